Context: an optimization exercise on an open-source flow, tuned for a short achievable clock period and few clock cycles per item. The choices shown serve that exercise and are no tape-out recipe. RTL that was checked went through simulation tests only; none was proved equivalent to the original. The runs stand in the order in which they began. Some may have run side by side, so a run need not build on the results above it, and the first need not be the original design. The series may have gaps, and a smaller design here may also do less where the tests do not look. No functional check of the RTL was part of runs 2 and 4. Power and IR drop assume default switching activity.

===== design.v =====
module fxd #(
    parameter W  = 32,           
    parameter K  = 6,            
    parameter EW = 8             
) (
    input  wire            clk,
    input  wire            rst,
    input  wire            cmd_valid,
    input  wire [W+6:0]    cmd_word,
    output wire            cmd_ready,
    output wire            busy,
    output wire            done,
    output wire [1:0]      result,
    output wire [7:0]      ocount,
    output wire [EW-1:0]   errcode,
    output wire [16+EW-1:0] status,
    output wire            out_valid,
    output reg  [7:0]      out_byte,
    output wire [1:0]      out_seg,
    output reg             out_seg_last,
    output wire            out_end,
    input  wire            snk_ready,
    input  wire            snk_err,
    input  wire [EW-1:0]   snk_code
);
    localparam D  = (W == 8) ? 3 : (W == 16) ? 5 : 10;
    localparam IB = D + 1;
    localparam [2:0] IDLE       = 3'd0,
                     RESOLVE    = 3'd1,
                     INTDIG     = 3'd2,
                     FRACDIG    = 3'd3,
                     EMIT_SIGN  = 3'd4,
                     EMIT_INT   = 3'd5,
                     EMIT_POINT = 3'd6,
                     EMIT_FRAC  = 3'd7;
    localparam [1:0] R_NONE = 2'd0, R_OK = 2'd1, R_FBITS = 2'd2, R_SINK = 2'd3;
    reg [2:0]    phase;
    reg [W-1:0]  raw_q;
    reg [5:0]    fb;
    reg          sgn;
    reg [W-1:0]  mag;
    reg          pol;
    reg [W-1:0]  irem;
    reg [W-1:0]  frem;
    reg [7:0]    ibuf [0:IB-1];
    reg [3:0]    istart;
    reg [7:0]    fbuf [0:K-1];
    reg [6:0]    fcnt;
    reg [6:0]    ecur;
    reg [7:0]    ocnt;
    reg [1:0]    res;
    reg [EW-1:0] ecode;
    reg          done_q;
    wire [W-1:0] cmd_raw   = cmd_word[W-1:0];
    wire [5:0]   cmd_fbits = cmd_word[W+5:W];
    wire         cmd_s     = cmd_word[W+6];
    wire         cmd_legal = (cmd_fbits <= W);
    reg [W-1:0] fmask;
    integer m;
    always @(*) begin
        for (m = 0; m < W; m = m + 1)
            fmask[m] = (m < fb);
    end
    wire         res_neg = sgn & raw_q[W-1];
    wire [W-1:0] res_mag = res_neg ? (~raw_q + 1'b1) : raw_q;
    wire [W-1:0] res_ip  = res_mag >> fb;
    wire [W-1:0] res_fp  = res_mag & fmask;
    wire [W-1:0] int_q = irem / 10;
    wire [W-1:0] int_r = irem % 10;
    wire [7:0]   int_ch = 8'h30 + int_r[7:0];
    wire         pre    = (fb + 6'd4 > W);
    wire [W-1:0] wv     = pre ? (frem >> 4) : frem;
    wire [5:0]   wf     = pre ? (fb - 6'd4) : fb;
    wire [W-1:0] wprod  = wv * 10;
    wire [W-1:0] wdig   = wprod >> wf;
    wire [W-1:0] f2     = (frem * 10) & fmask;
    wire [7:0]   frac_ch = 8'h30 + {4'd0, wdig[3:0]};
    assign cmd_ready = (phase == IDLE);
    assign busy      = (phase != IDLE);
    assign done      = done_q;
    assign result    = res;
    assign ocount    = ocnt;
    assign errcode   = ecode;
    assign status    = {ecode, ocnt, 4'b0000, res, done_q, busy};
    assign out_valid = phase[2];
    assign out_seg   = phase[2] ? phase[1:0] : 2'd0;
    assign out_end   = (phase == EMIT_FRAC) && (ecur == fcnt - 7'd1);
    always @(*) begin
        case (phase)
            EMIT_SIGN, EMIT_INT: out_byte = ibuf[ecur];
            EMIT_POINT:          out_byte = 8'h2E;
            EMIT_FRAC:           out_byte = fbuf[ecur];
            default:             out_byte = 8'h00;
        endcase
        case (phase)
            EMIT_SIGN:  out_seg_last = 1'b1;
            EMIT_INT:   out_seg_last = (ecur == IB - 1);
            EMIT_POINT: out_seg_last = 1'b1;
            EMIT_FRAC:  out_seg_last = (ecur == fcnt - 7'd1);
            default:    out_seg_last = 1'b0;
        endcase
    end
    integer i;
    always @(posedge clk) begin
        if (rst) begin
            phase  <= IDLE;
            raw_q  <= {W{1'b0}};
            fb     <= 6'd0;
            sgn    <= 1'b0;
            mag    <= {W{1'b0}};
            pol    <= 1'b0;
            irem   <= {W{1'b0}};
            frem   <= {W{1'b0}};
            for (i = 0; i < IB; i = i + 1) ibuf[i] <= 8'h00;
            for (i = 0; i < K;  i = i + 1) fbuf[i] <= 8'h00;
            istart <= 4'd0;
            fcnt   <= 7'd0;
            ecur   <= 7'd0;
            ocnt   <= 8'd0;
            res    <= R_NONE;
            ecode  <= {EW{1'b0}};
            done_q <= 1'b0;
        end else begin
            done_q <= 1'b0;
            case (phase)
                IDLE: begin
                    if (cmd_valid) begin
                        if (cmd_legal) begin
                            raw_q  <= cmd_raw;
                            fb     <= cmd_fbits;
                            sgn    <= cmd_s;
                            mag    <= {W{1'b0}};
                            pol    <= 1'b0;
                            irem   <= {W{1'b0}};
                            frem   <= {W{1'b0}};
                            for (i = 0; i < IB; i = i + 1) ibuf[i] <= 8'h00;
                            for (i = 0; i < K;  i = i + 1) fbuf[i] <= 8'h00;
                            istart <= IB;
                            fcnt   <= 7'd0;
                            ecur   <= 7'd0;
                            ocnt   <= 8'd0;
                            res    <= R_NONE;
                            ecode  <= {EW{1'b0}};
                            phase  <= RESOLVE;
                        end else begin
                            ocnt   <= 8'd0;
                            res    <= R_FBITS;
                            ecode  <= {EW{1'b0}};
                            done_q <= 1'b1;
                        end
                    end
                end
                RESOLVE: begin
                    mag   <= res_mag;
                    pol   <= res_neg;
                    irem  <= res_ip;
                    frem  <= res_fp;
                    phase <= INTDIG;
                end
                INTDIG: begin
                    ibuf[istart - 1] <= int_ch;
                    irem <= int_q;
                    if (int_q == 0) begin
                        if (pol) begin
                            ibuf[istart - 2] <= 8'h2D;
                            istart <= istart - 4'd2;
                        end else begin
                            istart <= istart - 4'd1;
                        end
                        phase <= FRACDIG;
                    end else begin
                        istart <= istart - 4'd1;
                    end
                end
                FRACDIG: begin
                    fbuf[fcnt] <= frac_ch;
                    fcnt <= fcnt + 7'd1;
                    frem <= f2;
                    if (f2 == 0 || fcnt + 7'd1 == K) begin
                        ecur  <= {3'd0, istart};
                        phase <= pol ? EMIT_SIGN : EMIT_INT;
                    end
                end
                default: begin  
                    if (snk_err) begin
                        res    <= R_SINK;
                        ecode  <= snk_code;
                        done_q <= 1'b1;
                        phase  <= IDLE;
                    end else if (snk_ready) begin
                        ocnt <= ocnt + 8'd1;
                        case (phase)
                            EMIT_SIGN: begin
                                ecur  <= ecur + 7'd1;
                                phase <= EMIT_INT;
                            end
                            EMIT_INT: begin
                                ecur <= ecur + 7'd1;
                                if (ecur + 7'd1 == IB) phase <= EMIT_POINT;
                            end
                            EMIT_POINT: begin
                                ecur  <= 7'd0;
                                phase <= EMIT_FRAC;
                            end
                            default: begin  
                                ecur <= ecur + 7'd1;
                                if (ecur + 7'd1 == fcnt) begin
                                    res    <= R_OK;
                                    ecode  <= {EW{1'b0}};
                                    done_q <= 1'b1;
                                    phase  <= IDLE;
                                end
                            end
                        endcase
                    end
                end
            endcase
        end
    end
endmodule

===== run.sh =====
#!/bin/bash
# synth_recipe.tcl (not shown) runs the flow's synth.tcl, then flattens the netlist and writes it again
# the make line also repeats each setting of config.mk as NAME=value (left out here)
make -C /OpenROAD-flow-scripts/flow DESIGN_CONFIG=/design/flow/config.mk WORK_HOME=/design/flow/orfs CLKGATE_MAP_FILE= SYNTH_SCRIPT=/design/flow/synth_recipe.tcl finish

===== config.mk =====
export PLATFORM = sky130hd
export DESIGN_NAME = fxd
export DESIGN_NICKNAME = fxd
export VERILOG_FILES = /design/flow/design.v
export SDC_FILE = /design/flow/constraint.sdc
export NUM_CORES = 4
export LEC_CHECK = 0
export CAP_MARGIN = 20
export CORE_MARGIN = 2
export CORE_UTILIZATION = 40
export SLEW_MARGIN = 20

===== constraint.sdc =====
create_clock -name core_clock -period 17.0 [get_ports {clk}]
set_input_delay 3.4000 -clock core_clock [delete_from_list [all_inputs] [get_ports {clk}]]
set_output_delay 3.4000 -clock core_clock [all_outputs]
set_load 0.01 [all_outputs]

==> flow_summary.ini, run 1 <==
[logic_synthesis]
yosysSeqAreaShare = 0.261
synthMuxAreaShare = 0.103
synth-compound-area-share = 0.250
synth_comb_area_leader = compound AO/OA/AOI/OAI gates
synth_top_area_frac = 0.223
synth_area_sq_um = 25300
synth_xor_area_frac = 0.0470
ys_warn_count = 1
synth_simple_gate_area_frac = 0.216
synth_area_per_cell_sq_um = 7.91
ys_types = 119
synth_fa_ha_area_frac = 0.0676
synth_edf_count = 32
async_flop_share = 0
synth_top_cell_by_area = dfxtp_1
synthFlopType = dfxtp_1
ys_top_cells_by_area = dfxtp_1 22%, ha_1 6.5%, nor2_1 6.2%
ys_ff_latch = 314
synth_cells = 3200

[critical_path]
crit_required_ps = 17470
reg2reg_to = ibuf[9][0]
max_stage_delay_ps = 820
crit_fanout = 19
critPathSlowestCell = o32ai_2
reg2regPathDepth = 37
rr_startpoint = irem[30]
crit_arrival_ps = 14450
ff2ff_setup_slack_ps = 3020
path_class = reg2reg
endpoint_kind = register
cp-start-kind = register

[place]
dp_hpwl_mm = 60.3
port_buffers = 105
place.gp.congestion = 0.920
dpl_cell_area_sq_um = 26600

[timing]
post-route-period-util = 0.822
hold_violations = 0
finalWorstPathRequiredPeriod_ps = 13980
skew_ps = 29.9
rsz0062_at_grt = false
fmax_mhz = 71.5
max_slew_margin = 0.186
maxSlewViolCount = 0
fin_tns_setup_ps = 0
finalSetupViolCount = 0
worst_pin_slew_ps = 1210

[drt]
wire_per_inst_um = 20.5
vias_per_cell = 6.08
vias = 24444
ant_nets = 0
drtIter0Drc = 2484
drc = 0
dr.pass1.iters = 9
route.final.wire_length_mm = 82.4

[clocking]
post-cts-setup-buffers = 0
clockBufferDepth = 3
cts_resized = 0
cts_root_buffer = clkbuf_16
htree_levels = 2
clk_pin_slew_ps = 60
cts_tree = done
numClockSinks = 314
clock_latency_ps = 590
hold_buffers = 0
numCtsBuffers = 39

[hold_path]
hold_start = ibuf[7][7]
hp-class = reg2reg
min_to = ibuf[7][7]
worstHoldPathCells = 2

[finish]
multiInputGateArea_sq_um = 17400
most-common-layout-cells = 418 x nor2_1, 325 x nand2_1, 303 x a21oi_1, 279 x dfxtp_1, 143 x o21ai_0
nFillCells = 6222
stdcell_area_sq_um = 28000
seq_area_sq_um = 6610
mostFrequentLayoutCell = nor2_1
areaGrowthSynthToFinish_pct = 10.7
drive_gt1_frac = 0.0866
nets = 3330

[floorplan]
fp.dieW_um = 256
dieHeight_um = 256
initial_utilization = 0.403
die_area_sq_um = 65300
pin_count = 110
rows = 92
coreArea_sq_um = 62900

[grt]
grt_pass1_wl_mm = 131
globalRouteTotalUtil = 0.243
grt_pass1_vias = 23099
grt_max_degree = 78
antenna_found_initial = 4
grt-ovfl-total = 0

[status]
outcome = no timing/DRC/antenna violations

[job]
maxCapViolCount = 0
## registers in the layout, indices dropped and copies added, names as in the netlist, 6 cells and up, named ones only
register	cells
frem	32
ecode	8
ecur	7
ibuf	128
fcnt	7
irem	32
ocnt	8
fb	6
raw_q	32
fbuf	38
## cell families (layout without fill, tap and decap cells)
kind of cell,count (synthesis),count (layout)
xor+xnor,134,134
mux,186,186
compound gates,932,932
buf+inv,330,300
other cells,2,7
simple gates,1166,1166
flops,314,314
fa+ha+maj,136,136
## synth_stat cells (27+ instances only)
| library cell | count |
|---|---|
| nor2_1 | 419 |
| nand2_1 | 325 |
| a21oi_1 | 303 |
| dfxtp_1 | 282 |
| clkbuf_1 | 158 |
| o21ai_0 | 143 |
| ha_1 | 132 |
| xnor2_1 | 88 |
| inv_1 | 85 |
| mux2i_1 | 82 |
| nor3_1 | 79 |
| nand3_1 | 70 |
| mux4_2 | 55 |
| a211oi_1 | 48 |
| mux2_2 | 46 |
| xor2_1 | 44 |
| or2_1 | 35 |
| and2_1 | 34 |
| a31oi_1 | 32 |
| edfxtp_1 | 32 |
| o211ai_1 | 29 |
| buf_4 | 27 |
## worst max-delay path, delay by kind of cell, from the launching register on
kind | cells | cell delay (ps)
buf+inv | 1 | 200
flops | 1 | 710
compound gates | 24 | 8940
mux | 2 | 680
simple gates | 9 | 3090
xor+xnor | 1 | 230
## per-stage QoR
step / worst slack (ps) / utilization / cells / hold slack, ps
finish: 3020 / 0.445 / 4021 / 431
floorplan: 6220 / - / 3204 / 406
CTS: 2860 / 0.445 / 4018 / 431
global route: 2060 / 0.445 / 4021 / 444
detailed placement: 2950 / 0.424 / 3947 / 420
global placement: 3430 / 0.424 / 3947 / 415
## how the worst max path moves through the flow
stage                     slack, ps  startpoint          end
after global placement         3430    irem[26]   ibuf[9][0]
final                          3020    irem[30]   ibuf[9][0]
after floorplan                6220    irem[26]  ibuf[11][7]
after detailed placement       2950    irem[28]  ibuf[10][5]
after global routing           2060    irem[28]  ibuf[10][5]
after CTS                      2860    irem[28]   ibuf[9][0]
## area by class of cell
type | instances | area share
sequential | 314 | 0.236
clock inverter | 13 | 0.00639
inverter | 93 | 0.0125
multi-input combinational | 2560 | 0.620
tap | 846 | 0.0378
clock buffer | 58 | 0.0406
antenna | 1 | 0.0000894
timing repair buffer | 136 | 0.0464
## per-layer routing
layer	share of wire	GRT usage	up-vias	routed length, um
met5	0.00028	0	-	23
met4	0.033	0.0848	4	2680
met3	0.069	0.0380	167	5720
met2	0.45	0.390	909	37300
met1	0.44	0.333	11732	36700
li1	-	-	11632	-
Testbench counts, summed over its fixed seeds: cycles 658,291, items 32,000.
Power of run 1 is not shown: the default activity estimate is doubtful for this run.
==> run 2, diff against run 1 <==
==> design.v (replaced) <==
module fxd #(
    parameter W  = 32,           
    parameter K  = 6,            
    parameter EW = 8             
) (
    input  wire            clk,
    input  wire            rst,
    input  wire            cmd_valid,
    input  wire [W+6:0]    cmd_word,
    output wire            cmd_ready,
    output wire            busy,
    output wire            done,
    output wire [1:0]      result,
    output wire [7:0]      ocount,
    output wire [EW-1:0]   errcode,
    output wire [16+EW-1:0] status,
    output wire            out_valid,
    output wire [7:0]      out_byte,
    output wire [1:0]      out_seg,
    output wire            out_seg_last,
    output wire            out_end,
    input  wire            snk_ready,
    input  wire            snk_err,
    input  wire [EW-1:0]   snk_code
);
    localparam [1:0] R_NONE = 2'd0, R_OK = 2'd1, R_FBITS = 2'd2, R_SINK = 2'd3;
    localparam [2:0] P_S1   = 3'd0,
                     P_S2   = 3'd1,
                     P_INT  = 3'd2,
                     P_PT   = 3'd3,
                     P_FRAC = 3'd4,
                     P_END  = 3'd5;
    function [33:0] p10;
        input integer k;
        integer q;
        begin
            p10 = 34'd1;
            for (q = 0; q < k; q = q + 1) p10 = p10 * 10;
        end
    endfunction
    reg          busy_q;
    reg          rdy_q;
    reg          done_q;
    reg [1:0]    res_q;
    reg [7:0]    ocnt_q;
    reg [EW-1:0] ecode_q;
    reg          ov_q;
    reg [11:0]   ob_q;
    reg          sv_q;
    reg [11:0]   sb_q;
    reg [2:0]    ph_q;
    reg [W-1:0]  raw_q;
    reg [5:0]    fb_q;
    reg          neg_q;
    reg [W-1:0]  ipx_q;      
    reg          c_q;        
    reg [W-1:0]  fax_q;      
    reg [W-1:0]  fu_q;       
    reg [W-1:0]  fa_q;       
    reg [6:0]    fk_q;       
    reg [29:0]   rem_q;      
    reg [9:0]    k_q;        
    reg [29:0]   cj_q [1:9]; 
    reg [2:0]    fc_q;       
    assign cmd_ready    = rdy_q;
    assign busy         = busy_q;
    assign done         = done_q;
    assign result       = res_q;
    assign ocount       = ocnt_q;
    assign errcode      = ecode_q;
    assign status       = {ecode_q, ocnt_q, 4'b0000, res_q, done_q, busy_q};
    assign out_valid    = ov_q;
    assign out_byte     = ob_q[11:4];
    assign out_seg      = ob_q[3:2];
    assign out_seg_last = ob_q[1];
    assign out_end      = ob_q[0];
    wire cmd_legal = ~cmd_word[W+5] | (cmd_word[W+4:W] == 5'd0);
    wire cmd_neg   = cmd_word[W+6] & cmd_word[W-1];
    wire [W-1:0]   s1_x  = raw_q ^ {W{neg_q}};
    wire [2*W-1:0] s1_sh = {s1_x, {W{1'b0}}} >> fb_q;
    wire [2*W-1:0] s1_rs = {raw_q, {W{1'b0}}} >> fb_q;      
    wire [2*W-1:0] s1_u  = {{W-1{1'b0}}, neg_q, {W{1'b0}}} >> fb_q;
    reg  [6:0]     s1_fk;
    integer t;
    always @(*) begin
        for (t = 0; t < 7; t = t + 1)
            s1_fk[t] = ~((fb_q > 6'd28) && (t < 36 - fb_q));
    end
    reg [9:0]  s2_ge [0:9];          
    reg [29:0] s2_df [0:9][1:9];     
    reg [9:0]  s2_pos;               
    reg [3:0]  s2_dig;
    reg [29:0] s2_rem;
    reg [3:0]  dk;
    integer a, b;
    always @(*) begin
        for (a = 0; a < 10; a = a + 1) begin
            s2_ge[a][0] = 1'b1;
            for (b = 1; b < 10; b = b + 1) begin
                s2_ge[a][b] = ({2'b00, ipx_q} + c_q) >= b * p10(a);
                s2_df[a][b] = ipx_q + c_q - b * p10(a);
            end
        end
        for (a = 0; a < 10; a = a + 1)
            s2_pos[a] = s2_ge[a][1] && !(a < 9 && s2_ge[a+1][1]);
        s2_pos[0] = !s2_ge[1][1];
        s2_dig = 4'd0;
        s2_rem = 30'd0;
        for (a = 0; a < 10; a = a + 1) begin
            dk = 4'd0;
            for (b = 1; b < 10; b = b + 1)
                if (s2_ge[a][b]) dk = b;
            if (s2_pos[a]) s2_dig = s2_dig | dk;
            for (b = 1; b < 10; b = b + 1)
                if (s2_pos[a] && s2_ge[a][b] && !(b < 9 && s2_ge[a][b+1]))
                    s2_rem = s2_rem | s2_df[a][b];
        end
    end
    wire s2_one = s2_pos[0];             
    reg [29:0] s2_cj [1:9];
    integer e;
    always @(*) begin
        for (b = 1; b < 10; b = b + 1) begin
            s2_cj[b] = 30'd0;
            for (e = 1; e < 10; e = e + 1)
                if (s2_pos[e]) s2_cj[b] = s2_cj[b] | (b * p10(e - 1));
        end
    end
    reg [30:0] in_df [1:9];
    reg [9:0]  in_ge;
    reg [3:0]  in_dig;
    reg [29:0] in_rem;
    reg [29:0] in_cj [1:9];
    always @(*) begin
        in_ge[0] = 1'b1;
        for (b = 1; b < 10; b = b + 1) begin
            in_df[b] = {1'b0, rem_q} - {1'b0, cj_q[b]};
            in_ge[b] = ~in_df[b][30];
        end
        in_dig = 4'd0;
        in_rem = rem_q;
        for (b = 1; b < 10; b = b + 1)
            if (in_ge[b] && !(b < 9 && in_ge[b+1])) begin
                in_dig = in_dig | b;
                in_rem = in_df[b][29:0];
            end
        for (b = 1; b < 10; b = b + 1) begin
            in_cj[b] = 30'd0;
            for (e = 1; e < 10; e = e + 1)
                if (k_q[e]) in_cj[b] = in_cj[b] | (b * p10(e - 1));
        end
    end
    wire in_last = k_q[0];
    wire [W-1:0] fr_x    = {fa_q[W-1:7], fa_q[6:0] & fk_q};
    wire [W+3:0] fr_px   = {fr_x, 3'b000} + {2'b00, fr_x, 1'b0};
    wire [3:0]   fr_dig  = fr_px[W+3:W];
    wire [W-1:0] fr_next = {fa_q[W-4:0], 3'b000} + {fa_q[W-2:0], 1'b0};
    wire         fr_last = (fa_q[W-2:0] == 0) || (fc_q == K - 1);
    reg        pv;
    reg [11:0] pr;
    always @(*) begin
        pv = 1'b0;
        pr = 12'd0;
        case (ph_q)
            P_S2:   begin pv = 1'b1; pr = {4'h3, s2_dig, 2'd1, s2_one, 1'b0}; end
            P_INT:  begin pv = 1'b1; pr = {4'h3, in_dig, 2'd1, in_last, 1'b0}; end
            P_PT:   begin pv = 1'b1; pr = {8'h2E, 2'd2, 1'b1, 1'b0}; end
            P_FRAC: begin pv = 1'b1; pr = {4'h3, fr_dig, 2'd3, fr_last, fr_last}; end
            default: ;
        endcase
    end
    wire adv = ~sv_q;
    always @(posedge clk) begin
        if (rst)
            ph_q <= P_END;
        else if (rdy_q)
            ph_q <= P_S1;
        else if (adv) begin
            case (ph_q)
                P_S1:   ph_q <= P_S2;
                P_S2:   ph_q <= s2_one ? P_PT : P_INT;
                P_INT:  if (in_last) ph_q <= P_PT;
                P_PT:   ph_q <= P_FRAC;
                P_FRAC: if (fr_last) ph_q <= P_END;
                default: ;
            endcase
        end
    end
    integer g;
    always @(posedge clk) begin
        if (rdy_q) begin
            raw_q <= cmd_word[W-1:0];
            fb_q  <= cmd_word[W+5:W];
            neg_q <= cmd_neg;
        end
        if (!rdy_q && adv) begin
            case (ph_q)
                P_S1: begin
                    ipx_q <= s1_sh[2*W-1:W];
                    fax_q <= s1_sh[W-1:0];
                    fu_q  <= s1_u[W-1:0];
                    c_q   <= neg_q && (s1_rs[W-1:0] == {W{1'b0}});
                    fk_q  <= s1_fk;
                end
                P_S2: begin
                    fa_q  <= fax_q + fu_q;
                    rem_q <= s2_rem;
                    k_q   <= s2_pos >> 1;
                    for (g = 1; g < 10; g = g + 1) cj_q[g] <= s2_cj[g];
                end
                P_INT: begin
                    rem_q <= in_rem;
                    k_q   <= k_q >> 1;
                    for (g = 1; g < 10; g = g + 1) cj_q[g] <= in_cj[g];
                end
                P_PT:   fc_q <= 3'd0;
                P_FRAC: begin
                    fa_q <= fr_next;
                    fc_q <= fc_q + 3'd1;
                end
                default: ;
            endcase
        end
    end
    wire take = ov_q & snk_ready & ~snk_err;
    wire fail = ov_q & snk_err;
    always @(posedge clk) begin
        if (rst) begin
            busy_q  <= 1'b0;
            rdy_q   <= 1'b1;
            done_q  <= 1'b0;
            res_q   <= R_NONE;
            ocnt_q  <= 8'd0;
            ecode_q <= {EW{1'b0}};
            ov_q    <= 1'b0;
            sv_q    <= 1'b0;
        end else if (rdy_q) begin
            sv_q <= 1'b0;
            if (cmd_valid) begin
                ocnt_q  <= 8'd0;
                ecode_q <= {EW{1'b0}};
                if (cmd_legal) begin
                    busy_q <= 1'b1;
                    rdy_q  <= 1'b0;
                    done_q <= 1'b0;
                    res_q  <= R_NONE;
                    ov_q   <= cmd_neg;
                end else begin
                    done_q <= 1'b1;
                    res_q  <= R_FBITS;
                    ov_q   <= 1'b0;
                end
            end else begin
                done_q <= 1'b0;
                ov_q   <= 1'b0;
            end
        end else begin
            done_q <= 1'b0;
            if (fail) begin
                busy_q  <= 1'b0;
                rdy_q   <= 1'b1;
                done_q  <= 1'b1;
                res_q   <= R_SINK;
                ecode_q <= snk_code;
                ov_q    <= 1'b0;
                sv_q    <= 1'b0;
            end else begin
                if (take) ocnt_q <= ocnt_q + 8'd1;
                if (take && ob_q[0]) begin
                    busy_q <= 1'b0;
                    rdy_q  <= 1'b1;
                    done_q <= 1'b1;
                    res_q  <= R_OK;
                    ov_q   <= 1'b0;
                    sv_q   <= 1'b0;
                end else if (take || !ov_q) begin
                    if (sv_q) begin
                        ov_q <= 1'b1;
                        sv_q <= 1'b0;
                    end else begin
                        ov_q <= pv;
                    end
                end else if (!sv_q) begin
                    sv_q <= pv;
                end
            end
        end
    end
    always @(posedge clk) begin
        if (rdy_q)
            ob_q <= {8'h2D, 2'd0, 1'b1, 1'b0};
        else if (take || !ov_q)
            ob_q <= sv_q ? sb_q : pr;
        if (!rdy_q && !take && ov_q && !sv_q)
            sb_q <= pr;
    end
endmodule
==> flow/run.sh (new file) <==
#!/bin/bash
# Own layout flow: the standard ORFS flow (standard synthesis, same
# constraints and clock period), with timing repair asked to leave extra
# setup slack so that the layout is optimised below the clock period.
set -euo pipefail
MARGIN=$(cat flow/margin.txt)
bash standard.sh SETUP_SLACK_MARGIN=$MARGIN TNS_END_PERCENT=100 finish > standard_flow.log 2>&1
==> flow/margin.txt (new file) <==
12
==> standard.sh (new file) <==
#!/bin/bash
# synth_recipe.tcl (not shown) runs the flow's synth.tcl, then flattens the netlist and writes it again
# the make line also repeats each setting of config.mk as NAME=value (left out here)
make -C /OpenROAD-flow-scripts/flow DESIGN_CONFIG=/design/flow/config.mk WORK_HOME=/design/flow/orfs CLKGATE_MAP_FILE= SYNTH_SCRIPT=/design/flow/synth_recipe.tcl "${@:-finish}"
removed: run.sh
==> run 2 against run 1 <==
Net effect:
- the run now fails in global routing
- synthesized cell count grew to 2.9 times the previous value
- synthesized area increased by 150%
==> flow_summary.ini, run 2 <==
[status]
outcome = aborted with a tool error
stop_stage = global routing
error_line = [ERROR GRT-0116] Global routing finished with congestion. Check the congestion regions in the DRC Viewer.

[logic_synthesis]
synth_edf_count = 285
ys_types = 132
synth_top_area_frac = 0.136
async_flop_share = 0
yosysSeqAreaShare = 0.148
synth_area_sq_um = 62800
synth_top_cell_by_area = edfxtp_1
synthTopCellsByCount = 1,011 x nand2_1, 907 x nor2_1, 864 x a21oi_1
synth_area_per_cell_sq_um = 6.84
ys_top_cells_by_area = edfxtp_1 14%, a21oi_1 6.9%, ha_1 6.3%
yosysMostFrequentCell = nand2_1
synth_cells = 9172
ys_ff_latch = 320
synthFlopType = edfxtp_1
ys_warn_count = 18

[place]
dp.cells = 11154
place_ws_ps = 7800
dp_hpwl_mm = 439
place.gp.congestion = 1.34
port_buffers = 103

[clocking]
numCtsBuffers = 40
clockBufferDepth = 3
cts_root_buffer = clkbuf_16
htree_levels = 2
numClockSinks = 320

[floorplan]
fp.dieW_um = 400
dieHeight_um = 400
pin_count = 110
initial_utilization = 0.402
rows = 145

[grt]
grt-ovfl-total = 2339
grt_pass1_wl_mm = 1020
grt_pass1_vias = 110458
globalRouteTotalUtil = 0.877
grt_max_degree = 87
run 2: cell count changes after synthesis, sizes merged, moves of 182 or more:
cell	delta
nor3	+288
o21ai	+530
edfxtp	+253
nand2	+694
dfxtp	-247
nor2	+478
ha	+182
clkbuf	+349
nand3	+288
a21oi	+568
run 2: worst max-delay path by stage:
| stage | from | end | slack [ps] | cells past startpoint |
|---|---|---|---|---|
| CTS | c_q | rem_q[23] | 10940 | 27 |
| floorplan | c_q | rem_q[18] | 10810 | 31 |
| detailed placement | ipx_q[2] | rem_q[20] | 7800 | 22 |
| global placement | c_q | ob_q[4] | 7650 | 20 |
run 2: timing repair:
action / CTS
setup endpoints to repair: 181
gates cloned: 38
hold buffers: 0
gates resized for setup: 1820
pin swaps: 375
setup buffers: 808
run 2: logic make-up after synthesis:
logic type | synth area share
AOI/OAI and AO/OA | 0.363
xor gates and xnor gates | 0.0483
adders and majority gates | 0.0653
buffers and inverters | 0.0626
DFF | 0.148
muxes | 0.0231
other | 0.0000597
and+or+nand+nor | 0.291
run 2: per-layer routing:
metal	overflow	global-route usage
met1	208	0.871
met2	1070	0.981
met3	270	0.790
met4	769	0.867
met5	22	0.612
run 2: stage by stage:
step,instance area [sq um],utilization
CTS,86700,0.556
detailed placement,68900,0.441
global placement,68800,0.441
floorplan,63900,-
==> run 3, diff against run 2 <==
--- a/design.v
+++ b/design.v
@@ -25,17 +25,37 @@
 );
     localparam [1:0] R_NONE = 2'd0, R_OK = 2'd1, R_FBITS = 2'd2, R_SINK = 2'd3;
     localparam [2:0] P_S1   = 3'd0,
-                     P_S2   = 3'd1,
-                     P_INT  = 3'd2,
-                     P_PT   = 3'd3,
-                     P_FRAC = 3'd4,
-                     P_END  = 3'd5;
+                     P_INT  = 3'd1,
+                     P_PT   = 3'd2,
+                     P_FRAC = 3'd3,
+                     P_END  = 3'd4;
     function [33:0] p10;
         input integer k;
         integer q;
         begin
             p10 = 34'd1;
             for (q = 0; q < k; q = q + 1) p10 = p10 * 10;
+        end
+    endfunction
+    function [W:0] addp;
+        input [W-1:0] a;
+        input [W-1:0] b;
+        input         ci;
+        reg   [W-1:0] p, g, gg, pp, c;
+        integer d, i;
+        begin
+            p  = a ^ b;
+            g  = a & b;
+            gg = g;
+            pp = p;
+            gg[0] = g[0] | (p[0] & ci);
+            for (d = 1; d < W; d = d * 2)
+                for (i = W - 1; i >= d; i = i - 1) begin
+                    gg[i] = gg[i] | (pp[i] & gg[i-d]);
+                    pp[i] = pp[i] & pp[i-d];
+                end
+            c = {gg[W-2:0], ci};
+            addp = {gg[W-1], p ^ c};
         end
     endfunction
     reg          busy_q;
@@ -52,15 +72,14 @@
     reg [W-1:0]  raw_q;
     reg [5:0]    fb_q;
     reg          neg_q;
-    reg [W-1:0]  ipx_q;      
-    reg          c_q;        
     reg [W-1:0]  fax_q;      
     reg [W-1:0]  fu_q;       
     reg [W-1:0]  fa_q;       
     reg [6:0]    fk_q;       
-    reg [29:0]   rem_q;      
+    reg [W-1:0]  rem_q;      
     reg [9:0]    k_q;        
-    reg [29:0]   cj_q [1:9]; 
+    reg [W-1:0]  cj_q [1:9]; 
+    reg [9:5]    cbig_q;     
     reg [2:0]    fc_q;       
     assign cmd_ready    = rdy_q;
     assign busy         = busy_q;
@@ -76,93 +95,80 @@
     assign out_end      = ob_q[0];
     wire cmd_legal = ~cmd_word[W+5] | (cmd_word[W+4:W] == 5'd0);
     wire cmd_neg   = cmd_word[W+6] & cmd_word[W-1];
-    wire [W-1:0]   s1_x  = raw_q ^ {W{neg_q}};
-    wire [2*W-1:0] s1_sh = {s1_x, {W{1'b0}}} >> fb_q;
-    wire [2*W-1:0] s1_rs = {raw_q, {W{1'b0}}} >> fb_q;      
-    wire [2*W-1:0] s1_u  = {{W-1{1'b0}}, neg_q, {W{1'b0}}} >> fb_q;
+    wire [W-1:0]   s1_x   = raw_q ^ {W{neg_q}};
+    wire [2*W-1:0] s1_sh  = {s1_x, {W{1'b0}}} >> fb_q;
+    wire [2*W-1:0] s1_rs  = {raw_q, {W{1'b0}}} >> fb_q;     
+    wire [2*W-1:0] s1_u   = {{W-1{1'b0}}, neg_q, {W{1'b0}}} >> fb_q;
+    wire           s1_c   = neg_q & (s1_rs[W-1:0] == {W{1'b0}});
+    wire [W-1:0]   s1_ipx = s1_sh[2*W-1:W];
+    wire [W:0]     s1_ipa = addp(s1_ipx, {W{1'b0}}, s1_c);
+    wire [W-1:0]   s1_ip  = s1_ipa[W-1:0];
     reg  [6:0]     s1_fk;
     integer t;
     always @(*) begin
         for (t = 0; t < 7; t = t + 1)
             s1_fk[t] = ~((fb_q > 6'd28) && (t < 36 - fb_q));
     end
-    reg [9:0]  s2_ge [0:9];          
-    reg [29:0] s2_df [0:9][1:9];     
-    reg [9:0]  s2_pos;               
-    reg [3:0]  s2_dig;
-    reg [29:0] s2_rem;
-    reg [3:0]  dk;
+    reg  [9:0]     s1_ge;
+    reg  [9:0]     s1_pos;       
+    reg  [W:0]     s1_t0, s1_t1;
+    reg  [W-1:0]   s1_cj [1:9];
     integer a, b;
     always @(*) begin
-        for (a = 0; a < 10; a = a + 1) begin
-            s2_ge[a][0] = 1'b1;
-            for (b = 1; b < 10; b = b + 1) begin
-                s2_ge[a][b] = ({2'b00, ipx_q} + c_q) >= b * p10(a);
-                s2_df[a][b] = ipx_q + c_q - b * p10(a);
-            end
-        end
-        for (a = 0; a < 10; a = a + 1)
-            s2_pos[a] = s2_ge[a][1] && !(a < 9 && s2_ge[a+1][1]);
-        s2_pos[0] = !s2_ge[1][1];
-        s2_dig = 4'd0;
-        s2_rem = 30'd0;
-        for (a = 0; a < 10; a = a + 1) begin
-            dk = 4'd0;
-            for (b = 1; b < 10; b = b + 1)
-                if (s2_ge[a][b]) dk = b;
-            if (s2_pos[a]) s2_dig = s2_dig | dk;
-            for (b = 1; b < 10; b = b + 1)
-                if (s2_pos[a] && s2_ge[a][b] && !(b < 9 && s2_ge[a][b+1]))
-                    s2_rem = s2_rem | s2_df[a][b];
-        end
-    end
-    wire s2_one = s2_pos[0];             
-    reg [29:0] s2_cj [1:9];
-    integer e;
-    always @(*) begin
+        s1_ge[0] = 1'b1;
+        for (a = 1; a < 10; a = a + 1) begin
+            s1_t0 = addp(s1_ipx, ~p10(a), 1'b1);           
+            s1_t1 = addp(s1_ipx, ~(p10(a) - 1), 1'b1);     
+            s1_ge[a] = s1_c ? s1_t1[W] : s1_t0[W];
+        end
+        for (a = 0; a < 9; a = a + 1)
+            s1_pos[a] = s1_ge[a] & ~s1_ge[a+1];
+        s1_pos[9] = s1_ge[9];
         for (b = 1; b < 10; b = b + 1) begin
-            s2_cj[b] = 30'd0;
-            for (e = 1; e < 10; e = e + 1)
-                if (s2_pos[e]) s2_cj[b] = s2_cj[b] | (b * p10(e - 1));
-        end
-    end
-    reg [30:0] in_df [1:9];
-    reg [9:0]  in_ge;
-    reg [3:0]  in_dig;
-    reg [29:0] in_rem;
-    reg [29:0] in_cj [1:9];
+            s1_cj[b] = {W{1'b0}};
+            for (a = 0; a < 10; a = a + 1)
+                if (s1_pos[a] && b * p10(a) < 34'h1_0000_0000)
+                    s1_cj[b] = s1_cj[b] | (b * p10(a));
+        end
+    end
+    reg [W:0]   in_df [1:9];
+    reg [9:0]   in_ge;
+    reg [3:0]   in_dig;
+    reg [W-1:0] in_rem;
+    reg [W-1:0] in_cj [1:9];
     always @(*) begin
         in_ge[0] = 1'b1;
         for (b = 1; b < 10; b = b + 1) begin
-            in_df[b] = {1'b0, rem_q} - {1'b0, cj_q[b]};
-            in_ge[b] = ~in_df[b][30];
+            in_df[b] = addp(rem_q, ~cj_q[b], 1'b1);       
+            in_ge[b] = in_df[b][W] & ~(b >= 5 && cbig_q[b]);
         end
         in_dig = 4'd0;
         in_rem = rem_q;
         for (b = 1; b < 10; b = b + 1)
             if (in_ge[b] && !(b < 9 && in_ge[b+1])) begin
                 in_dig = in_dig | b;
-                in_rem = in_df[b][29:0];
+                in_rem = in_df[b][W-1:0];
             end
         for (b = 1; b < 10; b = b + 1) begin
-            in_cj[b] = 30'd0;
-            for (e = 1; e < 10; e = e + 1)
-                if (k_q[e]) in_cj[b] = in_cj[b] | (b * p10(e - 1));
+            in_cj[b] = {W{1'b0}};
+            for (a = 1; a < 10; a = a + 1)
+                if (k_q[a]) in_cj[b] = in_cj[b] | (b * p10(a - 1));
         end
     end
     wire in_last = k_q[0];
     wire [W-1:0] fr_x    = {fa_q[W-1:7], fa_q[6:0] & fk_q};
-    wire [W+3:0] fr_px   = {fr_x, 3'b000} + {2'b00, fr_x, 1'b0};
-    wire [3:0]   fr_dig  = fr_px[W+3:W];
-    wire [W-1:0] fr_next = {fa_q[W-4:0], 3'b000} + {fa_q[W-2:0], 1'b0};
+    wire [W:0]   fr_pl   = addp({fr_x[W-4:0], 3'b000}, {fr_x[W-2:0], 1'b0}, 1'b0);
+    wire [3:0]   fr_dig  = {1'b0, fr_x[W-1:W-3]} + {3'b000, fr_x[W-1]} + {3'b000, fr_pl[W]};
+    wire [W:0]   fr_nx   = addp({fa_q[W-4:0], 3'b000}, {fa_q[W-2:0], 1'b0}, 1'b0);
+    wire [W-1:0] fr_next = fr_nx[W-1:0];
     wire         fr_last = (fa_q[W-2:0] == 0) || (fc_q == K - 1);
+    wire [W:0]   fa_init = addp(fax_q, fu_q, 1'b0);
     reg        pv;
     reg [11:0] pr;
     always @(*) begin
         pv = 1'b0;
         pr = 12'd0;
         case (ph_q)
-            P_S2:   begin pv = 1'b1; pr = {4'h3, s2_dig, 2'd1, s2_one, 1'b0}; end
             P_INT:  begin pv = 1'b1; pr = {4'h3, in_dig, 2'd1, in_last, 1'b0}; end
             P_PT:   begin pv = 1'b1; pr = {8'h2E, 2'd2, 1'b1, 1'b0}; end
             P_FRAC: begin pv = 1'b1; pr = {4'h3, fr_dig, 2'd3, fr_last, fr_last}; end
@@ -177,8 +183,7 @@
             ph_q <= P_S1;
         else if (adv) begin
             case (ph_q)
-                P_S1:   ph_q <= P_S2;
-                P_S2:   ph_q <= s2_one ? P_PT : P_INT;
+                P_S1:   ph_q <= P_INT;
                 P_INT:  if (in_last) ph_q <= P_PT;
                 P_PT:   ph_q <= P_FRAC;
                 P_FRAC: if (fr_last) ph_q <= P_END;
@@ -193,24 +198,23 @@
             fb_q  <= cmd_word[W+5:W];
             neg_q <= cmd_neg;
         end
+        if (ph_q == P_INT)
+            fa_q <= fa_init[W-1:0];
         if (!rdy_q && adv) begin
             case (ph_q)
                 P_S1: begin
-                    ipx_q <= s1_sh[2*W-1:W];
                     fax_q <= s1_sh[W-1:0];
                     fu_q  <= s1_u[W-1:0];
-                    c_q   <= neg_q && (s1_rs[W-1:0] == {W{1'b0}});
                     fk_q  <= s1_fk;
-                end
-                P_S2: begin
-                    fa_q  <= fax_q + fu_q;
-                    rem_q <= s2_rem;
-                    k_q   <= s2_pos >> 1;
-                    for (g = 1; g < 10; g = g + 1) cj_q[g] <= s2_cj[g];
+                    rem_q <= s1_ip;
+                    k_q   <= s1_pos;
+                    cbig_q <= {5{s1_pos[9]}};
+                    for (g = 1; g < 10; g = g + 1) cj_q[g] <= s1_cj[g];
                 end
                 P_INT: begin
                     rem_q <= in_rem;
                     k_q   <= k_q >> 1;
+                    cbig_q <= 5'd0;
                     for (g = 1; g < 10; g = g + 1) cj_q[g] <= in_cj[g];
                 end
                 P_PT:   fc_q <= 3'd0;
@@ -291,7 +295,7 @@
             ob_q <= {8'h2D, 2'd0, 1'b1, 1'b0};
         else if (take || !ov_q)
             ob_q <= sv_q ? sb_q : pr;
-        if (!rdy_q && !take && ov_q && !sv_q)
+        if (!sv_q)
             sb_q <= pr;
     end
 endmodule
==> run 3 against run 2 <==
Net effect:
- the run now finishes clean
- synthesized cell count is 52% lower
- synthesized area down 44%
==> flow_summary.ini, run 3 <==
[logic_synthesis]
synth_comb_area_leader = compound AO/OA/AOI/OAI gates
synth_area_per_cell_sq_um = 8.01
synth_xor_area_frac = 0.0674
synthFlopType = edfxtp_1
synthMuxAreaShare = 0.0564
synth_edf_count = 226
async_flop_share = 0
ys_types = 112
synth_area_sq_um = 35400
synth_top_area_frac = 0.192
ys_warn_count = 10
ys_top_cells_by_area = edfxtp_1 19%, ha_1 9.9%, a21oi_1 5.5%
synth-compound-area-share = 0.282
synthTopCellsByCount = 386 x a21oi_1, 372 x nand2_1, 357 x nor2_1
synth_simple_gate_area_frac = 0.202
synth_cells = 4417
yosysSeqAreaShare = 0.238
yosysMostFrequentCell = a21oi_1
synth_fa_ha_area_frac = 0.102
synth_top_cell_by_area = edfxtp_1
ys_ff_latch = 308

[place]
dp_hpwl_mm = 106
port_buffers = 105
place.gp.congestion = 1.02

[critical_path]
ff2ff_setup_slack_ps = 12010
cp-start-kind = register
path_class = reg2reg
reg2reg_to = cj_q[7][6]
max_stage_delay_ps = 560
endpoint_kind = register
cpMostUsedCell = or4_1
worst_path_dominant_cell_family = simple AND/OR/NAND/NOR gates
crit_required_ps = 17310
critPathSlowestCell = or4_1
worst-path-buf-inv = 3
crit_arrival_ps = 5300
rr_startpoint = fb_q[0]
reg2regPathDepth = 14
crit_fanout = 20
cp_cell_sequence = buf_4 > clkbuf_16 > mux2i_1 > mux2i_4 > a211oi_4 > or2_0 > or4_1 > a211o_1 > or4_1 > a31o_1 > a31oi_2 > buf_6 > and2_4 > nand4_1

[timing]
hold_violations = 0
rsz0062_at_grt = true
post-route-period-util = 0.293
finalWorstPathRequiredPeriod_ps = 4990
max_slew_margin = 0.242
finalSetupViolCount = 0
skew_ps = 44.8
fin_tns_setup_ps = 0
worst_pin_slew_ps = 1130
fmax_mhz = 200
maxSlewViolCount = 0

[finish]
regMostFlops = cj_q
largest_register_ffs = 72
mostFrequentLayoutCell = a21oi_1
most-common-layout-cells = 381 x a21oi_1, 365 x nand2_1, 345 x nor2_1, 276 x ha_1, 269 x o21ai_0
drive_gt1_frac = 0.0936
areaGrowthSynthToFinish_pct = 12.5
nets = 4771
antenna_cells = 0

[grt]
grt_pass1_wl_mm = 210
grt_pass1_vias = 33453
grt-ovfl-total = 0
grt_max_degree = 75
globalRouteTotalUtil = 0.298
antenna_found_initial = 2

[hold_path]
hp-class = reg2reg
hold_start = sb_q[0]
worstHoldPathCells = 2
min_to = sb_q[0]

[clocking]
cts_root_buffer = clkbuf_16
clk_pin_slew_ps = 60
clockBufferDepth = 3
cts_tree = done
clock_latency_ps = 620
htree_levels = 2
numCtsBuffers = 39
numClockSinks = 308

[status]
outcome = no timing/DRC/antenna violations

[drt]
drtIter0Drc = 4518
ant_nets = 0
vias_per_cell = 6.51
wire_per_inst_um = 25.2
drc = 0
route.final.wire_length_mm = 142
dr.pass1.iters = 6
vias = 36659

[power]
p_total_mw = 3.15
vdd_ir_drop_max_uv = 73.3
p_leak_nw = 16.0
p_per_area_nw_per_um2 = 79.3

[floorplan]
rows = 109
initial_utilization = 0.402
dieHeight_um = 301
fp.dieW_um = 301
die_area_sq_um = 90800
coreArea_sq_um = 88000
pin_count = 110

[job]
maxCapViolCount = 0
run 3: routing by layer:
metal	vias up	global-route usage	part of all wire
met2	2166	0.428	0.40
met3	493	0.0644	0.11
met1	17247	0.418	0.43
li1	16751	-	-
met5	-	0	0.000056
met4	2	0.152	0.063
run 3: through the flow:
stage               hold WS, ps   util  setup WS [ps]  instance area, sq um  instances
finish                      456  0.452          12010                 39800       5630
global route                482  0.452          11920                 39800       5630
CTS                         457  0.445          11940                 39200       5600
detailed placement          440  0.424          10560                 37300       5502
global placement            427  0.424          10650                 37300       5500
floorplan                   416      -          12350                 35400       4420
run 3: cell families after synthesis:
| group | after synthesis |
|---|---|
| AO/OA/AOI/OAI | 1493 |
| XOR/XNOR | 272 |
| adder cells (fa/ha/maj) | 285 |
| buffers and inverters | 440 |
| flip-flops | 308 |
| multiplexers | 183 |
| other | 1 |
| AND/OR/NAND/NOR | 1435 |
run 3: worst max path at each step:
stage                        from          end  slack, ps  cells past startpoint
after floorplan           snk_err    ocnt_q[7]      12350                      6
after global routing      fb_q[2]    rem_q[30]      11920                     17
final                     fb_q[0]   cj_q[7][6]      12010                     14
after detailed placement  fb_q[0]  cj_q[6][10]      10560                     12
after global placement    fb_q[0]  cj_q[6][10]      10650                     13
after CTS                 fb_q[0]   cj_q[7][6]      11940                     13
run 3: what timing repair did:
action	4_1_cts	5_1_grt
pin swaps	3	9
endpoints found under the setup margin	163	149
setup buffers	24	27
cloned	2	3
hold buffers	0	0
gates resized for setup	89	85
run 3: tightest hold or removal path: cells and delay by family (launching register included):
kind | cells | cell delay [ps]
flops | 1 | 310
simple gates | 2 | 110
run 3: area by class of cell:
| class | count | area, sq um |
|---|---|---|
| clock buffer | 48 | 1080 |
| clock inverter | 24 | 256 |
| fill | 8806 | 48200 |
| inverter | 189 | 728 |
| multi-input combinational | 3674 | 25700 |
| sequential | 308 | 8440 |
| tap | 1165 | 1460 |
| timing repair buffer | 221 | 2060 |
| timing repair inverter | 1 | 7.51 |
run 3: where the power goes:
group | leakage, nW | internal (mW) | switching (mW)
clock | 0.660 | 0.496 | 0.374
combinational | 12.6 | 0.495 | 0.834
sequential | 2.76 | 0.881 | 0.0748
total | 16.0 | 1.87 | 1.28
Testbench counts for the RTL of run 3, summed over its fixed seeds: cycles 405,384, items 32,000.
==> run 4, diff against run 3 <==
--- a/design.v
+++ b/design.v
@@ -58,6 +58,27 @@
             addp = {gg[W-1], p ^ c};
         end
     endfunction
+    function [W+2:0] addq;
+        input [W+1:0] a;
+        input [W+1:0] b;
+        input         ci;
+        reg   [W+1:0] p, g, gg, pp, c;
+        integer d, i;
+        begin
+            p  = a ^ b;
+            g  = a & b;
+            gg = g;
+            pp = p;
+            gg[0] = g[0] | (p[0] & ci);
+            for (d = 1; d < W + 2; d = d * 2)
+                for (i = W + 1; i >= d; i = i - 1) begin
+                    gg[i] = gg[i] | (pp[i] & gg[i-d]);
+                    pp[i] = pp[i] & pp[i-d];
+                end
+            c = {gg[W:0], ci};
+            addq = {gg[W+1], p ^ c};
+        end
+    endfunction
     reg          busy_q;
     reg          rdy_q;
     reg          done_q;
@@ -69,8 +90,10 @@
     reg          sv_q;
     reg [11:0]   sb_q;
     reg [2:0]    ph_q;
-    reg [W-1:0]  raw_q;
+    reg [W-1:0]  x_q;        
     reg [5:0]    fb_q;
+    reg [W:0]    fh_q;       
+    reg [W-1:0]  tm_q;       
     reg          neg_q;
     reg [W-1:0]  fax_q;      
     reg [W-1:0]  fu_q;       
@@ -78,8 +101,7 @@
     reg [6:0]    fk_q;       
     reg [W-1:0]  rem_q;      
     reg [9:0]    k_q;        
-    reg [W-1:0]  cj_q [1:9]; 
-    reg [9:5]    cbig_q;     
+    reg [W:0]    cj_q [0:9]; 
     reg [2:0]    fc_q;       
     assign cmd_ready    = rdy_q;
     assign busy         = busy_q;
@@ -95,12 +117,25 @@
     assign out_end      = ob_q[0];
     wire cmd_legal = ~cmd_word[W+5] | (cmd_word[W+4:W] == 5'd0);
     wire cmd_neg   = cmd_word[W+6] & cmd_word[W-1];
-    wire [W-1:0]   s1_x   = raw_q ^ {W{neg_q}};
-    wire [2*W-1:0] s1_sh  = {s1_x, {W{1'b0}}} >> fb_q;
-    wire [2*W-1:0] s1_rs  = {raw_q, {W{1'b0}}} >> fb_q;     
-    wire [2*W-1:0] s1_u   = {{W-1{1'b0}}, neg_q, {W{1'b0}}} >> fb_q;
-    wire           s1_c   = neg_q & (s1_rs[W-1:0] == {W{1'b0}});
-    wire [W-1:0]   s1_ipx = s1_sh[2*W-1:W];
+    reg  [W-1:0]   s1_ipx;       
+    reg  [W-1:0]   s1_fax;       
+    reg  [W-1:0]   s1_u;         
+    integer f, i;
+    always @(*) begin
+        s1_ipx = {W{1'b0}};
+        s1_fax = {W{1'b0}};
+        s1_u   = {W{1'b0}};
+        for (f = 0; f <= W; f = f + 1)
+            for (i = 0; i < W; i = i + 1) begin
+                if (i + f < W)
+                    s1_ipx[i] = s1_ipx[i] | (fh_q[f] & x_q[i + f]);
+                if (i + f >= W)
+                    s1_fax[i] = s1_fax[i] | (fh_q[f] & x_q[i + f - W]);
+                if (i + f == W)
+                    s1_u[i] = s1_u[i] | (fh_q[f] & neg_q);
+            end
+    end
+    wire           s1_c   = neg_q & (&(x_q | ~tm_q));
     wire [W:0]     s1_ipa = addp(s1_ipx, {W{1'b0}}, s1_c);
     wire [W-1:0]   s1_ip  = s1_ipa[W-1:0];
     reg  [6:0]     s1_fk;
@@ -109,48 +144,66 @@
         for (t = 0; t < 7; t = t + 1)
             s1_fk[t] = ~((fb_q > 6'd28) && (t < 36 - fb_q));
     end
-    reg  [9:0]     s1_ge;
+    reg  [9:0]     s1_ge [0:9];
     reg  [9:0]     s1_pos;       
-    reg  [W:0]     s1_t0, s1_t1;
-    reg  [W-1:0]   s1_cj [1:9];
-    integer a, b;
+    reg  [9:0]     s1_dh;        
+    reg  [3:0]     s1_dig;
+    reg  [W:0]     s1_cj [0:9];
+    reg  [3:0]     dk;
+    integer a, b, m;
     always @(*) begin
-        s1_ge[0] = 1'b1;
-        for (a = 1; a < 10; a = a + 1) begin
-            s1_t0 = addp(s1_ipx, ~p10(a), 1'b1);           
-            s1_t1 = addp(s1_ipx, ~(p10(a) - 1), 1'b1);     
-            s1_ge[a] = s1_c ? s1_t1[W] : s1_t0[W];
+        for (a = 0; a < 10; a = a + 1) begin
+            s1_ge[a][0] = 1'b1;
+            for (b = 1; b < 10; b = b + 1)
+                s1_ge[a][b] = s1_c ? ({2'b00, s1_ipx} >= b * p10(a) - 1)
+                                   : ({2'b00, s1_ipx} >= b * p10(a));
         end
         for (a = 0; a < 9; a = a + 1)
-            s1_pos[a] = s1_ge[a] & ~s1_ge[a+1];
-        s1_pos[9] = s1_ge[9];
-        for (b = 1; b < 10; b = b + 1) begin
-            s1_cj[b] = {W{1'b0}};
-            for (a = 0; a < 10; a = a + 1)
-                if (s1_pos[a] && b * p10(a) < 34'h1_0000_0000)
-                    s1_cj[b] = s1_cj[b] | (b * p10(a));
+            s1_pos[a] = ~s1_ge[a+1][1];
+        for (a = 1; a < 10; a = a + 1)
+            s1_pos[a] = s1_ge[a][1] & ~(a < 9 && s1_ge[a+1][1]);
+        s1_pos[0] = ~s1_ge[1][1];
+        s1_dh  = 10'd0;
+        s1_dig = 4'd0;
+        for (a = 0; a < 10; a = a + 1) begin
+            dk = 4'd0;
+            for (b = 1; b < 10; b = b + 1)
+                if (s1_ge[a][b]) dk = b;
+            if (s1_pos[a]) s1_dig = s1_dig | dk;
+            for (b = 0; b < 10; b = b + 1)
+                if (s1_pos[a] && s1_ge[a][b] && !(b < 9 && s1_ge[a][b+1]))
+                    s1_dh[b] = 1'b1;
+        end
+        for (b = 0; b < 10; b = b + 1) begin
+            s1_cj[b] = {W+1{1'b0}};
+            for (a = 1; a < 10; a = a + 1)
+                for (m = 1; m < 10; m = m + 1)
+                    if (s1_pos[a] && s1_dh[m])
+                        s1_cj[b] = s1_cj[b] | (((10 * m + b) * p10(a - 1) > 34'h1_0000_0000)
+                                               ? {1'b1, {W{1'b0}}}
+                                               : (10 * m + b) * p10(a - 1));
         end
     end
-    reg [W:0]   in_df [1:9];
+    wire s1_one = s1_pos[0];             
+    reg [W+2:0] in_df [0:9];
     reg [9:0]   in_ge;
     reg [3:0]   in_dig;
     reg [W-1:0] in_rem;
-    reg [W-1:0] in_cj [1:9];
+    reg [W:0]   in_cj [0:9];
     always @(*) begin
-        in_ge[0] = 1'b1;
-        for (b = 1; b < 10; b = b + 1) begin
-            in_df[b] = addp(rem_q, ~cj_q[b], 1'b1);       
-            in_ge[b] = in_df[b][W] & ~(b >= 5 && cbig_q[b]);
+        for (b = 0; b < 10; b = b + 1) begin
+            in_df[b] = addq({2'b00, rem_q}, ~{1'b0, cj_q[b]}, 1'b1);    
+            in_ge[b] = in_df[b][W+2];
         end
         in_dig = 4'd0;
-        in_rem = rem_q;
+        in_rem = in_df[0][W-1:0];
         for (b = 1; b < 10; b = b + 1)
             if (in_ge[b] && !(b < 9 && in_ge[b+1])) begin
                 in_dig = in_dig | b;
                 in_rem = in_df[b][W-1:0];
             end
-        for (b = 1; b < 10; b = b + 1) begin
-            in_cj[b] = {W{1'b0}};
+        for (b = 0; b < 10; b = b + 1) begin
+            in_cj[b] = {W+1{1'b0}};
             for (a = 1; a < 10; a = a + 1)
                 if (k_q[a]) in_cj[b] = in_cj[b] | (b * p10(a - 1));
         end
@@ -169,6 +222,7 @@
         pv = 1'b0;
         pr = 12'd0;
         case (ph_q)
+            P_S1:   begin pv = 1'b1; pr = {4'h3, s1_dig, 2'd1, s1_one, 1'b0}; end
             P_INT:  begin pv = 1'b1; pr = {4'h3, in_dig, 2'd1, in_last, 1'b0}; end
             P_PT:   begin pv = 1'b1; pr = {8'h2E, 2'd2, 1'b1, 1'b0}; end
             P_FRAC: begin pv = 1'b1; pr = {4'h3, fr_dig, 2'd3, fr_last, fr_last}; end
@@ -183,7 +237,7 @@
             ph_q <= P_S1;
         else if (adv) begin
             case (ph_q)
-                P_S1:   ph_q <= P_INT;
+                P_S1:   ph_q <= s1_one ? P_PT : P_INT;
                 P_INT:  if (in_last) ph_q <= P_PT;
                 P_PT:   ph_q <= P_FRAC;
                 P_FRAC: if (fr_last) ph_q <= P_END;
@@ -194,28 +248,28 @@
     integer g;
     always @(posedge clk) begin
         if (rdy_q) begin
-            raw_q <= cmd_word[W-1:0];
+            x_q   <= cmd_word[W-1:0] ^ {W{cmd_neg}};
             fb_q  <= cmd_word[W+5:W];
+            for (g = 0; g <= W; g = g + 1) fh_q[g] <= (cmd_word[W+5:W] == g);
+            for (g = 0; g < W; g = g + 1)  tm_q[g] <= (cmd_word[W+5:W] > g);
             neg_q <= cmd_neg;
         end
-        if (ph_q == P_INT)
+        if (ph_q == P_INT || ph_q == P_PT)
             fa_q <= fa_init[W-1:0];
         if (!rdy_q && adv) begin
             case (ph_q)
                 P_S1: begin
-                    fax_q <= s1_sh[W-1:0];
-                    fu_q  <= s1_u[W-1:0];
+                    fax_q <= s1_fax;
+                    fu_q  <= s1_u;
                     fk_q  <= s1_fk;
                     rem_q <= s1_ip;
-                    k_q   <= s1_pos;
-                    cbig_q <= {5{s1_pos[9]}};
-                    for (g = 1; g < 10; g = g + 1) cj_q[g] <= s1_cj[g];
+                    k_q   <= s1_pos >> 1;
+                    for (g = 0; g < 10; g = g + 1) cj_q[g] <= s1_cj[g];
                 end
                 P_INT: begin
                     rem_q <= in_rem;
                     k_q   <= k_q >> 1;
-                    cbig_q <= 5'd0;
-                    for (g = 1; g < 10; g = g + 1) cj_q[g] <= in_cj[g];
+                    for (g = 0; g < 10; g = g + 1) cj_q[g] <= in_cj[g];
                 end
                 P_PT:   fc_q <= 3'd0;
                 P_FRAC: begin
==> flow/margin.txt (replaced) <==
12.6
==> run 4 against run 3 <==
Net effect:
- the flow now stops in global routing
- synthesized cell count grew 72%
- synthesized area increased by 68%
==> flow_summary.ini, run 4 <==
[logic_synthesis]
synth_cells = 7598
synthFlopType = edfxtp_1
yosysMostFrequentCell = nand2_1
async_flop_share = 0
ys_types = 108
synth_edf_count = 501
synth_top_area_frac = 0.253
ys_warn_count = 17
synth_top_cell_by_area = edfxtp_1
synth_area_per_cell_sq_um = 7.83
ys_top_cells_by_area = edfxtp_1 25%, ha_1 7.5%, a22oi_1 4.7%
yosysSeqAreaShare = 0.281
synthTopCellsByCount = 674 x nand2_1, 661 x nor2_1, 506 x a21oi_1
ys_ff_latch = 583
synth_area_sq_um = 59500

[status]
outcome = aborted with a tool error
stop_stage = global routing
error_line = [ERROR GRT-0232] Routing congestion too high. Check the congestion heatmap in the GUI.

[place]
port_buffers = 105
place_ws_ps = 9140
dp_hpwl_mm = 332
place.gp.congestion = 1.21
dpl_cell_area_sq_um = 63600

[clocking]
numCtsBuffers = 71
cts_root_buffer = clkbuf_16
clockBufferDepth = 3
numClockSinks = 583
htree_levels = 3

[floorplan]
rows = 141
fp.dieW_um = 390
initial_utilization = 0.403
pin_count = 110
dieHeight_um = 390

[grt]
grt-ovfl-total = 7
globalRouteTotalUtil = 0.661
grt_max_degree = 137
-- run 4: cell types whose count changed after synthesis, moves of 186 or more --
cell and change:
inv_1 +217, nor2_1 +304, nand2_1 +302, a22oi_1 +347, nand3_1 +194, edfxtp_1 +275, nor3_1 +186
-- run 4: worst min-delay path by stage --
| stage | end | slack (ps) |
|---|---|---|
| floorplan | sb_q[5] | 420 |
| global placement | sb_q[5] | 430 |
| CTS | ob_q[10] | 460 |
| detailed placement | sb_q[9] | 440 |
-- run 4: logic make-up after synthesis --
logic type | share of synthesized area
DFF | 0.281
xor gates and xnor gates | 0.0517
buffers and inverters | 0.0638
adders and majority gates | 0.0766
AOI/OAI and AO/OA | 0.267
muxes | 0.00137
other | 0.0000631
and+or+nand+nor | 0.259
-- run 4: routing by layer --
metal / track usage / GRT overflow
met4: 0.663 / 4
met2: 0.870 / 3
met3: 0.423 / 0
met1: 0.682 / 0
met5: 0.130 / 0
-- run 4: through the flow --
step | instances | hold WS, ps | util
after CTS | 10436 | 459 | 0.583
after detailed placement | 9433 | 443 | 0.431
after global placement | 9429 | 434 | 0.430
after floorplan | 7602 | 422 | -
-- run 4: timing repair --
action	in CTS
gates resized for setup	2887
hold buffers	0
pin swaps	497
cloned	34
setup buffers	837
endpoints found under the setup margin	518
==> run 5, diff against run 4 <==
--- a/design.v
+++ b/design.v
@@ -58,27 +58,6 @@
             addp = {gg[W-1], p ^ c};
         end
     endfunction
-    function [W+2:0] addq;
-        input [W+1:0] a;
-        input [W+1:0] b;
-        input         ci;
-        reg   [W+1:0] p, g, gg, pp, c;
-        integer d, i;
-        begin
-            p  = a ^ b;
-            g  = a & b;
-            gg = g;
-            pp = p;
-            gg[0] = g[0] | (p[0] & ci);
-            for (d = 1; d < W + 2; d = d * 2)
-                for (i = W + 1; i >= d; i = i - 1) begin
-                    gg[i] = gg[i] | (pp[i] & gg[i-d]);
-                    pp[i] = pp[i] & pp[i-d];
-                end
-            c = {gg[W:0], ci};
-            addq = {gg[W+1], p ^ c};
-        end
-    endfunction
     reg          busy_q;
     reg          rdy_q;
     reg          done_q;
@@ -101,7 +80,8 @@
     reg [6:0]    fk_q;       
     reg [W-1:0]  rem_q;      
     reg [9:0]    k_q;        
-    reg [W:0]    cj_q [0:9]; 
+    reg [W-1:0]  cj_q [1:9]; 
+    reg [9:5]    cbig_q;     
     reg [2:0]    fc_q;       
     assign cmd_ready    = rdy_q;
     assign busy         = busy_q;
@@ -144,66 +124,48 @@
         for (t = 0; t < 7; t = t + 1)
             s1_fk[t] = ~((fb_q > 6'd28) && (t < 36 - fb_q));
     end
-    reg  [9:0]     s1_ge [0:9];
+    reg  [9:0]     s1_ge;
     reg  [9:0]     s1_pos;       
-    reg  [9:0]     s1_dh;        
-    reg  [3:0]     s1_dig;
-    reg  [W:0]     s1_cj [0:9];
-    reg  [3:0]     dk;
-    integer a, b, m;
+    reg  [W:0]     s1_t0, s1_t1;
+    reg  [W-1:0]   s1_cj [1:9];
+    integer a, b;
     always @(*) begin
-        for (a = 0; a < 10; a = a + 1) begin
-            s1_ge[a][0] = 1'b1;
-            for (b = 1; b < 10; b = b + 1)
-                s1_ge[a][b] = s1_c ? ({2'b00, s1_ipx} >= b * p10(a) - 1)
-                                   : ({2'b00, s1_ipx} >= b * p10(a));
+        s1_ge[0] = 1'b1;
+        for (a = 1; a < 10; a = a + 1) begin
+            s1_t0 = addp(s1_ipx, ~p10(a), 1'b1);           
+            s1_t1 = addp(s1_ipx, ~(p10(a) - 1), 1'b1);     
+            s1_ge[a] = s1_c ? s1_t1[W] : s1_t0[W];
         end
         for (a = 0; a < 9; a = a + 1)
-            s1_pos[a] = ~s1_ge[a+1][1];
-        for (a = 1; a < 10; a = a + 1)
-            s1_pos[a] = s1_ge[a][1] & ~(a < 9 && s1_ge[a+1][1]);
-        s1_pos[0] = ~s1_ge[1][1];
-        s1_dh  = 10'd0;
-        s1_dig = 4'd0;
-        for (a = 0; a < 10; a = a + 1) begin
-            dk = 4'd0;
-            for (b = 1; b < 10; b = b + 1)
-                if (s1_ge[a][b]) dk = b;
-            if (s1_pos[a]) s1_dig = s1_dig | dk;
-            for (b = 0; b < 10; b = b + 1)
-                if (s1_pos[a] && s1_ge[a][b] && !(b < 9 && s1_ge[a][b+1]))
-                    s1_dh[b] = 1'b1;
-        end
-        for (b = 0; b < 10; b = b + 1) begin
-            s1_cj[b] = {W+1{1'b0}};
-            for (a = 1; a < 10; a = a + 1)
-                for (m = 1; m < 10; m = m + 1)
-                    if (s1_pos[a] && s1_dh[m])
-                        s1_cj[b] = s1_cj[b] | (((10 * m + b) * p10(a - 1) > 34'h1_0000_0000)
-                                               ? {1'b1, {W{1'b0}}}
-                                               : (10 * m + b) * p10(a - 1));
+            s1_pos[a] = s1_ge[a] & ~s1_ge[a+1];
+        s1_pos[9] = s1_ge[9];
+        for (b = 1; b < 10; b = b + 1) begin
+            s1_cj[b] = {W{1'b0}};
+            for (a = 0; a < 10; a = a + 1)
+                if (s1_pos[a] && b * p10(a) < 34'h1_0000_0000)
+                    s1_cj[b] = s1_cj[b] | (b * p10(a));
         end
     end
-    wire s1_one = s1_pos[0];             
-    reg [W+2:0] in_df [0:9];
+    reg [W:0]   in_df [1:9];
     reg [9:0]   in_ge;
     reg [3:0]   in_dig;
     reg [W-1:0] in_rem;
-    reg [W:0]   in_cj [0:9];
+    reg [W-1:0] in_cj [1:9];
     always @(*) begin
-        for (b = 0; b < 10; b = b + 1) begin
-            in_df[b] = addq({2'b00, rem_q}, ~{1'b0, cj_q[b]}, 1'b1);    
-            in_ge[b] = in_df[b][W+2];
+        in_ge[0] = 1'b1;
+        for (b = 1; b < 10; b = b + 1) begin
+            in_df[b] = addp(rem_q, ~cj_q[b], 1'b1);       
+            in_ge[b] = in_df[b][W] & ~(b >= 5 && cbig_q[b]);
         end
         in_dig = 4'd0;
-        in_rem = in_df[0][W-1:0];
+        in_rem = rem_q;
         for (b = 1; b < 10; b = b + 1)
             if (in_ge[b] && !(b < 9 && in_ge[b+1])) begin
                 in_dig = in_dig | b;
                 in_rem = in_df[b][W-1:0];
             end
-        for (b = 0; b < 10; b = b + 1) begin
-            in_cj[b] = {W+1{1'b0}};
+        for (b = 1; b < 10; b = b + 1) begin
+            in_cj[b] = {W{1'b0}};
             for (a = 1; a < 10; a = a + 1)
                 if (k_q[a]) in_cj[b] = in_cj[b] | (b * p10(a - 1));
         end
@@ -222,7 +184,6 @@
         pv = 1'b0;
         pr = 12'd0;
         case (ph_q)
-            P_S1:   begin pv = 1'b1; pr = {4'h3, s1_dig, 2'd1, s1_one, 1'b0}; end
             P_INT:  begin pv = 1'b1; pr = {4'h3, in_dig, 2'd1, in_last, 1'b0}; end
             P_PT:   begin pv = 1'b1; pr = {8'h2E, 2'd2, 1'b1, 1'b0}; end
             P_FRAC: begin pv = 1'b1; pr = {4'h3, fr_dig, 2'd3, fr_last, fr_last}; end
@@ -237,7 +198,7 @@
             ph_q <= P_S1;
         else if (adv) begin
             case (ph_q)
-                P_S1:   ph_q <= s1_one ? P_PT : P_INT;
+                P_S1:   ph_q <= P_INT;
                 P_INT:  if (in_last) ph_q <= P_PT;
                 P_PT:   ph_q <= P_FRAC;
                 P_FRAC: if (fr_last) ph_q <= P_END;
@@ -254,7 +215,7 @@
             for (g = 0; g < W; g = g + 1)  tm_q[g] <= (cmd_word[W+5:W] > g);
             neg_q <= cmd_neg;
         end
-        if (ph_q == P_INT || ph_q == P_PT)
+        if (ph_q == P_INT)
             fa_q <= fa_init[W-1:0];
         if (!rdy_q && adv) begin
             case (ph_q)
@@ -263,13 +224,15 @@
                     fu_q  <= s1_u;
                     fk_q  <= s1_fk;
                     rem_q <= s1_ip;
-                    k_q   <= s1_pos >> 1;
-                    for (g = 0; g < 10; g = g + 1) cj_q[g] <= s1_cj[g];
+                    k_q   <= s1_pos;
+                    cbig_q <= {5{s1_pos[9]}};
+                    for (g = 1; g < 10; g = g + 1) cj_q[g] <= s1_cj[g];
                 end
                 P_INT: begin
                     rem_q <= in_rem;
                     k_q   <= k_q >> 1;
-                    for (g = 0; g < 10; g = g + 1) cj_q[g] <= in_cj[g];
+                    cbig_q <= 5'd0;
+                    for (g = 1; g < 10; g = g + 1) cj_q[g] <= in_cj[g];
                 end
                 P_PT:   fc_q <= 3'd0;
                 P_FRAC: begin
==> run 5 against run 4 <==
Net effect:
- now clean on timing, DRC and antenna
- synthesized area decreased by 35%
- synthesized cell count decreased by 38%
==> flow_summary.ini, run 5 <==
[status]
outcome = no timing/DRC/antenna violations

[hold_path]
hp-class = reg2reg
min_to = sb_q[6]
hold_start = sb_q[6]
worstHoldPathCells = 2

[grt]
antenna_found_initial = 1
globalRouteTotalUtil = 0.297
grt_pass1_wl_mm = 231
grt_pass1_vias = 36994
grt_max_degree = 84
grt-ovfl-total = 0

[critical_path]
worst_path_dominant_cell_family = flip-flops
rr_startpoint = k_q[7]
reg2regPathDepth = 16
worst-path-buf-inv = 1
path_class = reg2out
critPathSlowestCell = dfxtp_4
ff2ff_setup_slack_ps = 12660
crit_start = res_q[1]
crit_required_ps = 13600
endpoint_kind = output port
crit_fanout = 3
cp-start-kind = register
reg2reg_to = rem_q[7]
cp_cell_sequence = buf_6
max_stage_delay_ps = 360
crit_arrival_ps = 1120

[logic_synthesis]
synthFlopType = edfxtp_1
ys_ff_latch = 374
synth_area_sq_um = 38600
synth_top_cell_by_area = edfxtp_1
synth_area_per_cell_sq_um = 8.12
yosysSeqAreaShare = 0.270
async_flop_share = 0
synth_edf_count = 292
ys_types = 104
ys_warn_count = 10
ys_top_cells_by_area = edfxtp_1 23%, ha_1 9.1%, a22oi_1 6.3%
synthTopCellsByCount = 349 x a21oi_1, 349 x nand2_1, 325 x a22oi_1
synth_cells = 4748
synth_top_area_frac = 0.227

[drt]
wire_per_inst_um = 25.8
vias_per_cell = 6.70
drc = 0
dr.pass1.iters = 11
drtIter0Drc = 5811
ant_nets = 0
route.final.wire_length_mm = 156
vias = 40580

[floorplan]
initial_utilization = 0.405
dieHeight_um = 315
coreArea_sq_um = 95300
fp.dieW_um = 315
die_area_sq_um = 98900
rows = 113
pin_count = 110

[finish]
most-common-layout-cells = 339 x nand2_1, 336 x a21oi_1, 323 x a22oi_1, 292 x nor2_1, 292 x edfxtp_1
drive_gt1_frac = 0.137
nets = 5090
reg.largest.list = cj_q: 73 flops, fh_q: 33 flops
regMostFlops = cj_q
areaGrowthSynthToFinish_pct = 15.8
mostFrequentLayoutCell = nand2_1
final_util = 0.469
antenna_cells = 0
nFillCells = 9304
largest_register_ffs = 73

[timing]
fin_tns_setup_ps = 0
finalWorstPathRequiredPeriod_ps = 4520
rsz0062_at_grt = true
max_slew_margin = 0.326
post-route-period-util = 0.266
fmax_mhz = 221
maxSlewViolCount = 0
worst_pin_slew_ps = 1010
finalSetupViolCount = 0
hold_violations = 0
skew_ps = 30.5

[clocking]
clk_pin_slew_ps = 60
cts_root_buffer = clkbuf_16
htree_levels = 2
numClockSinks = 374
numCtsBuffers = 46
clock_latency_ps = 640
cts_tree = done
clockBufferDepth = 3

[place]
dp_hpwl_mm = 103
port_buffers = 105
place.gp.congestion = 0.977

[power]
p_leak_nw = 17.4
vdd_ir_drop_max_uv = 84.4
p_per_area_nw_per_um2 = 84.3

[job]
maxCapViolCount = 0
[run 5: worst max-delay path by stage]
stage | end | slack [ps] | cells after the start
after global routing | status[15] | 12450 | 1
after detailed placement | res_q[1] | 11310 | 6
final | result[1] | 12480 | 1
after floorplan | fax_q[0] | 10640 | 3
after CTS | status[3] | 12460 | 1
after global placement | res_q[1] | 11380 | 5
[run 5: tightest hold or removal path, stage by stage, from the launching register on]
cell and delay [ps]:
dfxtp_1 300, nand2_1 60, nand2_1 60
[run 5: cell type report]
type                    instances  area (sq um)  share of cell area
clock inverters                20           226             0.00507
inverters                     214           826              0.0185
repair buffers                343          3300              0.0739
multi-input cells            3773         26900               0.603
clock buffers                  65          1330              0.0297
well taps                    1265          1580              0.0354
flip-flops and latches        374         10500               0.235
[run 5: logic make-up (layout without fill, tap and decap cells)]
group / Yosys count / after routing / share of synthesized area
DFF: 374 / 374 / 0.270
muxes: 15 / 15 / 0.00392
other: 1 / 4 / 0.0000972
xor gates and xnor gates: 309 / 309 / 0.0702
and+or+nand+nor: 1400 / 1402 / 0.180
adders and majority gates: 286 / 286 / 0.0937
buffers and inverters: 606 / 642 / 0.0636
AOI/OAI and AO/OA: 1757 / 1757 / 0.319
[run 5: what timing repair did]
| item | CTS | global route |
|---|---|---|
| hold buffers | 0 | 0 |
| endpoints found under the hold margin | 0 | 0 |
| gates resized for setup | 459 | 188 |
| pin swaps | 25 | 38 |
| cloned | 3 | 4 |
| endpoints found under the setup margin | 231 | 230 |
| setup buffers | 69 | 60 |
[run 5: power by group]
part,switching [mW],internal (mW)
clock network,0.448,0.579
logic,1.00,0.591
registers,0.0685,1.08
[run 5: metrics by stage]
step                      cell area (sq um)  power (mW)  hold slack, ps  std cells  setup WS, ps
after detailed placement              40500        2.59             441       5833         11310
after global placement                40500        2.58             436       5832         11380
after floorplan                       38700        2.17             422       4751         10640
final                                 44700        3.76             453       6054         12480
after CTS                             43400        3.66             454       5990         12460
after global routing                  44700        3.92             471       6054         12450
[run 5: per-layer routing]
metal	global-route usage	vias up	part of all wire
met2	0.458	2632	0.43
met3	0.0589	622	0.11
met5	0	-	0.000083
met1	0.408	19177	0.40
li1	-	18147	-
met4	0.117	2	0.055
Testbench counts for the RTL of run 5, summed over its fixed seeds: cycles 405,384, items 32,000.
==> run 6, diff against run 5 <==
--- a/design.v
+++ b/design.v
@@ -146,6 +146,34 @@
                     s1_cj[b] = s1_cj[b] | (b * p10(a));
         end
     end
+    wire           s1_small = ~s1_ge[3];
+    wire [9:0]     s1_lo    = s1_ip[9:0];
+    reg  [3:0]     s1_sd;        
+    reg  [9:0]     s1_sr;        
+    reg  [9:0]     s1_sc [1:9];  
+    integer h;
+    always @(*) begin
+        s1_sd = 4'd0;
+        s1_sr = 10'd0;
+        if (s1_pos[0])
+            s1_sd = s1_lo[3:0];
+        for (h = 1; h < 10; h = h + 1) begin
+            if (s1_pos[1] && s1_lo >= 10 * h) begin
+                s1_sd = h;
+            end
+            if (s1_pos[2] && s1_lo >= 100 * h) begin
+                s1_sd = h;
+            end
+        end
+        for (h = 0; h < 10; h = h + 1) begin
+            if (s1_pos[1] && s1_lo >= 10 * h && !(h < 9 && s1_lo >= 10 * (h + 1)))
+                s1_sr = s1_sr | (s1_lo - 10 * h);
+            if (s1_pos[2] && s1_lo >= 100 * h && !(h < 9 && s1_lo >= 100 * (h + 1)))
+                s1_sr = s1_sr | (s1_lo - 100 * h);
+        end
+        for (h = 1; h < 10; h = h + 1)
+            s1_sc[h] = s1_pos[2] ? 10 * h : h;
+    end
     reg [W:0]   in_df [1:9];
     reg [9:0]   in_ge;
     reg [3:0]   in_dig;
@@ -184,6 +212,7 @@
         pv = 1'b0;
         pr = 12'd0;
         case (ph_q)
+            P_S1:   begin pv = s1_small; pr = {4'h3, s1_sd, 2'd1, s1_pos[0], 1'b0}; end
             P_INT:  begin pv = 1'b1; pr = {4'h3, in_dig, 2'd1, in_last, 1'b0}; end
             P_PT:   begin pv = 1'b1; pr = {8'h2E, 2'd2, 1'b1, 1'b0}; end
             P_FRAC: begin pv = 1'b1; pr = {4'h3, fr_dig, 2'd3, fr_last, fr_last}; end
@@ -198,7 +227,7 @@
             ph_q <= P_S1;
         else if (adv) begin
             case (ph_q)
-                P_S1:   ph_q <= P_INT;
+                P_S1:   ph_q <= s1_pos[0] ? P_PT : P_INT;
                 P_INT:  if (in_last) ph_q <= P_PT;
                 P_PT:   ph_q <= P_FRAC;
                 P_FRAC: if (fr_last) ph_q <= P_END;
@@ -215,7 +244,7 @@
             for (g = 0; g < W; g = g + 1)  tm_q[g] <= (cmd_word[W+5:W] > g);
             neg_q <= cmd_neg;
         end
-        if (ph_q == P_INT)
+        if (ph_q == P_INT || ph_q == P_PT)
             fa_q <= fa_init[W-1:0];
         if (!rdy_q && adv) begin
             case (ph_q)
@@ -223,10 +252,16 @@
                     fax_q <= s1_fax;
                     fu_q  <= s1_u;
                     fk_q  <= s1_fk;
-                    rem_q <= s1_ip;
-                    k_q   <= s1_pos;
+                    if (s1_small) begin
+                        rem_q <= {{W-10{1'b0}}, s1_sr};
+                        k_q   <= s1_pos >> 1;
+                        for (g = 1; g < 10; g = g + 1) cj_q[g] <= {{W-10{1'b0}}, s1_sc[g]};
+                    end else begin
+                        rem_q <= s1_ip;
+                        k_q   <= s1_pos;
+                        for (g = 1; g < 10; g = g + 1) cj_q[g] <= s1_cj[g];
+                    end
                     cbig_q <= {5{s1_pos[9]}};
-                    for (g = 1; g < 10; g = g + 1) cj_q[g] <= s1_cj[g];
                 end
                 P_INT: begin
                     rem_q <= in_rem;
==> run 6 against run 5 <==
Net effect:
- non-clock buffer count grew 271
- register-to-register slack got worse by 750 ps
- hold slack improved by 4.9 ps
==> flow_summary.ini, run 6 <==
[floorplan]
fp.dieW_um = 324
rows = 117
die_area_sq_um = 105000
pin_count = 110
dieHeight_um = 324
coreArea_sq_um = 102000
initial_utilization = 0.403

[finish]
nets = 5692
mostFrequentLayoutCell = nand2_1
largest_register_ffs = 80
reg.largest.list = cj_q: 80 flops, fh_q: 33 flops
drive_gt1_frac = 0.210
most-common-layout-cells = 394 x nand2_1, 384 x buf_4, 381 x a21oi_1, 336 x a22oi_1, 303 x nor2_1
stdcell_area_sq_um = 51400
regMostFlops = cj_q
nFillCells = 9636
areaGrowthSynthToFinish_pct = 25.5

[grt]
grt_pass1_wl_mm = 262
grt_pass1_vias = 41382
globalRouteTotalUtil = 0.323
grt_max_degree = 82
antenna_found_initial = 4
grt-ovfl-total = 0

[clocking]
numClockSinks = 381
clk_pin_slew_ps = 70
cts_tree = done
cts_root_buffer = clkbuf_16
clockBufferDepth = 3
numCtsBuffers = 43
htree_levels = 2
clock_latency_ps = 620
hold_buffers = 0

[hold_path]
worstHoldPathCells = 2
min_to = sb_q[7]
hold_start = sb_q[7]
hp-class = reg2reg

[power]
vdd_ir_drop_max_uv = 89.3
p_sw_mw = 1.70
power.internal_mw = 2.53
sw_frac_of_total = 0.402
p_leak_nw = 20.4
clock_power_share = 0.252
p_per_area_nw_per_um2 = 82.1
power_frac_seq = 0.277
power_frac_comb = 0.471

[timing]
whs_ps = 458
post-route-period-util = 0.299
worst_pin_slew_ps = 1000
fin_tns_setup_ps = 0
finalWorstPathRequiredPeriod_ps = 5090
finalSetupViolCount = 0
skew_ps = 35.6
hold_violations = 0
maxSlewViolCount = 0
rsz0062_at_grt = true
fmax_mhz = 197
max_slew_margin = 0.332

[drt]
route.final.wire_length_mm = 179
vias = 45566
vias_per_cell = 6.75
drtIter0Drc = 7467
wire_per_inst_um = 26.6
dr.pass1.iters = 12
ant_nets = 0
drc = 0

[place]
port_buffers = 105
dp_hpwl_mm = 113
dpl_cell_area_sq_um = 43100
place.gp.congestion = 0.990

[logic_synthesis]
synth_area_per_cell_sq_um = 8.05
synth_cells = 5096
synth_edf_count = 299
yosysMostFrequentCell = a21oi_1
synth_top_area_frac = 0.219
yosysSeqAreaShare = 0.259
synth_top_cell_by_area = edfxtp_1
ys_types = 101
async_flop_share = 0
synth_area_sq_um = 41000
synthTopCellsByCount = 416 x a21oi_1, 415 x nand2_1, 343 x a22oi_1
ys_ff_latch = 381
ys_warn_count = 11
ys_top_cells_by_area = edfxtp_1 22%, ha_1 8.8%, a22oi_1 6.3%
synthFlopType = edfxtp_1

[critical_path]
reg2reg_to = rem_q[5]
cp-start-kind = register
path_class = reg2reg
ff2ff_setup_slack_ps = 11910
crit_required_ps = 17360
endpoint_kind = register
crit_fanout = 10
reg2regPathDepth = 17
crit_arrival_ps = 5440
rr_startpoint = x_q[27]

[status]
outcome = no timing/DRC/antenna violations

[job]
maxCapViolCount = 0
==> run 6: cell count changes in the layout (fill, tap and decap cells not counted), sizes merged, moves of 25 or more <==
cell	change
inv	+33
buf	+249
nand2	+67
xnor2	+25
a21oi	+66
nor2	+25
==> run 6: stage by stage <==
| stage | total power [mW] | instances | utilization | setup WS, ps |
|---|---|---|---|---|
| final | 4.23 | 6750 | 0.506 | 11910 |
| after global routing | 4.39 | 6749 | 0.506 | 11850 |
| after CTS | 4.04 | 6608 | 0.483 | 12270 |
| after detailed placement | 2.74 | 6271 | 0.424 | 10750 |
| after global placement | 2.74 | 6271 | 0.424 | 10850 |
| after floorplan | 2.30 | 5099 | - | 12150 |
==> run 6: critical path, cell delays in order (launching register included) <==
cell	delay [ps]
edfxtp_1	440
buf_12	170
buf_4	170
a22oi_1	220
nand4_1	160
or4_4	590
buf_4	180
nor4b_4	120
buf_4	170
buf_4	150
a2111oi_4	420
o2111ai_4	230
nand2_2	350
nor2_1	160
nand3_1	360
o221ai_1	290
o32ai_1	480
a31oi_2	140
==> run 6: power groups by stage <==
stage	combinational, mW	clock (mW)	sequential [mW]
final	1.99	1.06	1.17
after global routing	2.10	1.11	1.18
after CTS	1.79	1.08	1.17
after detailed placement	1.55	0	1.19
after global placement	1.55	0	1.19
after floorplan	1.14	0	1.17
==> run 6: repair_timing <==
item | CTS | global route
setup endpoints to repair | 259 | 191
endpoints found under the hold margin | 0 | 0
resized for setup | 717 | 258
pin swaps | 81 | 118
setup buffers | 232 | 135
cloned | 25 | 6
==> run 6: worst max-delay path by stage <==
stage                       start        to  depth (start not counted)
after floorplan             rdy_q  rem_q[0]                          7
after global placement      neg_q  rem_q[1]                         17
after detailed placement    neg_q  rem_q[1]                         16
after CTS                  x_q[0]  rem_q[2]                         21
after global routing      x_q[27]  rem_q[5]                         17
final                     x_q[27]  rem_q[5]                         17
==> run 6: per-layer routing <==
metal  wire length, um  up-vias  track usage
met2             75400     3238        0.488
met1             72400    21540        0.446
met4              9520        8        0.120
met5                47        -            0
met3             21900      813       0.0769
li1                  -    19967            -
==> run 6: kinds of logic after synthesis <==
kind of cell / synth area share
other: 0.0000915
AOI/OAI and AO/OA: 0.329
adders and majority gates: 0.0906
muxes: 0.00378
DFF: 0.259
and+or+nand+nor: 0.182
buffers and inverters: 0.0691
xor gates and xnor gates: 0.0662
==> run 6: layout make-up <==
| type | instances | area (sq um) | share of cell area |
|---|---|---|---|
| Timing Repair Buffer | 614 | 6410 | 0.125 |
| Antenna cell | 1 | 2.50 | 0.0000486 |
| Inverter | 246 | 966 | 0.0188 |
| Tap cell | 1368 | 1710 | 0.0333 |
| Clock buffer | 46 | 1090 | 0.0211 |
| Sequential cell | 381 | 10700 | 0.208 |
| Multi-Input combinational cell | 4060 | 30100 | 0.584 |
| Clock inverter | 34 | 490 | 0.00953 |
Testbench counts for the RTL of run 6, summed over its fixed seeds: cycles 387,918, items 32,000.
==> run 7, diff against run 6 <==
--- a/design.v
+++ b/design.v
@@ -146,34 +146,6 @@
                     s1_cj[b] = s1_cj[b] | (b * p10(a));
         end
     end
-    wire           s1_small = ~s1_ge[3];
-    wire [9:0]     s1_lo    = s1_ip[9:0];
-    reg  [3:0]     s1_sd;        
-    reg  [9:0]     s1_sr;        
-    reg  [9:0]     s1_sc [1:9];  
-    integer h;
-    always @(*) begin
-        s1_sd = 4'd0;
-        s1_sr = 10'd0;
-        if (s1_pos[0])
-            s1_sd = s1_lo[3:0];
-        for (h = 1; h < 10; h = h + 1) begin
-            if (s1_pos[1] && s1_lo >= 10 * h) begin
-                s1_sd = h;
-            end
-            if (s1_pos[2] && s1_lo >= 100 * h) begin
-                s1_sd = h;
-            end
-        end
-        for (h = 0; h < 10; h = h + 1) begin
-            if (s1_pos[1] && s1_lo >= 10 * h && !(h < 9 && s1_lo >= 10 * (h + 1)))
-                s1_sr = s1_sr | (s1_lo - 10 * h);
-            if (s1_pos[2] && s1_lo >= 100 * h && !(h < 9 && s1_lo >= 100 * (h + 1)))
-                s1_sr = s1_sr | (s1_lo - 100 * h);
-        end
-        for (h = 1; h < 10; h = h + 1)
-            s1_sc[h] = s1_pos[2] ? 10 * h : h;
-    end
     reg [W:0]   in_df [1:9];
     reg [9:0]   in_ge;
     reg [3:0]   in_dig;
@@ -212,7 +184,7 @@
         pv = 1'b0;
         pr = 12'd0;
         case (ph_q)
-            P_S1:   begin pv = s1_small; pr = {4'h3, s1_sd, 2'd1, s1_pos[0], 1'b0}; end
+            P_S1:   begin pv = s1_pos[0]; pr = {4'h3, s1_ip[3:0], 2'd1, 1'b1, 1'b0}; end
             P_INT:  begin pv = 1'b1; pr = {4'h3, in_dig, 2'd1, in_last, 1'b0}; end
             P_PT:   begin pv = 1'b1; pr = {8'h2E, 2'd2, 1'b1, 1'b0}; end
             P_FRAC: begin pv = 1'b1; pr = {4'h3, fr_dig, 2'd3, fr_last, fr_last}; end
@@ -252,16 +224,10 @@
                     fax_q <= s1_fax;
                     fu_q  <= s1_u;
                     fk_q  <= s1_fk;
-                    if (s1_small) begin
-                        rem_q <= {{W-10{1'b0}}, s1_sr};
-                        k_q   <= s1_pos >> 1;
-                        for (g = 1; g < 10; g = g + 1) cj_q[g] <= {{W-10{1'b0}}, s1_sc[g]};
-                    end else begin
-                        rem_q <= s1_ip;
-                        k_q   <= s1_pos;
-                        for (g = 1; g < 10; g = g + 1) cj_q[g] <= s1_cj[g];
-                    end
+                    rem_q <= s1_ip;
+                    k_q   <= s1_pos;
                     cbig_q <= {5{s1_pos[9]}};
+                    for (g = 1; g < 10; g = g + 1) cj_q[g] <= s1_cj[g];
                 end
                 P_INT: begin
                     rem_q <= in_rem;
==> run 7 against run 6 <==
Net effect:
- utilization is 4.4 points lower
- sequential cell count is 7 lower
- worst setup slack gained 580 ps
- global-route usage increased by 0.21 points
- largest cell class unchanged
- total power fell by 8.7%
- largest power group unchanged
- still clean on timing, DRC and antenna
- register-to-register slack gained 720 ps
- clock-buffer cell count up 20
- hold slack got worse by 5.4 ps
- non-clock buffer count decreased by 284
- first-iteration DRC count fell by 13%
- die area shrank 4.6%
==> flow_summary.ini, run 7 <==
[status]
outcome = no timing/DRC/antenna violations

[critical_path]
crit_arrival_ps = 1110
rr_startpoint = rem_q[10]
worst-path-buf-inv = 1
max_stage_delay_ps = 380
reg2reg_to = rem_q[22]
worst_path_dominant_cell_family = flip-flops
crit_start = ob_q[1]
crit_required_ps = 13600
path_class = reg2out
endpoint_kind = output port
critPathSlowestCell = dfxtp_4
cp-start-kind = register
crit_fanout = 2
crit_cells = 1
ff2ff_setup_slack_ps = 12630
cp_cell_sequence = buf_6
reg2regPathDepth = 14

[job]
maxCapViolCount = 0

[grt]
grt_pass1_wl_mm = 250
busiest_layer = met1
antenna_found_initial = 2
grt_pass1_vias = 37718
grtUsageMet2 = 0.472
grt-ovfl-total = 0
globalRouteTotalUtil = 0.325
grt_max_degree = 81
grtUsageMet3 = 0.0757
met1_usage = 0.473

[clocking]
clk_pin_slew_ps = 60
numCtsBuffers = 44
htree_levels = 2
numClockSinks = 374
clockBufferDepth = 3
cts_root_buffer = clkbuf_16
cts_tree = done
clock_latency_ps = 620

[drt]
drc = 0
ant_nets = 0
dr.pass1.iters = 13
route.final.wire_length_mm = 169
wire_per_inst_um = 27.6
vias_per_cell = 6.72
drtIter0Drc = 6496
vias = 41320

[logic_synthesis]
yosysSeqAreaShare = 0.266
ys_ff_latch = 374
synth_area_sq_um = 39100
yosysMostFrequentCell = nand2_1
synth_cells = 4851
synthTopCellsByCount = 408 x nand2_1, 387 x a21oi_1, 354 x a22oi_1
async_flop_share = 0
synth_top_cell_by_area = edfxtp_1
synthFlopType = edfxtp_1
ys_warn_count = 10
synth_area_per_cell_sq_um = 8.06
ys_types = 105
synth_top_area_frac = 0.224
synth_edf_count = 292
ys_top_cells_by_area = edfxtp_1 22%, ha_1 9.0%, a22oi_1 6.8%

[hold_path]
min_to = sb_q[1]
hp-class = reg2reg
worstHoldPathCells = 1
hold_start = sb_q[1]

[timing]
worst_pin_slew_ps = 1110
post-route-period-util = 0.265
max_slew_margin = 0.258
finalWorstPathRequiredPeriod_ps = 4510
maxSlewViolCount = 0
finalSetupViolCount = 0
fin_tns_setup_ps = 0
hold_violations = 0
fmax_mhz = 222
skew_ps = 23.4
rsz0062_at_grt = true

[place]
place.gp.congestion = 1.00
port_buffers = 105
dp_hpwl_mm = 115

[finish]
nets = 5172
seq_area_sq_um = 10500
mostFrequentLayoutCell = nand2_1
antenna_cells = 0
drive_gt1_frac = 0.123
reg.largest.list = cj_q: 73 flops, fh_q: 33 flops
multiInputGateArea_sq_um = 27100
nFillCells = 9614
most-common-layout-cells = 398 x nand2_1, 376 x a21oi_1, 353 x a22oi_1, 292 x edfxtp_1, 286 x nor2_1
final_util = 0.461
regMostFlops = cj_q
areaGrowthSynthToFinish_pct = 14.1
largest_register_ffs = 73

[floorplan]
die_area_sq_um = 100000
coreArea_sq_um = 96700
fp.dieW_um = 317
initial_utilization = 0.404
pin_count = 110
rows = 114
dieHeight_um = 317

[power]
p_per_area_nw_per_um2 = 86.5
p_leak_nw = 17.4
vdd_ir_drop_max_uv = 72.1
[run 7: cell count changes after synthesis, sizes merged, moves of 11 or more]
cell    delta
nor2      -32
o21ai     -31
a211oi    -26
a21o      -15
inv       -42
or2       -14
buf       -70
xnor2     +12
nor3      +11
clkbuf    +56
a22oi     +13
a21oi     -29
[run 7: worst max path at each step]
stage,endpoint,slack [ps]
2_1_floorplan,fax_q[0],12410
3_3_place_gp,rem_q[4],10840
3_5_place_dp,rem_q[3],10630
4_1_cts,out_seg_last,12440
5_1_grt,out_seg_last,12460
6_report,out_seg_last,12490
[run 7: worst register-to-register path, cell delays in order (launching register included)]
cell and delay [ps]:
edfxtp_1 610, ha_1 510, nand4_1 280, nor4_4 340, o211a_2 390, o2111a_1 230
nor2_1 50, buf_4 220, nor2_4 190, buf_12 190, mux2i_2 280, xor2_1 160
a2111oi_4 360, o221ai_2 180, a22oi_1 220
[run 7: what timing repair did]
action | CTS | global route
gates resized for setup | 474 | 101
setup buffers | 63 | 54
pin swaps | 35 | 30
setup endpoints to repair | 266 | 191
gates cloned | 3 | 1
hold buffers | 0 | 0
[run 7: power by group]
part | total, mW | internal (mW) | switching (mW)
Sequential | 1.14 | 1.08 | 0.0622
Combinational | 1.69 | 0.601 | 1.09
Clock | 1.03 | 0.599 | 0.431
Total | 3.86 | 2.28 | 1.58
[run 7: kinds of logic after synthesis]
logic type | after synthesis | share of synthesized area
AND/OR/NAND/NOR | 1458 | 0.184
AO/OA/AOI/OAI | 1790 | 0.318
multiplexers | 19 | 0.00493
adder cells (fa/ha/maj) | 286 | 0.0925
other | 1 | 0.0000960
buffers and inverters | 604 | 0.0623
XOR/XNOR | 319 | 0.0715
flip-flops | 374 | 0.266
[run 7: metrics by stage]
stage	hold WS (ps)	setup slack [ps]	cell area, sq um	power [mW]	instances
after floorplan	422	12410	39200	2.24	4854
after global placement	436	10840	41000	2.71	5943
after detailed placement	441	10630	41000	2.71	5943
after CTS	455	12440	43800	3.79	6091
after global routing	468	12460	44600	4.03	6146
final	452	12490	44600	3.86	6146
[run 7: final cells by class]
| cell class | instances | area share |
|---|---|---|
| clock buffers | 66 | 0.0309 |
| flip-flops and latches | 374 | 0.236 |
| clock inverters | 16 | 0.00424 |
| repair buffers | 330 | 0.0683 |
| multi-input cells | 3879 | 0.608 |
| inverters | 205 | 0.0175 |
| well taps | 1276 | 0.0358 |
[run 7: metal layers]
layer	part of all wire	vias up
li1	-	18487
met1	0.43	19484
met2	0.41	2823
met3	0.12	526
met4	0.044	0
met5	0	-
Testbench counts for the RTL of run 7, summed over its fixed seeds: cycles 393,464, items 32,000.
==> run 8, diff against run 7 <==
==> flow/margin.txt (replaced) <==
13.0
--- a/config.mk
+++ b/config.mk
@@ -7,5 +7,5 @@
 export LEC_CHECK = 0
 export CAP_MARGIN = 20
 export CORE_MARGIN = 2
-export CORE_UTILIZATION = 40
+export CORE_UTILIZATION = 50
 export SLEW_MARGIN = 20
==> run 8 against run 7 <==
Net effect:
- largest cell class unchanged
- still clean on timing, DRC and antenna
- maximum frequency fell by 0.79%
- final area grew 6.7%
- total power increased by 5.5%
- clock-buffer cell count is 5 lower
- synthesized area is the same
- wire length is 2.8% higher
==> flow_summary.ini, run 8 <==
[clocking]
htree_levels = 2
cts_tree = done
numCtsBuffers = 48
clk_pin_slew_ps = 70
cts_root_buffer = clkbuf_16
clock_latency_ps = 650
clockBufferDepth = 3
hold_buffers = 0
numClockSinks = 374

[critical_path]
cp_cell_sequence = buf_6
endpoint_kind = output port
crit_arrival_ps = 1140
crit_fanout = 2
crit_start = ob_q[0]
crit_required_ps = 13600
cp-start-kind = register
path_class = reg2out
critPathSlowestCell = dfxtp_2
max_stage_delay_ps = 370
rr_startpoint = fk_q[1]
worst-path-buf-inv = 1
worst_path_dominant_cell_family = flip-flops
ff2ff_setup_slack_ps = 12620

[place]
place.gp.congestion = 1.04
port_buffers = 105
place_ws_ps = 10660
dp_hpwl_mm = 114

[drt]
vias = 43102
wire_per_inst_um = 28.7
vias_per_cell = 7.10
dr.pass1.iters = 14
route.final.wire_length_mm = 174
drtIter0Drc = 6781
ant_nets = 0
drc = 0

[job]
maxCapViolCount = 0

[logic_synthesis]
synth_cells = 4851
synth_top_area_frac = 0.224
ys_types = 105
synth_area_sq_um = 39100
synth_top_cell_by_area = edfxtp_1
synth_edf_count = 292
synth_area_per_cell_sq_um = 8.06
yosysSeqAreaShare = 0.266
synthTopCellsByCount = 408 x nand2_1, 387 x a21oi_1, 354 x a22oi_1
synthFlopType = edfxtp_1
yosysMostFrequentCell = nand2_1
async_flop_share = 0
ys_ff_latch = 374
ys_top_cells_by_area = edfxtp_1 22%, ha_1 9.0%, a22oi_1 6.8%
ys_warn_count = 10

[hold_path]
hold_start = sb_q[8]
hp-class = reg2reg

[floorplan]
initial_utilization = 0.505
coreArea_sq_um = 77500
pin_count = 110
dieHeight_um = 284
fp.dieW_um = 284
die_area_sq_um = 80400
rows = 102

[finish]
mostFrequentLayoutCell = nand2_1
nets = 5324
drive_gt1_frac = 0.191
regMostFlops = cj_q
largest_register_ffs = 73
most-common-layout-cells = 380 x nand2_1, 352 x a21oi_1, 348 x a22oi_1, 292 x edfxtp_1, 278 x nor2_1
reg.largest.list = cj_q: 73 flops, fh_q: 33 flops
areaGrowthSynthToFinish_pct = 21.8

[timing]
setup_ws_ps = 12460
max_slew_margin = 0.411
rsz0062_at_grt = true
finalSetupViolCount = 0
finalWorstPathRequiredPeriod_ps = 4540
maxSlewViolCount = 0
hold_violations = 0
worst_pin_slew_ps = 884
post-route-period-util = 0.267
fmax_mhz = 220
skew_ps = 57.6
fin_tns_setup_ps = 0

[grt]
grt_pass1_wl_mm = 252
grt_pass1_vias = 38717
grt_max_degree = 72
antenna_found_initial = 5
grt-ovfl-total = 0
globalRouteTotalUtil = 0.404

[power]
vdd_ir_drop_max_uv = 95.5
p_per_area_nw_per_um2 = 85.5
p_total_mw = 4.07
p_leak_nw = 18.6

[status]
outcome = no timing/DRC/antenna violations
-- run 8: per-layer routing --
layer,global-route usage,vias to the layer above,wire [um]
li1,-,18794,-
met1,0.579,20231,71400
met2,0.557,3305,67900
met3,0.133,766,25900
met4,0.155,6,8940
met5,0,-,44
-- run 8: through the flow --
stage / hold WS [ps] / util / instances / cell area [sq um]
after floorplan: 422 / - / 4854 / 39500
after global placement: 436 / 0.528 / 5710 / 40900
after detailed placement: 437 / 0.528 / 5710 / 40900
after CTS: 452 / 0.587 / 5958 / 45500
after global routing: 474 / 0.614 / 6064 / 47600
final: 453 / 0.615 / 6068 / 47600
-- run 8: cell type report --
| cell class | instances | area [sq um] |
|---|---|---|
| antenna | 4 | 10.0 |
| fill | 7027 | 29900 |
| inverter | 205 | 786 |
| sequential | 374 | 10500 |
| tap | 1040 | 1300 |
| timing repair buffer | 477 | 4790 |
| multi-input combinational | 3880 | 28500 |
| clock buffer | 61 | 1320 |
| clock inverter | 27 | 345 |
-- run 8: cells by family (layout without fill, tap and decap cells) --
logic type,count (synthesis),in the layout,share of synthesized area
and+or+nand+nor,1458,1459,0.184
xor gates and xnor gates,319,319,0.0715
adders and majority gates,286,286,0.0925
muxes,19,19,0.00493
DFF,374,374,0.266
AOI/OAI and AO/OA,1790,1793,0.318
other,1,8,0.0000960
buffers and inverters,604,770,0.0623
-- run 8: where the power goes --
group          total, mW  switching, mW  internal (mW)
registers           1.15         0.0670           1.08
logic               1.83           1.14          0.685
clock network       1.09          0.449          0.646
total               4.07           1.66           2.41
-- run 8: timing repair --
| action | CTS | global route |
|---|---|---|
| pin swaps | 80 | 117 |
| resized for setup | 683 | 274 |
| setup endpoints to repair | 326 | 300 |
| setup buffers | 150 | 100 |
| endpoints found under the hold margin | 0 | 0 |
| cloned | 10 | 6 |
-- run 8: final timing paths --
kind                   to  cells after the start
setup / recovery  out_end                      1
hold reg to reg   sb_q[8]                      2
setup reg to reg  ob_q[4]                     20
hold / removal    sb_q[8]                      2

-- re-timing with driven ports --
The flow's constraints put no driver on any port. The routed layouts listed below were extracted and timed again, unchanged, in two steps. Step 1 sets driving cells, clkbuf_16 on the clock port and buf_2 on the other inputs (assumed; they add their load-dependent delay and slew). Step 2 also shifts input and output timing later by t, the mid clock arrival at the registers, as if the neighbouring blocks saw the same clock. a / b / c = ideal / step 1 / step 2; a / b = the first two.
| run | t (ns) | setup WS [ns] | worst slew at a driven data input, ns | cell pins on the clock port's net |
|---|---|---|---|---|
| run 1 | 0.638 | 3.021 / 3.020 / 3.020 | 0.09 | 1 |
| run 3 | 0.663 | 12.011 / 11.967 / 11.650 | 0.04 | 1 |
| run 5 | 0.697 | 12.479 / 12.404 / 12.093 | 0.08 | 1 |
| run 6 | 0.675 | 11.913 / 11.914 / 11.914 | 0.07 | 1 |
| run 7 | 0.678 | 12.492 / 12.422 / 12.076 | 0.07 | 1 |
| run 8 | 0.687 | 12.456 / 12.388 / 12.371 | 0.05 | 1 |
After both steps every run listed still meets setup and hold. The setup slack of run 7, which loses most, moves by -0.070 ns with the drivers and by -0.416 ns with both steps.
